Context: an optimization exercise on an open-source flow, tuned for small area, a short achievable clock period and few clock cycles per item. The choices shown serve that exercise and are no tape-out recipe. Only simulation tests tie the RTL to the original design; equivalence was not proved. Runs are listed by start time; runs that overlapped did not see each other's results, and the first one shown may already differ from the original design. The series may have gaps, and a smaller design here may also do less where the tests do not look.

<file path="run.sh">
#!/bin/bash
# synth_recipe.tcl (not shown) runs the flow's synth.tcl, then flattens the netlist and writes it again
# the make line also repeats each setting of config.mk as NAME=value (left out here)
make -C /OpenROAD-flow-scripts/flow DESIGN_CONFIG=/design/flow/config.mk WORK_HOME=/design/flow/orfs CLKGATE_MAP_FILE= SYNTH_SCRIPT=/design/flow/synth_recipe.tcl finish
</file>
<file path="config.mk">
export PLATFORM = sky130hd
export DESIGN_NAME = mdx_sample_alu
export DESIGN_NICKNAME = mdx_sample_alu
export VERILOG_FILES = /design/flow/design.v
export SDC_FILE = /design/flow/constraint.sdc
export NUM_CORES = 4
export LEC_CHECK = 0
export CAP_MARGIN = 20
export CORE_MARGIN = 2
export CORE_UTILIZATION = 40
export SLEW_MARGIN = 20
</file>
<file path="constraint.sdc">
create_clock -name core_clock -period 19.0 [get_ports {clk}]
set_input_delay 3.8000 -clock core_clock [delete_from_list [all_inputs] [get_ports {clk}]]
set_output_delay 3.8000 -clock core_clock [all_outputs]
set_load 0.01 [all_outputs]
</file>
<file path="design.v">
module mdx_sample_alu (
    input  wire        clk,
    input  wire        rst_n,       
    input  wire        in_valid,
    output wire        in_ready,
    input  wire [1:0]  in_op,
    input  wire [31:0] in_a,
    input  wire [31:0] in_b,
    input  wire [31:0] in_c,
    output wire        out_valid,
    input  wire        out_ready,
    output wire [31:0] out_data
);
    localparam [31:0] QNAN = 32'h7FC00000;
    localparam [1:0] OP_WIN  = 2'd0;
    localparam [1:0] OP_IFR  = 2'd1;
    localparam [1:0] OP_NORM = 2'd2;
    localparam [1:0] OP_ADD  = 2'd3;
    localparam integer DK = 3;
    localparam integer DN = 9;
    localparam integer DI = DK * DN;
    function [31:0] rnd_pack;
        input        s;
        input [9:0]  e;
        input [26:0] m;
        input        st;
        reg          inc;
        reg   [30:0] pk;
        begin
            inc = m[2] & (m[1] | m[0] | st | m[3]);
            pk  = {(m[26] ? e[7:0] : 8'd0), m[25:3]} + {30'd0, inc};
            if (!e[9] && (e[8] || e[7:0] == 8'hFF))
                rnd_pack = {s, 8'hFF, 23'd0};
            else
                rnd_pack = {s, pk};
        end
    endfunction
    function [4:0] lzc27;
        input [26:0] v;
        integer i;
        begin
            lzc27 = 5'd27;
            for (i = 0; i < 27; i = i + 1)
                if (v[i]) lzc27 = 26 - i;
        end
    endfunction
    reg         s0_v;
    reg  [1:0]  op;
    reg  [31:0] ra, rb, rc;
    reg         hida, hidb;        
    reg  [6:0]  k;                 
    reg         scaled;            
    reg         sp;                
    reg  [4:0]  sh;                
    reg         dv_run;
    reg  [3:0]  dv_cnt;
    reg  [24:0] dv_rem;
    reg  [DI-1:0] dv_q;
    reg         t_v;
    reg  [31:0] rt, rcc;
    reg         t_add;
    reg         o_v;
    reg  [31:0] ro;
    assign out_valid = o_v;
    assign out_data  = ro;
    wire [7:0]  a_ef = ra[30:23];
    wire [7:0]  b_ef = rb[30:23];
    wire        a_fz = (ra[22:0] == 23'd0);
    wire        b_fz = (rb[22:0] == 23'd0);
    wire        a_e0 = (a_ef == 8'd0) & ~hida;
    wire        b_e0 = (b_ef == 8'd0) & ~hidb;
    wire        a_sub  = a_e0 & ~a_fz;
    wire        b_sub  = b_e0 & ~b_fz;
    wire        a_zero = a_e0 & a_fz;
    wire        b_zero = b_e0 & b_fz;
    wire        a_emax = (a_ef == 8'hFF);
    wire        b_emax = (b_ef == 8'hFF);
    wire        a_inf  = a_emax & a_fz;
    wire        b_inf  = b_emax & b_fz;
    wire        a_nan  = a_emax & ~a_fz;
    wire        b_nan  = b_emax & ~b_fz;
    wire        is_div  = (op == OP_NORM);
    wire        is_ifr  = (op == OP_IFR);
    wire        b_small = (b_ef <= 8'd12) & ~b_zero;
    wire        scl_pass = is_ifr & ~scaled & b_small;
    wire        ifr_fast = is_ifr & ~scaled & ~b_small;
    wire        x_const = scl_pass | (op == OP_ADD);
    wire        a_used  = ~x_const;
    wire        norm_a = a_used & a_sub;
    wire        norm_b = ~norm_a & b_sub;
    wire        normalising = norm_a | norm_b;
    wire [9:0]  a_ee = {2'b00, a_ef} | {9'd0, (a_ef == 8'd0)};
    wire [9:0]  b_ee = {2'b00, b_ef} | {9'd0, (b_ef == 8'd0)};
    wire [9:0]  k_se = {{3{k[6]}}, k};
    wire        x_s  = x_const ? 1'b0 : ra[31];
    wire [23:0] x_m  = x_const ? 24'h800000 : {~a_e0, ra[22:0]};
    wire [9:0]  x_e  = scl_pass ? 10'd115 : (op == OP_ADD) ? 10'd127 : a_ee;
    wire        x_zero = ~x_const & a_zero;
    wire        x_inf  = ~x_const & a_inf;
    wire        x_nan  = ~x_const & a_nan;
    wire [23:0] y_m  = {~b_e0, rb[22:0]};
    wire [9:0]  y_e  = ifr_fast ? (b_ee - 10'd12) : b_ee;
    wire        m_s  = x_s ^ rb[31];
    wire [9:0]  m_e  = x_e + y_e - 10'd126 - k_se;
    wire        m_nan  = x_nan | b_nan | (x_inf & b_zero) | (x_zero & b_inf);
    wire        m_inf  = x_inf | b_inf;
    wire        m_zero = x_zero | b_zero;
    wire        m_spec = m_nan | m_inf | m_zero;
    wire [31:0] m_spv  = m_nan ? QNAN : m_inf ? {m_s, 8'hFF, 23'd0} : {m_s, 31'd0};
    wire [47:0] prod = x_m * y_m;
    wire [27:0] m_w  = {prod[47:21], prod[20] | (prod[19:0] != 20'd0)};
    wire [9:0]  d_e  = a_ee - b_ee + 10'd127 - k_se;    
    wire        d_nan  = a_nan | b_nan | (a_inf & b_inf) | (a_zero & b_zero);
    wire        d_inf  = a_inf | b_zero;
    wire        d_zero = a_zero | b_inf;
    wire        d_spec = d_nan | d_inf | d_zero;
    wire        d_s    = ra[31] ^ rb[31];
    wire [31:0] d_spv  = d_nan ? QNAN : d_inf ? {d_s, 8'hFF, 23'd0} : {d_s, 31'd0};
    wire [23:0] dv_d = {1'b1, rb[22:0]};
    reg  [24:0] dv_r;
    reg  [25:0] dv_df;
    reg  [DK-1:0] dv_qb;
    integer j;
    always @* begin
        dv_r = dv_run ? dv_rem : {1'b0, 1'b1, ra[22:0]};
        for (j = DK - 1; j >= 0; j = j - 1) begin
            dv_df    = {1'b0, dv_r} - {2'b00, dv_d};
            dv_qb[j] = ~dv_df[25];
            if (!dv_df[25]) dv_r = dv_df[24:0];
            dv_r = {dv_r[23:0], 1'b0};
        end
    end
    wire        dv_last = dv_run & (dv_cnt == DN - 1);
    reg         dv_done;
    wire [DI+26:0] dv_qx = {dv_q, 27'd0};
    wire [27:0] d_w = {dv_qx[DI+26:DI], (dv_qx[DI-1:0] != 0) | (dv_rem != 25'd0)};
    wire        r_fromt = sp;
    wire        r_div   = is_div;
    wire [27:0] r_w  = r_fromt ? rt[27:0] : r_div ? d_w : m_w;
    wire [9:0]  r_e0 = r_div ? d_e : m_e;
    wire        r_s  = r_div ? d_s : m_s;
    wire        r_top = r_w[27];
    wire [26:0] r_m  = (r_fromt | r_top) ? r_w[27:1] : r_w[26:0];
    wire        r_st = (r_fromt | r_top) ? r_w[0] : 1'b0;
    wire [9:0]  r_e  = r_fromt ? 10'd1 : r_top ? r_e0 : (r_e0 - 10'd1);
    wire [31:0] r_val = rnd_pack(r_s, r_e, r_m, r_st);
    wire        r_low = r_e0[9] | (r_e0[8:1] == 8'd0);       
    wire [9:0]  r_shn = 10'd1 - r_e0;
    wire [4:0]  r_shc = (r_shn[9:5] != 5'd0) ? 5'd31 : r_shn[4:0];
    wire        o_free = ~o_v | out_ready;
    wire        t_free = ~t_v | o_free;
    wire        spec  = is_div ? d_spec : m_spec;
    wire        mul_ok = ~is_div & ~normalising & ~sp & (m_spec | ~r_low);
    wire        div_ok = is_div & ~normalising & ~sp & (d_spec | (dv_done & ~r_low));
    wire        sp_ok  = sp & (sh == 5'd0);
    wire        res_ok = mul_ok | div_ok | sp_ok;
    wire [31:0] res_v  = (~sp & spec) ? (is_div ? d_spv : m_spv) : r_val;
    wire        to_rb  = scl_pass;
    wire        sp_go  = s0_v & ~sp & ~normalising & ~t_v &
                         (is_div ? (~d_spec & dv_done & r_low) : (~m_spec & r_low));
    wire        s0_done = s0_v & res_ok & ~to_rb & t_free;
    assign in_ready = ~s0_v | s0_done;
    always @(posedge clk) begin
        if (!rst_n) begin
            s0_v   <= 1'b0;
            t_v    <= 1'b0;
            o_v    <= 1'b0;
            sp     <= 1'b0;
            dv_run <= 1'b0;
            dv_done <= 1'b0;
        end else begin
            if (t_v & o_free) begin
                o_v <= 1'b1;
            end else if (out_ready) begin
                o_v <= 1'b0;
            end
            if (s0_done) begin
                t_v <= 1'b1;
            end else if (o_free) begin
                t_v <= 1'b0;
            end
            if (in_valid & in_ready) begin
                s0_v   <= 1'b1;
            end else if (s0_done) begin
                s0_v   <= 1'b0;
            end
            if (s0_v & ~sp & ~normalising & is_div & ~d_spec & ~dv_done) begin
                dv_run <= 1'b1;
                dv_cnt <= dv_run ? dv_cnt + 4'd1 : 4'd1;
                if (DN == 1 || dv_last) begin
                    dv_run  <= 1'b0;
                    dv_done <= 1'b1;
                end
            end
            if (s0_done | (sp_ok & to_rb)) begin
                dv_done <= 1'b0;
            end
            if (sp_go) begin
                sp <= 1'b1;
            end else if (sp_ok & (to_rb | t_free)) begin
                sp <= 1'b0;
            end
        end
        if (t_v & o_free)
            ro <= t_add ? fadd(rcc, rt) : rt;
        if (s0_done) begin
            rt    <= res_v;
            rcc   <= rc;
            t_add <= (op == OP_IFR) | (op == OP_ADD);
        end else if (sp_go) begin
            rt    <= {4'd0, r_w};
            sh    <= r_shc;
        end else if (sp & ~sp_ok) begin
            rt[27:0] <= {1'b0, rt[27:2], rt[1] | rt[0]};
            sh       <= sh - 5'd1;
        end
        if (in_valid & in_ready) begin
            op     <= in_op;
            ra     <= in_a;
            rb     <= in_b;
            rc     <= (in_op == OP_ADD) ? in_a : in_c;
            hida   <= 1'b0;
            hidb   <= 1'b0;
            k      <= 7'd0;
            scaled <= 1'b0;
        end else if (s0_v & ~sp & norm_a) begin
            ra[22:0] <= {ra[21:0], 1'b0};
            hida     <= ra[22];
            k        <= k + 7'd1;
        end else if (s0_v & ~sp & norm_b) begin
            rb[22:0] <= {rb[21:0], 1'b0};
            hidb     <= rb[22];
            k        <= is_div ? k - 7'd1 : k + 7'd1;
        end else if (s0_v & to_rb & ((~sp & mul_ok) | sp_ok)) begin
            rb     <= res_v;
            hidb   <= 1'b0;
            k      <= 7'd0;
            scaled <= 1'b1;
        end
        if (s0_v & ~sp & ~normalising & is_div & ~dv_done) begin
            dv_rem <= dv_r;
            dv_q   <= dv_run ? {dv_q[DI-DK-1:0], dv_qb} : {{(DI-DK){1'b0}}, dv_qb};
        end
    end
    function [31:0] fadd;
        input [31:0] x;
        input [31:0] y;
        reg          xz, yz, xn, yn, xi, yi, swp;
        reg   [31:0] bx, sx;
        reg   [7:0]  eb, es, d;
        reg   [23:0] mb, ms;
        reg   [26:0] xa, xb, xs;
        reg          stk;
        reg   [27:0] sum;
        reg   [4:0]  lz, nsh;
        reg   [26:0] mn;
        reg   [9:0]  e;
        integer i;
        begin
            xz = (x[30:0] == 31'd0);
            yz = (y[30:0] == 31'd0);
            xi = (x[30:23] == 8'hFF) & (x[22:0] == 23'd0);
            yi = (y[30:23] == 8'hFF) & (y[22:0] == 23'd0);
            xn = (x[30:23] == 8'hFF) & (x[22:0] != 23'd0);
            yn = (y[30:23] == 8'hFF) & (y[22:0] != 23'd0);
            swp = (y[30:0] > x[30:0]);
            bx  = swp ? y : x;
            sx  = swp ? x : y;
            eb  = (bx[30:23] == 8'd0) ? 8'd1 : bx[30:23];
            es  = (sx[30:23] == 8'd0) ? 8'd1 : sx[30:23];
            mb  = {(bx[30:23] != 8'd0), bx[22:0]};
            ms  = {(sx[30:23] != 8'd0), sx[22:0]};
            d   = eb - es;
            xa  = {mb, 3'b000};
            xb  = {ms, 3'b000};
            if (d > 8'd26) begin
                xs  = 27'd0;
                stk = 1'b1;
            end else begin
                xs  = xb >> d;
                stk = 1'b0;
                for (i = 0; i < 27; i = i + 1)
                    if (i < d && xb[i]) stk = 1'b1;
            end
            xs[0] = xs[0] | stk;
            if (bx[31] == sx[31])
                sum = {1'b0, xa} + {1'b0, xs};
            else
                sum = {1'b0, xa} - {1'b0, xs};
            lz  = lzc27(sum[26:0]);
            nsh = ({3'd0, lz} < eb) ? lz : (eb[4:0] - 5'd1);
            mn  = sum[26:0] << nsh;
            e   = {2'b00, eb} - {5'd0, nsh};
            if (xn | yn | (xi & yi & (x[31] != y[31])))
                fadd = QNAN;
            else if (xi)
                fadd = x;
            else if (yi)
                fadd = y;
            else if (xz & yz)
                fadd = {x[31] & y[31], 31'd0};
            else if (xz)
                fadd = y;
            else if (yz)
                fadd = x;
            else if (sum == 28'd0)
                fadd = 32'h00000000;
            else if (sum[27])
                fadd = rnd_pack(bx[31], {2'b00, eb} + 10'd1, sum[27:1], sum[0]);
            else
                fadd = rnd_pack(bx[31], e, mn, 1'b0);
        end
    endfunction
endmodule
</file>
==> results of run 1 <==
-- per-layer routing --
| layer | routed length [um] | vias to the layer above | global-route usage |
|---|---|---|---|
| met1 | 82100 | 23188 | 0.408 |
| met3 | 19300 | 403 | 0.0605 |
| met2 | 86900 | 2318 | 0.472 |
| met5 | 0 | - | 0 |
| met4 | 8970 | 0 | 0.110 |
| li1 | - | 21005 | - |
-- cell type report --
class	count	area, sq um
fill	12497	70500
multi-input combinational	4734	38300
sequential	271	7980
inverter	764	2880
timing repair buffer	273	2430
tap	1650	2060
clock buffer	39	955
clock inverter	24	298
antenna	2	5.00
-- registers in the layout, summed over array words and instances (netlist names), 2 cells and up --
register,count
dv_cnt,4
dv_q,27
dv_rem,24
k,7
op,2
ra,32
rb,32
rc,32
rcc,32
ro,32
rt,32
sh,5
-- through the flow --
| stage | hold WS (ns) | std cells |
|---|---|---|
| after floorplan | 0.400 | 6131 |
| after global placement | 0.403 | 7687 |
| after detailed placement | 0.405 | 7687 |
| after CTS | 0.421 | 7750 |
| after global routing | 0.441 | 7755 |
| final | 0.425 | 7757 |
-- worst max-delay path by stage --
| stage | start | end | cells after the start |
|---|---|---|---|
| 5_1_grt | rcc[5] | ro[16] | 58 |
| 6_report | rcc[29] | ro[10] | 54 |
| 3_5_place_dp | rt[2] | ro[10] | 54 |
| 3_3_place_gp | dv_run | dv_rem[14] | 79 |
| 2_1_floorplan | dv_run | dv_rem[10] | 87 |
| 4_1_cts | rt[2] | ro[10] | 54 |
-- layout by cell type, fill, tap and decap left out, types with 119 or more instances in the layout --
cell             instances
clkdlybuf4s50_1        135
nor3_1                 127
xnor2_1                171
edfxtp_1               255
fa_1                   496
nand3_1                119
and3_1                 212
o21ai_0                311
nand2_1                867
nor2_1                 370
inv_1                  752
a21oi_1                307
ha_1                   395
buf_4                  134
-- logic make-up after synthesis --
family,synth area share
compound gates,0.171
xor+xnor,0.0420
fa+ha+maj,0.296
buf+inv,0.0864
flops,0.158
mux,0.0529
simple gates,0.194
-- what timing repair did --
| action | in CTS | in global routing |
|---|---|---|
| setup buffers | 0 | 1 |
| endpoints found under the setup margin | 0 | 56 |
| gates resized for setup | 0 | 12 |
==> flow_summary.ini, run 1 <==
[placed_design]
io_buffers = 135
dp_hpwl_um = 155000
place_ws_ns = 1.15
place.gp.congestion = 1.02
place_area_sq_um = 53500

[floorplanning]
row_count = 130
core_sq_um = 125000
start_util = 0.402
io_pins = 136
die_y_um = 359
dieWidth_um = 359
die-area_sq_um = 129000

[setup_path]
worstSetupStartpointType = flop
path_buf_inv = 6
crit_path_max_incr_delay_ns = 0.70
slowest_stage = a211oi_1
cp-end-kind = flop
arrival_ns = 18.42
worst-setup-path-type = reg2reg
critPathTopFamily = compound AO/OA/AOI/OAI gates
required_ns = 19.31
timing.rr.start = rcc[29]
r2r_cells = 54
cp_max_fo = 23
cp_common_cell = a21oi_1
reg2reg_setup_slack_ns = 0.90
r2r_end = ro[10]

[yosys]
synth_nets = 7125
synth_cells = 6131
yosys_warnings = 1
synth_top_flop_cell = edfxtp_1
synth_area_per_cell_sq_um = 8.22
yosysTopAreaCellShare = 0.197
yosysTopAreaCell = fa_1
synthDistinctLibCells = 128
ys_seq_elements = 271
ys_seq_area_frac = 0.158
synthTopCellsByCount = nand2_1 (868), inv_1 (753), fa_1 (497)
netlist_area_sq_um = 50400
synth.top_cells.by_area = fa_1 (20%), edfxtp_1 (15%), ha_1 (9.8%)
synth_edf_count = 255
async_flop_share = 0
yosysMostFrequentCell = nand2_1

[job]
maxCapViolations = 0

[cts]
cts.reportedPaths.clkPinSlew_ns = 0.06
clock_path_buffers = 3
cts_hold_buf = 0
root_buffer = clkbuf_16
cts_buffers = 36
clk_latency_ns = 0.60
cts_tree = built
h-tree-depth = 2
cts_sinks = 271

[hold_path]
min_from = rc[28]
hold_depth = 0
worstHoldEndpoint = rcc[28]
min_path_type = reg2reg

[sta]
setup_viol = 0
worstMarginPinSlew_ns = 1.19
min_period_ns = 18.10
slew-limit-headroom = 0.185
finalCritPeriodShare = 0.953
max_clock_freq_mhz = 55.2
hold_violations = 0
maxSlewViolCount = 0
setup_ws_ns = 0.895
rsz0062_at_grt = no
fin_tns_setup_ns = 0
fin_skew_ns = 0.0405

[detailed_routing]
first_pass_iters = 8
ant_nets = 0
post-route-drc-count = 0
vias_per_cell = 6.05
post_drt_wl_per_cell_um = 25.4
wl_um = 197000
via_count = 46914
drtIter0Drc = 5312

[finish]
finish.instance_area_sq_um = 54900
syn2layout_area_growth_pct = 8.81
nets = 7074
drive_gt1_frac = 0.0726
post-route-util = 0.437

[global_routing]
overflow = 0
grt_first_pass_wirelength_um = 297000
grtUsageTotal = 0.300
antenna_found_initial = 10
grt_pass1_vias = 45929
grt_max_degree = 62

[run_status]
status = complete, no violations
Testbench counts, summed over its fixed seeds: cycles 48,306, items 24,000.
Power of run 1 is not shown: default switching activity piles up to over one toggle a cycle in this logic, so the estimate is an artifact.
==> run 2: changes to the inputs <==
--- a/design.v
+++ b/design.v
@@ -16,8 +16,8 @@
     localparam [1:0] OP_IFR  = 2'd1;
     localparam [1:0] OP_NORM = 2'd2;
     localparam [1:0] OP_ADD  = 2'd3;
-    localparam integer DK = 3;
-    localparam integer DN = 9;
+    localparam integer DK = 5;
+    localparam integer DN = 6;
     localparam integer DI = DK * DN;
     function [31:0] rnd_pack;
         input        s;
@@ -35,15 +35,6 @@
                 rnd_pack = {s, pk};
         end
     endfunction
-    function [4:0] lzc27;
-        input [26:0] v;
-        integer i;
-        begin
-            lzc27 = 5'd27;
-            for (i = 0; i < 27; i = i + 1)
-                if (v[i]) lzc27 = 26 - i;
-        end
-    endfunction
     reg         s0_v;
     reg  [1:0]  op;
     reg  [31:0] ra, rb, rc;
@@ -54,8 +45,8 @@
     reg  [4:0]  sh;                
     reg         dv_run;
     reg  [3:0]  dv_cnt;
-    reg  [24:0] dv_rem;
-    reg  [DI-1:0] dv_q;
+    reg  [27:0] dv_ws, dv_wc;      
+    reg  [DI-1:0] dv_qp, dv_qn;    
     reg         t_v;
     reg  [31:0] rt, rcc;
     reg         t_add;
@@ -116,24 +107,39 @@
     wire        d_spec = d_nan | d_inf | d_zero;
     wire        d_s    = ra[31] ^ rb[31];
     wire [31:0] d_spv  = d_nan ? QNAN : d_inf ? {d_s, 8'hFF, 23'd0} : {d_s, 31'd0};
-    wire [23:0] dv_d = {1'b1, rb[22:0]};
-    reg  [24:0] dv_r;
-    reg  [25:0] dv_df;
-    reg  [DK-1:0] dv_qb;
+    wire [27:0] dv_d2 = {3'b000, 1'b1, rb[22:0], 1'b0};
+    reg  [27:0] dv_s, dv_c, dv_s2, dv_c2, dv_m;
+    reg  [3:0]  dv_yp, dv_yg;
+    reg         dv_y3;
+    reg  [DK-1:0] dv_pb, dv_nb;
     integer j;
     always @* begin
-        dv_r = dv_run ? dv_rem : {1'b0, 1'b1, ra[22:0]};
+        dv_s = dv_run ? dv_ws : {4'b0000, 1'b1, ra[22:0]};
+        dv_c = dv_run ? dv_wc : 28'd0;
         for (j = DK - 1; j >= 0; j = j - 1) begin
-            dv_df    = {1'b0, dv_r} - {2'b00, dv_d};
-            dv_qb[j] = ~dv_df[25];
-            if (!dv_df[25]) dv_r = dv_df[24:0];
-            dv_r = {dv_r[23:0], 1'b0};
+            dv_s2 = {dv_s[26:0], 1'b0};
+            dv_c2 = {dv_c[26:0], 1'b0};
+            dv_yp = dv_s2[27:24] ^ dv_c2[27:24];
+            dv_yg = dv_s2[27:24] & dv_c2[27:24];
+            dv_y3 = dv_yp[3] ^ (dv_yg[2] | (dv_yp[2] & dv_yg[1]) |
+                                (dv_yp[2] & dv_yp[1] & dv_yg[0]));
+            dv_pb[j] = ~dv_y3;
+            dv_nb[j] = dv_y3 & ~(&dv_yp);
+            dv_m  = ({28{dv_pb[j]}} & ~dv_d2) | ({28{dv_nb[j]}} & dv_d2);
+            dv_s  = dv_s2 ^ dv_c2 ^ dv_m;
+            dv_c  = {(dv_s2[26:0] & dv_c2[26:0]) | (dv_s2[26:0] & dv_m[26:0]) |
+                     (dv_c2[26:0] & dv_m[26:0]), dv_pb[j]};
         end
     end
     wire        dv_last = dv_run & (dv_cnt == DN - 1);
     reg         dv_done;
+    wire [27:0] dv_w   = dv_ws + dv_wc;
+    wire        dv_neg = dv_w[27];
+    wire [27:0] dv_wd  = dv_w + dv_d2;
+    wire        dv_nz  = dv_neg ? (dv_wd != 28'd0) : (dv_w != 28'd0);
+    wire [DI-1:0] dv_q = dv_qp + ~dv_qn + {{(DI-1){1'b0}}, ~dv_neg};
     wire [DI+26:0] dv_qx = {dv_q, 27'd0};
-    wire [27:0] d_w = {dv_qx[DI+26:DI], (dv_qx[DI-1:0] != 0) | (dv_rem != 25'd0)};
+    wire [27:0] d_w = {dv_qx[DI+26:DI], (dv_qx[DI-1:0] != 0) | dv_nz};
     wire        r_fromt = sp;
     wire        r_div   = is_div;
     wire [27:0] r_w  = r_fromt ? rt[27:0] : r_div ? d_w : m_w;
@@ -238,60 +244,99 @@
             scaled <= 1'b1;
         end
         if (s0_v & ~sp & ~normalising & is_div & ~dv_done) begin
-            dv_rem <= dv_r;
-            dv_q   <= dv_run ? {dv_q[DI-DK-1:0], dv_qb} : {{(DI-DK){1'b0}}, dv_qb};
+            dv_ws <= dv_s;
+            dv_wc <= dv_c;
+            dv_qp <= dv_run ? {dv_qp[DI-DK-1:0], dv_pb} : {{(DI-DK){1'b0}}, dv_pb};
+            dv_qn <= dv_run ? {dv_qn[DI-DK-1:0], dv_nb} : {{(DI-DK){1'b0}}, dv_nb};
         end
     end
+    function [4:0] tzc24;
+        input [23:0] v;
+        integer i;
+        begin
+            tzc24 = 5'd24;
+            for (i = 23; i >= 0; i = i - 1)
+                if (v[i]) tzc24 = i;
+        end
+    endfunction
+    function [4:0] lzc32;
+        input [31:0] v;
+        reg [15:0] z1; reg [15:0] c1;
+        reg [7:0]  z2; reg [15:0] c2;
+        reg [3:0]  z3; reg [11:0] c3;
+        reg [1:0]  z4; reg [7:0]  c4;
+        integer i;
+        begin
+            for (i = 0; i < 16; i = i + 1) begin
+                z1[i] = ~v[2*i+1] & ~v[2*i];
+                c1[i] = ~v[2*i+1];
+            end
+            for (i = 0; i < 8; i = i + 1) begin
+                z2[i] = z1[2*i+1] & z1[2*i];
+                c2[2*i+1 -: 2] = z1[2*i+1] ? {1'b1, c1[2*i]} : {1'b0, c1[2*i+1]};
+            end
+            for (i = 0; i < 4; i = i + 1) begin
+                z3[i] = z2[2*i+1] & z2[2*i];
+                c3[3*i+2 -: 3] = z2[2*i+1] ? {1'b1, c2[4*i+1 -: 2]} : {1'b0, c2[4*i+3 -: 2]};
+            end
+            for (i = 0; i < 2; i = i + 1) begin
+                z4[i] = z3[2*i+1] & z3[2*i];
+                c4[4*i+3 -: 4] = z3[2*i+1] ? {1'b1, c3[6*i+2 -: 3]} : {1'b0, c3[6*i+5 -: 3]};
+            end
+            lzc32 = z4[1] ? {1'b1, c4[3:0]} : {1'b0, c4[7:4]};
+        end
+    endfunction
     function [31:0] fadd;
         input [31:0] x;
         input [31:0] y;
-        reg          xz, yz, xn, yn, xi, yi, swp;
-        reg   [31:0] bx, sx;
-        reg   [7:0]  eb, es, d;
-        reg   [23:0] mb, ms;
-        reg   [26:0] xa, xb, xs;
-        reg          stk;
+        reg          hx, hy, xz, yz, xn, yn, xi, yi, swp, sub, stk, sb;
+        reg   [7:0]  exe, eye, eb, d;
+        reg   [8:0]  dxy, dyx;
+        reg   [23:0] mx, my, mb, ms;
+        reg   [4:0]  tzx, tzy, tzs, nsh;
+        reg   [26:0] xs;
         reg   [27:0] sum;
-        reg   [4:0]  lz, nsh;
+        reg   [31:0] lzv, msk;
         reg   [26:0] mn;
         reg   [9:0]  e;
-        integer i;
         begin
-            xz = (x[30:0] == 31'd0);
-            yz = (y[30:0] == 31'd0);
-            xi = (x[30:23] == 8'hFF) & (x[22:0] == 23'd0);
-            yi = (y[30:23] == 8'hFF) & (y[22:0] == 23'd0);
-            xn = (x[30:23] == 8'hFF) & (x[22:0] != 23'd0);
-            yn = (y[30:23] == 8'hFF) & (y[22:0] != 23'd0);
+            hx  = (x[30:23] != 8'd0);
+            hy  = (y[30:23] != 8'd0);
+            xz  = ~hx & (x[22:0] == 23'd0);
+            yz  = ~hy & (y[22:0] == 23'd0);
+            xi  = (x[30:23] == 8'hFF) & (x[22:0] == 23'd0);
+            yi  = (y[30:23] == 8'hFF) & (y[22:0] == 23'd0);
+            xn  = (x[30:23] == 8'hFF) & (x[22:0] != 23'd0);
+            yn  = (y[30:23] == 8'hFF) & (y[22:0] != 23'd0);
+            exe = {x[30:24], x[23] | ~hx};
+            eye = {y[30:24], y[23] | ~hy};
+            mx  = {hx, x[22:0]};
+            my  = {hy, y[22:0]};
             swp = (y[30:0] > x[30:0]);
-            bx  = swp ? y : x;
-            sx  = swp ? x : y;
-            eb  = (bx[30:23] == 8'd0) ? 8'd1 : bx[30:23];
-            es  = (sx[30:23] == 8'd0) ? 8'd1 : sx[30:23];
-            mb  = {(bx[30:23] != 8'd0), bx[22:0]};
-            ms  = {(sx[30:23] != 8'd0), sx[22:0]};
-            d   = eb - es;
-            xa  = {mb, 3'b000};
-            xb  = {ms, 3'b000};
-            if (d > 8'd26) begin
-                xs  = 27'd0;
-                stk = 1'b1;
-            end else begin
-                xs  = xb >> d;
-                stk = 1'b0;
-                for (i = 0; i < 27; i = i + 1)
-                    if (i < d && xb[i]) stk = 1'b1;
-            end
+            dxy = {1'b0, exe} - {1'b0, eye};
+            dyx = {1'b0, eye} - {1'b0, exe};
+            d   = swp ? dyx[7:0] : dxy[7:0];
+            eb  = swp ? eye : exe;
+            mb  = swp ? my : mx;
+            ms  = swp ? mx : my;
+            sb  = swp ? y[31] : x[31];
+            sub = x[31] ^ y[31];
+            tzx = tzc24(mx);
+            tzy = tzc24(my);
+            tzs = swp ? tzx : tzy;
+            stk = ({3'd0, tzs} + 8'd3 < d);
+            xs  = (d > 8'd26) ? 27'd0 : ({ms, 3'b000} >> d[4:0]);
             xs[0] = xs[0] | stk;
-            if (bx[31] == sx[31])
-                sum = {1'b0, xa} + {1'b0, xs};
+            if (sub)
+                sum = {1'b0, mb, 3'b000} - {1'b0, xs};
             else
-                sum = {1'b0, xa} - {1'b0, xs};
-            lz  = lzc27(sum[26:0]);
-            nsh = ({3'd0, lz} < eb) ? lz : (eb[4:0] - 5'd1);
+                sum = {1'b0, mb, 3'b000} + {1'b0, xs};
+            msk = (eb > 8'd27) ? 32'd0 : (32'h80000000 >> (eb[4:0] - 5'd1));
+            lzv = {sum[26:0], 5'd0} | msk | 32'd1;
+            nsh = lzc32(lzv);
             mn  = sum[26:0] << nsh;
             e   = {2'b00, eb} - {5'd0, nsh};
-            if (xn | yn | (xi & yi & (x[31] != y[31])))
+            if (xn | yn | (xi & yi & sub))
                 fadd = QNAN;
             else if (xi)
                 fadd = x;
@@ -306,9 +351,9 @@
             else if (sum == 28'd0)
                 fadd = 32'h00000000;
             else if (sum[27])
-                fadd = rnd_pack(bx[31], {2'b00, eb} + 10'd1, sum[27:1], sum[0]);
+                fadd = rnd_pack(sb, {2'b00, eb} + 10'd1, sum[27:1], sum[0]);
             else
-                fadd = rnd_pack(bx[31], e, mn, 1'b0);
+                fadd = rnd_pack(sb, e, mn, 1'b0);
         end
     endfunction
 endmodule
==> run 2 against run 1 <==
Critical path depth down 6; hold slack worse by 0.0063 ns; global-route usage up 1.4 points; non-clock buffer count up 5; via count up 15%; fmax up 15%; sequential share of layout area up 0.93 points; clock-buffer cell count up 11; sequential cell count up 61.
==> flow_summary.ini, run 2 <==
[yosys]
yosys_warnings = 1
async_flop_share = 0
yosysMostFrequentCell = nand2_1
synth_top_flop_cell = edfxtp_1
synthDistinctLibCells = 125
yosysTopAreaCellShare = 0.211
yosysTopAreaCell = fa_1
ys_seq_area_frac = 0.168
synth_nets = 8162
synth_cells = 7008
synthTopCellsByCount = nand2_1 (915), inv_1 (864), fa_1 (616)
synth.top_cells.by_area = fa_1 (21%), edfxtp_1 (16%), ha_1 (9.3%)
ys_seq_elements = 332
synth_area_per_cell_sq_um = 8.34
netlist_area_sq_um = 58400
synth_edf_count = 316

[detailed_routing]
wl_um = 237000
post_drt_wl_per_cell_um = 26.7
post-route-drc-count = 0
ant_nets = 0
first_pass_iters = 6
via_count = 53999
vias_per_cell = 6.09
drtIter0Drc = 6655

[finish]
layout_common_cells = nand2_1 (912), inv_1 (864), fa_1 (616)
instances_no_fill = 8863
mostFrequentLayoutCell = nand2_1
drive_gt1_frac = 0.0642
post-route-util = 0.436
syn2layout_area_growth_pct = 8.48
nets = 8062

[placed_design]
dp.cells = 8774
io_buffers = 135
place.gp.congestion = 1.01
dp_hpwl_um = 183000

[global_routing]
grt_max_degree = 98
grt_first_pass_wirelength_um = 352000
overflow = 0
grt_pass1_vias = 53371
grtUsageTotal = 0.314
antenna_found_initial = 7

[cts]
cts_hold_buf = 0
clk_latency_ns = 0.68
cts.reportedPaths.clkPinSlew_ns = 0.06
cts_sinks = 332
clock_path_buffers = 3
cts_buffers = 49
cts_setup_buffers = 0
cts_resized = 0
cts_tree = built
h-tree-depth = 2
root_buffer = clkbuf_16

[setup_path]
arrival_ns = 16.24
required_ns = 19.49
crit_path_max_incr_delay_ns = 0.92
cp-end-kind = flop
slowest_stage = o41ai_1
worstSetupStartpointType = flop
worst-setup-path-type = reg2reg
cp_max_fo = 53

[floorplanning]
start_util = 0.402
core_sq_um = 145000
io_pins = 136
row_count = 140
die-area_sq_um = 149000
dieWidth_um = 386
die_y_um = 386

[sta]
rsz0062_at_grt = no
fin_tns_setup_ns = 0
fin_skew_ns = 0.0450
min_period_ns = 15.75
maxSlewViolCount = 0
setup_viol = 0
hold_violations = 0
worstMarginPinSlew_ns = 1.13
finalCritPeriodShare = 0.829
slew-limit-headroom = 0.236
max_clock_freq_mhz = 63.5

[run_status]
status = complete, no violations

[job]
maxCapViolations = 0

[hold_path]
min_path_type = reg2reg
==> run 2: changes by cell type in the layout (fill, tap and decap cells not counted), moves of 21 or more <==
| cell | before | now |
|---|---|---|
| ha_1 | 395 | 436 |
| inv_1 | 752 | 864 |
| nor3_1 | 127 | 148 |
| edfxtp_1 | 255 | 316 |
| a21oi_1 | 307 | 429 |
| nor2_1 | 370 | 461 |
| and3_1 | 212 | 233 |
| nand2_1 | 867 | 912 |
| mux2_2 | 116 | 91 |
| fa_1 | 496 | 616 |
| nand4_1 | 48 | 69 |
| mux2i_1 | 89 | 115 |
| and2_1 | 84 | 114 |
| a21o_1 | 46 | 100 |
==> run 2: path summary, 6_finish.rpt <==
| kind | start | to | slack [ns] | cells past startpoint |
|---|---|---|---|---|
| min | rc[24] | rcc[24] | 0.42 | 0 |
| max reg2reg | rt[27] | ro[13] | 3.25 | 48 |
| max | rt[27] | ro[13] | 3.25 | 48 |
| min reg2reg | rc[24] | rcc[24] | 0.42 | 0 |
==> run 2: final cells by class <==
cell class	count	area, sq um
Inverter	874	3280
Sequential cell	332	9810
Tap cell	1917	2400
Multi-Input combinational cell	5373	43800
Clock inverter	38	433
Antenna cell	1	2.50
Timing Repair Buffer	278	2420
Clock buffer	50	1230
Fill cell	14408	82000
==> run 2: through the flow <==
stage	cell area (sq um)	setup slack [ns]	hold slack, ns
final	63400	3.25	0.418
after global routing	63400	2.55	0.435
after CTS	63400	3.78	0.422
after detailed placement	61700	3.85	0.409
after global placement	61700	3.69	0.401
after floorplan	58400	5.71	0.400
==> run 2: cells by family after synthesis <==
kind of cell | Yosys count | synth area share
mux | 223 | 0.0431
other cells | 1 | 0.0000642
buf+inv | 1303 | 0.0854
fa+ha+maj | 1052 | 0.304
compound gates | 1488 | 0.168
xor+xnor | 249 | 0.0377
flops | 332 | 0.168
simple gates | 2360 | 0.193
==> run 2: worst max-delay path: cells and delay by family (launching register included) <==
kind	cells	cell delay [ns]
compound gates	21	6.42
flops	1	0.71
mux	3	1.52
simple gates	11	2.70
fa+ha+maj	4	1.71
buf+inv	9	2.47
==> run 2: per-layer routing <==
metal | share of wire | wire (um) | global-route usage | up-vias
met4 | 0.054 | 12700 | 0.141 | 2
met2 | 0.42 | 100000 | 0.471 | 3018
met1 | 0.41 | 97100 | 0.426 | 26540
met3 | 0.11 | 26700 | 0.0799 | 564
li1 | - | - | - | 23875
met5 | 0.000055 | 13 | 0 | -
Testbench counts for the RTL of run 2, summed over its fixed seeds: cycles 40,212, items 24,000.
Power of run 2 is left out for the same reason.
==> run 3: changes to the inputs <==
--- a/design.v
+++ b/design.v
@@ -17,7 +17,7 @@
     localparam [1:0] OP_NORM = 2'd2;
     localparam [1:0] OP_ADD  = 2'd3;
     localparam integer DK = 5;
-    localparam integer DN = 6;
+    localparam integer DN = 5;
     localparam integer DI = DK * DN;
     function [31:0] rnd_pack;
         input        s;
@@ -44,6 +44,7 @@
     reg         sp;                
     reg  [4:0]  sh;                
     reg         dv_run;
+    reg         dv_lt;             
     reg  [3:0]  dv_cnt;
     reg  [27:0] dv_ws, dv_wc;      
     reg  [DI-1:0] dv_qp, dv_qn;    
@@ -100,7 +101,7 @@
     wire [31:0] m_spv  = m_nan ? QNAN : m_inf ? {m_s, 8'hFF, 23'd0} : {m_s, 31'd0};
     wire [47:0] prod = x_m * y_m;
     wire [27:0] m_w  = {prod[47:21], prod[20] | (prod[19:0] != 20'd0)};
-    wire [9:0]  d_e  = a_ee - b_ee + 10'd127 - k_se;    
+    wire [9:0]  d_e  = a_ee - b_ee + 10'd127 - k_se - {9'd0, dv_lt};
     wire        d_nan  = a_nan | b_nan | (a_inf & b_inf) | (a_zero & b_zero);
     wire        d_inf  = a_inf | b_zero;
     wire        d_zero = a_zero | b_inf;
@@ -114,7 +115,8 @@
     reg  [DK-1:0] dv_pb, dv_nb;
     integer j;
     always @* begin
-        dv_s = dv_run ? dv_ws : {4'b0000, 1'b1, ra[22:0]};
+        dv_s = dv_run ? dv_ws : dv_lt ? {3'b000, 1'b1, ra[22:0], 1'b0}
+                                      : {4'b0000, 1'b1, ra[22:0]};
         dv_c = dv_run ? dv_wc : 28'd0;
         for (j = DK - 1; j >= 0; j = j - 1) begin
             dv_s2 = {dv_s[26:0], 1'b0};
@@ -220,6 +222,12 @@
             rt[27:0] <= {1'b0, rt[27:2], rt[1] | rt[0]};
             sh       <= sh - 5'd1;
         end
+        if (in_valid & in_ready)
+            dv_lt <= (in_a[22:0] < in_b[22:0]);
+        else if (s0_v & ~sp & norm_a)
+            dv_lt <= ({ra[21:0], 1'b0} < rb[22:0]);
+        else if (s0_v & ~sp & norm_b)
+            dv_lt <= (ra[22:0] < {rb[21:0], 1'b0});
         if (in_valid & in_ready) begin
             op     <= in_op;
             ra     <= in_a;
--- a/config.mk
+++ b/config.mk
@@ -7,5 +7,6 @@
 export LEC_CHECK = 0
 export CAP_MARGIN = 20
 export CORE_MARGIN = 2
-export CORE_UTILIZATION = 40
+export CORE_UTILIZATION = 55
+export SETUP_SLACK_MARGIN = 4
 export SLEW_MARGIN = 20
==> run 3 against run 2 <==
Still clean on timing, DRC and antenna; sequential cell count fell by 9; critical path depth down 1; sequential share of layout area fell by 0.29 points; via count decreased by 1.5%; die area down 27%; routed wire length down 9.6%; register-to-register slack improved by 1.2 ns; largest cell class unchanged.
==> flow_summary.ini, run 3 <==
[global_routing]
antenna_found_initial = 11
grt_first_pass_wirelength_um = 323000
grt_max_degree = 98
grt_pass1_vias = 52357
overflow = 0
grtUsageTotal = 0.390

[floorplanning]
die-area_sq_um = 109000
core_sq_um = 106000
start_util = 0.557
die_y_um = 331
io_pins = 136
dieWidth_um = 331
row_count = 119

[sta]
setup_viol = 0
max_clock_freq_mhz = 68.9
rsz0062_at_grt = no
finalCritPeriodShare = 0.764
slew-limit-headroom = 0.209
min_period_ns = 14.52
worstMarginPinSlew_ns = 1.19
fin_tns_setup_ns = 0
fin_skew_ns = 0.0306
hold_violations = 0
maxSlewViolCount = 0

[setup_path]
worstSetupStartpointType = flop
required_ns = 19.29
path_buf_inv = 6
crit_path_max_incr_delay_ns = 0.70
startpoint = rt[11]
r2r_end = ro[24]
worst-setup-path-type = reg2reg
crit_end = ro[24]
cp.depth = 47
r2r_cells = 47
timing.rr.start = rt[11]
cp_max_fo = 67
arrival_ns = 14.81
cp-end-kind = flop
critPathTopFamily = simple AND/OR/NAND/NOR gates
reg2reg_setup_slack_ns = 4.48
slowest_stage = edfxtp_1

[finish]
mostFrequentLayoutCell = nand2_1
multi_input_area_sq_um = 44300
nets = 8180
syn2layout_area_growth_pct = 6.84
fillCellCount = 9669
layout_common_cells = nand2_1 (932), inv_1 (925), fa_1 (615)
ff_latch_area_sq_um = 9540
drive_gt1_frac = 0.0620
finish.instance_area_sq_um = 62800
antenna_cells = 0

[yosys]
synth_cells = 7082
ys_seq_elements = 323
yosys_warnings = 1
ys_seq_area_frac = 0.162
async_flop_share = 0
yosysTopAreaCell = fa_1
synthDistinctLibCells = 115
synth_top_flop_cell = edfxtp_1
yosysMostFrequentCell = nand2_1
synth_area_per_cell_sq_um = 8.30
synth_edf_count = 307
yosysTopAreaCellShare = 0.209
netlist_area_sq_um = 58800
synth.top_cells.by_area = fa_1 (21%), edfxtp_1 (16%), ha_1 (11%)
synthTopCellsByCount = nand2_1 (934), inv_1 (927), fa_1 (615)
synth_nets = 8304

[cts]
cts.reportedPaths.clkPinSlew_ns = 0.07
cts_tree = built
clk_latency_ns = 0.62
root_buffer = clkbuf_16
cts_hold_buf = 0
cts_sinks = 323
clock_path_buffers = 3
cts_buffers = 41
h-tree-depth = 2

[detailed_routing]
vias_per_cell = 6.35
first_pass_iters = 6
post_drt_wl_per_cell_um = 25.6
wl_um = 214000
ant_nets = 0
drtIter0Drc = 6213
post-route-drc-count = 0
via_count = 53191

[placed_design]
place.gp.congestion = 1.03
dp_hpwl_um = 169000
io_buffers = 135
place_area_sq_um = 61300

[run_status]
status = complete, no violations

[hold_path]
min_path_type = reg2reg

[job]
maxCapViolations = 0
## run 3: cell count changes after synthesis, sizes merged, moves of 18 or more
cell / previous run / this run
ha: 436 / 505
nor3: 149 / 131
inv: 871 / 934
and3: 233 / 206
mux2i: 117 / 145
mux2: 94 / 74
## run 3: cells by family (layout without fill, tap and decap cells)
| logic type | Yosys count | after routing | synth area share |
|---|---|---|---|
| simple gates | 2327 | 2327 | 0.187 |
| compound gates | 1424 | 1425 | 0.157 |
| buf+inv | 1376 | 1282 | 0.0892 |
| fa+ha+maj | 1121 | 1121 | 0.317 |
| flops | 323 | 323 | 0.162 |
| xor+xnor | 266 | 266 | 0.0396 |
| mux | 244 | 244 | 0.0485 |
| other cells | 1 | 1 | 0.0000638 |
## run 3: worst min path at each step
stage	startpoint	end	slack, ns	depth (start not counted)
after floorplan	rc[0]	rcc[0]	0.40	0
after global placement	rc[0]	rcc[0]	0.40	0
after detailed placement	rc[26]	rcc[26]	0.41	0
after CTS	rc[3]	rcc[3]	0.42	0
after global routing	rc[29]	rcc[29]	0.43	0
final	rc[3]	rcc[3]	0.42	0
## run 3: per-stage QoR
stage / utilization / hold slack, ns / std cells / setup WS [ns]
2_1_floorplan: - / 0.400 / 7082 / 4.99
3_3_place_gp: 0.580 / 0.401 / 8300 / 3.25
3_5_place_dp: 0.581 / 0.406 / 8300 / 2.97
4_1_cts: 0.593 / 0.418 / 8374 / 4.05
5_1_grt: 0.595 / 0.430 / 8380 / 4.05
6_report: 0.595 / 0.416 / 8380 / 4.48
## run 3: per-layer routing
| layer | vias up | wire length (um) | GRT usage |
|---|---|---|---|
| met4 | 8 | 12800 | 0.203 |
| li1 | 23875 | - | - |
| met2 | 2807 | 96900 | 0.622 |
| met1 | 25902 | 84700 | 0.508 |
| met5 | - | 94 | 0 |
| met3 | 599 | 19800 | 0.0705 |
## run 3: repair_timing
action / CTS / global route
setup buffers: 0 / 5
endpoints found under the setup margin: 33 / 71
gates resized for setup: 14 / 29
cloned: 0 / 1
pin swaps: 0 / 1
## run 3: area by class of cell
cell class,instances,share of cell area
multi-input combinational,5384,0.705
sequential,323,0.152
inverter,937,0.0562
timing repair buffer,271,0.0382
tap,1391,0.0277
clock buffer,50,0.0177
clock inverter,24,0.00301
## run 3: worst register-to-register path: cells and delay by family (launching register included)
kind | cells | cell delay, ns
buffers and inverters | 6 | 2.03
adder cells (fa/ha/maj) | 4 | 1.41
XOR/XNOR | 2 | 0.35
AND/OR/NAND/NOR | 19 | 6.11
flip-flops | 1 | 0.70
AO/OA/AOI/OAI | 16 | 3.65
Testbench counts for the RTL of run 3, summed over its fixed seeds: cycles 37,514, items 24,000.
Power of run 3 is left out for the same reason.
==> run 4: changes to the inputs <==
--- a/design.v
+++ b/design.v
@@ -41,6 +41,7 @@
     reg         hida, hidb;        
     reg  [6:0]  k;                 
     reg         scaled;            
+    reg         a_hq, b_hq, xc_q, settle;
     reg         sp;                
     reg  [4:0]  sh;                
     reg         dv_run;
@@ -51,10 +52,21 @@
     reg         t_v;
     reg  [31:0] rt, rcc;
     reg         t_add;
-    reg         o_v;
-    reg  [31:0] ro;
-    assign out_valid = o_v;
-    assign out_data  = ro;
+    reg         t_ph;              
+    localparam integer QB = 2;     
+    localparam integer QN = 1 << QB;
+    reg  [31:0] qm [0:QN-1];
+    reg  [QN-1:0] qr;              
+    reg  [QB-1:0] qh, qt;
+    reg  [QB:0] qc;
+    reg         dv_bg;             
+    reg  [22:0] dv_d;              
+    reg  [9:0]  dv_e;
+    reg         dv_sg;
+    reg         ph_alloc;          
+    reg  [QB-1:0] dv_slot;
+    assign out_valid = (qc != 0) & qr[qh];
+    assign out_data  = qm[qh];
     wire [7:0]  a_ef = ra[30:23];
     wire [7:0]  b_ef = rb[30:23];
     wire        a_fz = (ra[22:0] == 23'd0);
@@ -76,7 +88,7 @@
     wire        b_small = (b_ef <= 8'd12) & ~b_zero;
     wire        scl_pass = is_ifr & ~scaled & b_small;
     wire        ifr_fast = is_ifr & ~scaled & ~b_small;
-    wire        x_const = scl_pass | (op == OP_ADD);
+    wire        x_const = xc_q;    
     wire        a_used  = ~x_const;
     wire        norm_a = a_used & a_sub;
     wire        norm_b = ~norm_a & b_sub;
@@ -85,12 +97,12 @@
     wire [9:0]  b_ee = {2'b00, b_ef} | {9'd0, (b_ef == 8'd0)};
     wire [9:0]  k_se = {{3{k[6]}}, k};
     wire        x_s  = x_const ? 1'b0 : ra[31];
-    wire [23:0] x_m  = x_const ? 24'h800000 : {~a_e0, ra[22:0]};
+    wire [23:0] x_m  = x_const ? 24'h800000 : {a_hq, ra[22:0]};
     wire [9:0]  x_e  = scl_pass ? 10'd115 : (op == OP_ADD) ? 10'd127 : a_ee;
     wire        x_zero = ~x_const & a_zero;
     wire        x_inf  = ~x_const & a_inf;
     wire        x_nan  = ~x_const & a_nan;
-    wire [23:0] y_m  = {~b_e0, rb[22:0]};
+    wire [23:0] y_m  = {b_hq, rb[22:0]};
     wire [9:0]  y_e  = ifr_fast ? (b_ee - 10'd12) : b_ee;
     wire        m_s  = x_s ^ rb[31];
     wire [9:0]  m_e  = x_e + y_e - 10'd126 - k_se;
@@ -99,7 +111,7 @@
     wire        m_zero = x_zero | b_zero;
     wire        m_spec = m_nan | m_inf | m_zero;
     wire [31:0] m_spv  = m_nan ? QNAN : m_inf ? {m_s, 8'hFF, 23'd0} : {m_s, 31'd0};
-    wire [47:0] prod = x_m * y_m;
+    wire [47:0] prod = bmul(x_m, y_m);
     wire [27:0] m_w  = {prod[47:21], prod[20] | (prod[19:0] != 20'd0)};
     wire [9:0]  d_e  = a_ee - b_ee + 10'd127 - k_se - {9'd0, dv_lt};
     wire        d_nan  = a_nan | b_nan | (a_inf & b_inf) | (a_zero & b_zero);
@@ -108,7 +120,8 @@
     wire        d_spec = d_nan | d_inf | d_zero;
     wire        d_s    = ra[31] ^ rb[31];
     wire [31:0] d_spv  = d_nan ? QNAN : d_inf ? {d_s, 8'hFF, 23'd0} : {d_s, 31'd0};
-    wire [27:0] dv_d2 = {3'b000, 1'b1, rb[22:0], 1'b0};
+    wire [27:0] dv_d2 = {3'b000, 1'b1, (dv_run ? dv_d : rb[22:0]), 1'b0};
+    wire [27:0] dv_d2f = {3'b000, 1'b1, dv_d, 1'b0};
     reg  [27:0] dv_s, dv_c, dv_s2, dv_c2, dv_m;
     reg  [3:0]  dv_yp, dv_yg;
     reg         dv_y3;
@@ -137,7 +150,7 @@
     reg         dv_done;
     wire [27:0] dv_w   = dv_ws + dv_wc;
     wire        dv_neg = dv_w[27];
-    wire [27:0] dv_wd  = dv_w + dv_d2;
+    wire [27:0] dv_wd  = dv_w + dv_d2f;
     wire        dv_nz  = dv_neg ? (dv_wd != 28'd0) : (dv_w != 28'd0);
     wire [DI-1:0] dv_q = dv_qp + ~dv_qn + {{(DI-1){1'b0}}, ~dv_neg};
     wire [DI+26:0] dv_qx = {dv_q, 27'd0};
@@ -155,66 +168,108 @@
     wire        r_low = r_e0[9] | (r_e0[8:1] == 8'd0);       
     wire [9:0]  r_shn = 10'd1 - r_e0;
     wire [4:0]  r_shc = (r_shn[9:5] != 5'd0) ? 5'd31 : r_shn[4:0];
-    wire        o_free = ~o_v | out_ready;
-    wire        t_free = ~t_v | o_free;
+    wire [31:0] bg_val = rnd_pack(dv_sg, dv_e, d_w[27:1], d_w[0]);
+    wire        q_full = qc[QB];
+    wire        div_wr = dv_bg & dv_done & ph_alloc;
+    wire        t_push = t_v & ~q_full & ~div_wr;
+    wire        t_free = ~t_v | t_push;
+    wire        div_idle = ~dv_run & (~dv_done | div_wr);
+    wire        dv_can = s0_v & is_div & ~sp & ~normalising & ~d_spec & div_idle;
+    wire        d_norm = ~d_e[9] & (d_e != 10'd0);
+    wire        bg_go  = dv_can & d_norm & t_free;
+    wire        fg_go  = dv_can & ~d_norm;
+    wire        dv_start = bg_go | fg_go;
+    wire        fg_done = dv_done & ~dv_bg;
     wire        spec  = is_div ? d_spec : m_spec;
-    wire        mul_ok = ~is_div & ~normalising & ~sp & (m_spec | ~r_low);
-    wire        div_ok = is_div & ~normalising & ~sp & (d_spec | (dv_done & ~r_low));
+    wire        mul_ok = ~is_div & ~normalising & ~sp & ~settle & (m_spec | ~r_low);
+    wire        div_ok = is_div & ~normalising & ~sp & (d_spec | (fg_done & ~r_low));
     wire        sp_ok  = sp & (sh == 5'd0);
     wire        res_ok = mul_ok | div_ok | sp_ok;
     wire [31:0] res_v  = (~sp & spec) ? (is_div ? d_spv : m_spv) : r_val;
     wire        to_rb  = scl_pass;
-    wire        sp_go  = s0_v & ~sp & ~normalising & ~t_v &
-                         (is_div ? (~d_spec & dv_done & r_low) : (~m_spec & r_low));
+    wire        sp_go  = s0_v & ~sp & ~normalising & ~t_v & ~settle &
+                         (is_div ? (~d_spec & fg_done & r_low) : (~m_spec & r_low));
     wire        s0_done = s0_v & res_ok & ~to_rb & t_free;
-    assign in_ready = ~s0_v | s0_done;
+    wire        s0_free = s0_done | bg_go;
+    wire        q_pop = out_valid & out_ready;
+    wire [31:0] t_res = t_add ? fadd(rcc, rt) : rt;
+    assign in_ready = ~s0_v | s0_free;
     always @(posedge clk) begin
         if (!rst_n) begin
             s0_v   <= 1'b0;
             t_v    <= 1'b0;
-            o_v    <= 1'b0;
             sp     <= 1'b0;
             dv_run <= 1'b0;
             dv_done <= 1'b0;
+            dv_bg  <= 1'b0;
+            ph_alloc <= 1'b0;
+            qh     <= 0;
+            qt     <= 0;
+            qc     <= 0;
         end else begin
-            if (t_v & o_free) begin
-                o_v <= 1'b1;
-            end else if (out_ready) begin
-                o_v <= 1'b0;
-            end
-            if (s0_done) begin
+            qc <= qc + t_push - q_pop;
+            if (t_push)
+                qt <= qt + 1'b1;
+            if (q_pop)
+                qh <= qh + 1'b1;
+            if (t_push & t_ph)
+                ph_alloc <= 1'b1;
+            if (s0_free) begin
                 t_v <= 1'b1;
-            end else if (o_free) begin
+            end else if (t_push) begin
                 t_v <= 1'b0;
             end
             if (in_valid & in_ready) begin
                 s0_v   <= 1'b1;
-            end else if (s0_done) begin
+            end else if (s0_free) begin
                 s0_v   <= 1'b0;
             end
-            if (s0_v & ~sp & ~normalising & is_div & ~d_spec & ~dv_done) begin
-                dv_run <= 1'b1;
-                dv_cnt <= dv_run ? dv_cnt + 4'd1 : 4'd1;
-                if (DN == 1 || dv_last) begin
+            if ((fg_done & s0_done) | div_wr) begin
+                dv_done  <= 1'b0;
+                dv_bg    <= 1'b0;
+                ph_alloc <= 1'b0;
+            end
+            if (dv_start) begin
+                dv_bg  <= bg_go;
+                dv_run <= (DN > 1);
+                dv_cnt <= 4'd1;
+                if (DN == 1)
+                    dv_done <= 1'b1;
+            end else if (dv_run) begin
+                dv_cnt <= dv_cnt + 4'd1;
+                if (dv_last) begin
                     dv_run  <= 1'b0;
                     dv_done <= 1'b1;
                 end
             end
-            if (s0_done | (sp_ok & to_rb)) begin
-                dv_done <= 1'b0;
-            end
             if (sp_go) begin
                 sp <= 1'b1;
             end else if (sp_ok & (to_rb | t_free)) begin
                 sp <= 1'b0;
             end
         end
-        if (t_v & o_free)
-            ro <= t_add ? fadd(rcc, rt) : rt;
+        if (div_wr) begin
+            qm[dv_slot] <= bg_val;
+            qr[dv_slot] <= 1'b1;
+        end else if (t_push) begin
+            qm[qt] <= t_res;
+            qr[qt] <= ~t_ph;
+        end
+        if (t_push & t_ph)
+            dv_slot <= qt;
+        if (dv_start) begin
+            dv_d <= rb[22:0];
+            dv_e <= d_e;
+            dv_sg <= d_s;
+        end
         if (s0_done) begin
             rt    <= res_v;
             rcc   <= rc;
             t_add <= (op == OP_IFR) | (op == OP_ADD);
+            t_ph  <= 1'b0;
+        end else if (bg_go) begin
+            t_add <= 1'b0;
+            t_ph  <= 1'b1;
         end else if (sp_go) begin
             rt    <= {4'd0, r_w};
             sh    <= r_shc;
@@ -237,27 +292,67 @@
             hidb   <= 1'b0;
             k      <= 7'd0;
             scaled <= 1'b0;
+            a_hq   <= (in_a[30:23] != 8'd0);
+            b_hq   <= (in_b[30:23] != 8'd0);
+            xc_q   <= (in_op == OP_ADD) |
+                      ((in_op == OP_IFR) & (in_b[30:23] <= 8'd12) & (in_b[30:0] != 31'd0));
+            settle <= 1'b0;
         end else if (s0_v & ~sp & norm_a) begin
             ra[22:0] <= {ra[21:0], 1'b0};
             hida     <= ra[22];
+            a_hq     <= ra[22];
             k        <= k + 7'd1;
+            settle   <= 1'b0;
         end else if (s0_v & ~sp & norm_b) begin
             rb[22:0] <= {rb[21:0], 1'b0};
             hidb     <= rb[22];
+            b_hq     <= rb[22];
             k        <= is_div ? k - 7'd1 : k + 7'd1;
+            settle   <= 1'b0;
         end else if (s0_v & to_rb & ((~sp & mul_ok) | sp_ok)) begin
             rb     <= res_v;
             hidb   <= 1'b0;
             k      <= 7'd0;
             scaled <= 1'b1;
+            xc_q   <= 1'b0;
+            settle <= 1'b1;
+        end else if (settle) begin
+            b_hq   <= (rb[30:23] != 8'd0);
+            settle <= 1'b0;
         end
-        if (s0_v & ~sp & ~normalising & is_div & ~dv_done) begin
+        if (dv_start | dv_run) begin
             dv_ws <= dv_s;
             dv_wc <= dv_c;
             dv_qp <= dv_run ? {dv_qp[DI-DK-1:0], dv_pb} : {{(DI-DK){1'b0}}, dv_pb};
             dv_qn <= dv_run ? {dv_qn[DI-DK-1:0], dv_nb} : {{(DI-DK){1'b0}}, dv_nb};
         end
     end
+    function [47:0] bmul;
+        input [23:0] a;
+        input [23:0] b;
+        reg   [26:0] bb;
+        reg   [47:0] acc, ngv, kk;
+        reg   [24:0] sel;
+        reg          neg, one, two;
+        integer i;
+        begin
+            bb  = {2'b00, b, 1'b0};
+            acc = 48'd0;
+            ngv = 48'd0;
+            kk  = 48'd0;
+            for (i = 0; i < 13; i = i + 1) begin
+                neg = bb[2*i+2] & ~(bb[2*i+1] & bb[2*i]);
+                one = bb[2*i+1] ^ bb[2*i];
+                two = (bb[2*i+2] & ~bb[2*i+1] & ~bb[2*i]) |
+                      (~bb[2*i+2] & bb[2*i+1] & bb[2*i]);
+                sel = ({25{one}} & {1'b0, a}) | ({25{two}} & {a, 1'b0});
+                acc = acc + ({22'd0, ~neg, sel ^ {25{neg}}} << (2*i));
+                ngv[2*i] = neg;
+                kk  = kk - (48'd1 << (25 + 2*i));
+            end
+            bmul = acc + ngv + kk;
+        end
+    endfunction
     function [4:0] tzc24;
         input [23:0] v;
         integer i;
@@ -303,9 +398,8 @@
         reg   [23:0] mx, my, mb, ms;
         reg   [4:0]  tzx, tzy, tzs, nsh;
         reg   [26:0] xs;
-        reg   [27:0] sum;
+        reg   [27:0] sum, mn;
         reg   [31:0] lzv, msk;
-        reg   [26:0] mn;
         reg   [9:0]  e;
         begin
             hx  = (x[30:23] != 8'd0);
@@ -339,11 +433,11 @@
                 sum = {1'b0, mb, 3'b000} - {1'b0, xs};
             else
                 sum = {1'b0, mb, 3'b000} + {1'b0, xs};
-            msk = (eb > 8'd27) ? 32'd0 : (32'h80000000 >> (eb[4:0] - 5'd1));
-            lzv = {sum[26:0], 5'd0} | msk | 32'd1;
+            msk = (eb > 8'd27) ? 32'd0 : (32'h80000000 >> eb[4:0]);
+            lzv = {sum, 4'd0} | msk | 32'd1;
             nsh = lzc32(lzv);
-            mn  = sum[26:0] << nsh;
-            e   = {2'b00, eb} - {5'd0, nsh};
+            mn  = sum << nsh;
+            e   = {2'b00, eb} + 10'd1 - {5'd0, nsh};
             if (xn | yn | (xi & yi & sub))
                 fadd = QNAN;
             else if (xi)
@@ -358,10 +452,8 @@
                 fadd = x;
             else if (sum == 28'd0)
                 fadd = 32'h00000000;
-            else if (sum[27])
-                fadd = rnd_pack(sb, {2'b00, eb} + 10'd1, sum[27:1], sum[0]);
             else
-                fadd = rnd_pack(sb, e, mn, 1'b0);
+                fadd = rnd_pack(sb, e, mn[27:1], mn[0]);
         end
     endfunction
 endmodule
--- a/config.mk
+++ b/config.mk
@@ -8,5 +8,5 @@
 export CAP_MARGIN = 20
 export CORE_MARGIN = 2
 export CORE_UTILIZATION = 55
-export SETUP_SLACK_MARGIN = 4
+export SETUP_SLACK_MARGIN = 5
 export SLEW_MARGIN = 20
==> run 4 against run 3 <==
First-iteration DRC count is 14% higher; via count is 8.6% higher; cell area is 8.6% higher; register-to-register slack better by 1.0 ns; routed wire length is 10% higher; hold slack better by 0.075 ns; highest routed layer unchanged.
==> flow_summary.ini, run 4 <==
[run_status]
status = complete, no violations

[placed_design]
dp_hpwl_um = 184000
place_ws_ns = 4.22
place.gp.congestion = 1.04
io_buffers = 135
place_area_sq_um = 66300

[yosys]
async_flop_share = 0
yosysMostFrequentCell = inv_1
yosysTopAreaCellShare = 0.212
synth_nets = 8203
netlist_area_sq_um = 63300
ys_seq_elements = 474
synthTopCellsByCount = inv_1 (660), nand2_1 (621), ha_1 (528)
ys_seq_area_frac = 0.220
synthDistinctLibCells = 121
yosysTopAreaCell = edfxtp_1
synth_top_flop_cell = edfxtp_1
synth.top_cells.by_area = edfxtp_1 (21%), fa_1 (12%), ha_1 (10%)
synth_cells = 7192
synth_area_per_cell_sq_um = 8.80
synth_edf_count = 446
yosys_warnings = 1

[detailed_routing]
wl_um = 236000
wl_met3_um = 23800
post_drt_wl_per_cell_um = 27.2
first_pass_iters = 15
post-route-drc-count = 0
ant_nets = 0
vias_per_cell = 6.66
route.top_layer_used = met5
via_count = 57755
wl_met1_um = 92600
drtIter0Drc = 7105
wl_met2_um = 106000

[finish]
layout_common_cells = inv_1 (660), nand2_1 (619), ha_1 (522)
multi_input_area_sq_um = 45500
largest_register_ffs = 128
regMostFlops = qm
fillCellCount = 10164
finish.instance_area_sq_um = 68200
nets = 8121
mostFrequentLayoutCell = inv_1
drive_gt1_frac = 0.0776
post-route-util = 0.597
ff_latch_area_sq_um = 14000
syn2layout_area_growth_pct = 7.72

[global_routing]
grtUsageTotal = 0.393
grt_first_pass_wirelength_um = 352000
grt_pass1_vias = 55015
grt_max_degree = 79
antenna_found_initial = 10
overflow = 0

[cts]
root_buffer = clkbuf_16
cts_sinks = 474
h-tree-depth = 2
clk_latency_ns = 0.64
clock_path_buffers = 3
cts_buffers = 48
cts_tree = built
cts.reportedPaths.clkPinSlew_ns = 0.06

[sta]
worstMarginPinSlew_ns = 1.24
fin_tns_setup_ns = 0
hold_violations = 0
fin_skew_ns = 0.0396
max_clock_freq_mhz = 74.0
finalCritPeriodShare = 0.711
slew-limit-headroom = 0.165
maxSlewViolCount = 0
min_period_ns = 13.51
setup_viol = 0
rsz0062_at_grt = no
setup_ws_ns = 5.49

[setup_path]
cp_max_fo = 27
cp_common_cell = inv_1
crit_end = qm[1][25]
crit_path_max_incr_delay_ns = 0.67
reg2reg_setup_slack_ns = 5.49
r2r_cells = 46
arrival_ns = 13.83
required_ns = 19.32
worstSetupStartpointType = flop
r2r_end = qm[1][25]
timing.rr.start = rt[26]
worst-setup-path-type = reg2reg
cp-end-kind = flop
startpoint = rt[26]
slowest_stage = a31oi_4

[floorplanning]
dieWidth_um = 343
die_y_um = 343
row_count = 124
core_sq_um = 114000
start_util = 0.554
io_pins = 136
die-area_sq_um = 118000

[hold_path]
min_path_type = reg2reg

[job]
maxCapViolations = 0
## run 4: cell types whose count changed in the layout (fill, tap and decap cells not counted), sizes merged, moves of 139 or more
| cell | previous run | this run |
|---|---|---|
| nand2 | 934 | 623 |
| a22oi | 41 | 311 |
| inv | 938 | 674 |
| fa | 615 | 381 |
| and3 | 206 | 60 |
| edfxtp | 307 | 446 |
| xnor2 | 183 | 322 |
## run 4: critical path, delay by kind of cell (launching register included)
kind	cells	cell delay (ns)
AO/OA/AOI/OAI	18	5.13
XOR/XNOR	1	0.16
adder cells (fa/ha/maj)	4	1.16
buffers and inverters	7	1.07
flip-flops	1	0.54
multiplexers	3	0.96
AND/OR/NAND/NOR	13	4.11
## run 4: kinds of logic after synthesis
logic type / share of synthesized area
adder cells (fa/ha/maj): 0.225
AO/OA/AOI/OAI: 0.192
XOR/XNOR: 0.0737
multiplexers: 0.0666
buffers and inverters: 0.0674
other: 0.0000593
flip-flops: 0.220
AND/OR/NAND/NOR: 0.155
## run 4: metal layers
metal	vias up	track usage
li1	25637	-
met1	28205	0.523
met2	3284	0.617
met3	623	0.0735
met4	6	0.188
met5	-	0
## run 4: stage by stage
step           instances  hold slack (ns)
3_5_place_dp        8565            0.451
4_1_cts             8657            0.459
3_3_place_gp        8565            0.433
5_1_grt             8662            0.489
6_report            8666            0.491
2_1_floorplan       7192            0.400
## run 4: final cells by class
type / count / area share
well taps: 1512 / 0.0278
clock buffers: 58 / 0.0182
diodes: 4 / 0.000147
inverters: 676 / 0.0373
clock inverters: 32 / 0.00580
multi-input cells: 5613 / 0.668
repair buffers: 297 / 0.0380
flip-flops and latches: 474 / 0.205
## run 4: what timing repair did
item,in CTS,in global routing
resized for setup,5,31
pin swaps,1,3
setup endpoints to repair,120,125
setup buffers,2,5
endpoints found under the hold margin,0,0
hold buffers,0,0
## run 4: worst min path at each step
stage          startpoint  endpoint  cells past startpoint
2_1_floorplan       rc[0]    rcc[0]                      0
3_3_place_gp       scaled    scaled                      2
3_5_place_dp       scaled    scaled                      2
4_1_cts            scaled    scaled                      2
5_1_grt            scaled    scaled                      2
6_report           scaled    scaled                      2
Testbench counts for the RTL of run 4, summed over its fixed seeds: cycles 30,069, items 24,000.
Power of run 4 is left out for the same reason.
==> run 5: changes to the inputs <==
--- a/config.mk
+++ b/config.mk
@@ -5,6 +5,7 @@
 export SDC_FILE = /design/flow/constraint.sdc
 export NUM_CORES = 4
 export LEC_CHECK = 0
+export ABC_AREA = 1
 export CAP_MARGIN = 20
 export CORE_MARGIN = 2
 export CORE_UTILIZATION = 55
==> run 5 against run 4 <==
Largest cell class unchanged; highest routed layer unchanged; synthesized cell count up 11%; sequential share of layout area up 0.97 points; core utilization about the same; register-to-register slack better by 0.16 ns; global-route usage down 0.94 points; fmax up 1.2%; hold slack worse by 0.077 ns; routed wire length down 5.9%; critical path type unchanged; via count up 0.78%; worst setup slack better by 0.16 ns; cell count up 8.6%; cell area down 4.5%.
==> flow_summary.ini, run 5 <==
[cts]
cts.reportedPaths.clkPinSlew_ns = 0.06
clk_latency_ns = 0.70
cts_sinks = 474
root_buffer = clkbuf_16
cts_hold_buf = 0
h-tree-depth = 2
cts_tree = built
cts_buffers = 54
clock_path_buffers = 3

[detailed_routing]
ant_nets = 0
via_count = 58203
vias_per_cell = 6.18
drtIter0Drc = 6402
wl_um = 222000
first_pass_iters = 8
post-route-drc-count = 0
post_drt_wl_per_cell_um = 23.6

[setup_path]
worst-setup-path-type = reg2reg
slowest_stage = clkinv_1
cp_max_fo = 17
cp_common_cell = nand2_1
crit_path_max_incr_delay_ns = 0.84
cp-end-kind = flop
required_ns = 19.51
worstSetupStartpointType = flop
arrival_ns = 13.85

[yosys]
yosysTopAreaCell = edfxtp_1
synth.top_cells.by_area = edfxtp_1 (22%), fa_1 (13%), ha_1 (11%)
yosysMostFrequentCell = nand2_1
netlist_area_sq_um = 60600
async_flop_share = 0
synthDistinctLibCells = 79
synth_nets = 9012
ys_seq_elements = 474
yosys_warnings = 1
ys_seq_area_frac = 0.230
synth_cells = 8001
yosysTopAreaCellShare = 0.221
synthTopCellsByCount = nand2_1 (1500), inv_1 (1170), o21ai_0 (587)
synth_area_per_cell_sq_um = 7.57
synth_edf_count = 446
synth_top_flop_cell = edfxtp_1

[floorplanning]
core_sq_um = 109000
die-area_sq_um = 113000
row_count = 121
die_y_um = 336
io_pins = 136
start_util = 0.556
dieWidth_um = 336

[global_routing]
antenna_found_initial = 10
grt_pass1_vias = 54951
grt_first_pass_wirelength_um = 329000
grt_max_degree = 92
overflow = 0
grtUsageTotal = 0.383

[sta]
slew-limit-headroom = 0.228
min_period_ns = 13.35
finalCritPeriodShare = 0.702
worstMarginPinSlew_ns = 1.16
maxSlewViolCount = 0
setup_viol = 0
max_clock_freq_mhz = 74.9
fin_tns_setup_ns = 0
fin_skew_ns = 0.0639
rsz0062_at_grt = no
hold_violations = 0

[finish]
mostFrequentLayoutCell = nand2_1
layout_common_cells = nand2_1 (1492), inv_1 (1161), o21ai_0 (585)
drive_gt1_frac = 0.0487
syn2layout_area_growth_pct = 7.50
multi_input_area_sq_um = 40700
ff_latch_area_sq_um = 14000
nets = 8958
fillCellCount = 10232
largest_register_ffs = 128
regMostFlops = qm

[run_status]
status = complete, no violations

[placed_design]
dp_hpwl_um = 174000
io_buffers = 135
place.gp.congestion = 1.03

[job]
maxCapViolations = 0

[hold_path]
min_path_type = reg2reg
-- run 5: area by class of cell --
cell class	instances	area share
antenna	5	0.000192
tap	1414	0.0272
clock buffer	63	0.0213
inverter	1233	0.0716
multi-input combinational	5949	0.626
timing repair inverter	5	0.000423
clock inverter	38	0.00634
timing repair buffer	230	0.0328
sequential	474	0.214
-- run 5: final timing paths --
path	slack, ns	end	cells after the start	startpoint
worst min-delay path	0.41	rcc[14]	0	rc[14]
worst min register to register	0.41	rcc[14]	0	rc[14]
worst max register to register	5.65	rb[2]	52	rb[14]
worst max-delay path	5.65	rb[2]	52	rb[14]
-- run 5: critical path, delay by kind of cell, from the launching register on --
family	cells	cell delay, ns
buf+inv	10	2.67
xor+xnor	3	0.53
simple gates	20	3.50
compound gates	12	2.92
fa+ha+maj	7	3.03
flops	1	0.47
-- run 5: repair_timing --
item / in CTS / in global routing
endpoints found under the setup margin: 46 / 182
gates cloned: 0 / 9
gates resized for setup: 2 / 28
pin swaps: 0 / 5
setup buffers: 0 / 8
-- run 5: cells by family (layout without fill, tap and decap cells) --
group,after synthesis,count (layout),share of synthesized area
multiplexers,6,6,0.00101
flip-flops,474,474,0.230
XOR/XNOR,480,480,0.0698
buffers and inverters,1582,1569,0.101
AO/OA/AOI/OAI,1691,1693,0.161
other,1,6,0.0000619
adder cells (fa/ha/maj),909,909,0.235
AND/OR/NAND/NOR,2858,2860,0.202
-- run 5: per-layer routing --
metal,global-route usage,wire (um),vias to the layer above
li1,-,-,26704
met1,0.487,86500,27722
met2,0.626,101000,3094
met3,0.0873,22800,675
met4,0.167,11500,8
met5,0,50,-
-- run 5: metrics by stage --
step	area, sq um	instances	worst slack [ns]	utilization	hold WS (ns)
2_1_floorplan	60600	8001	7.78	-	0.400
3_3_place_gp	63000	9285	4.68	0.578	0.401
3_5_place_dp	63000	9285	4.40	0.578	0.405
4_1_cts	64800	9386	5.05	0.594	0.415
5_1_grt	65100	9406	5.07	0.597	0.425
6_report	65100	9411	5.65	0.597	0.415
Power of run 5 is left out for the same reason.
==> run 6: changes to the inputs <==
--- a/design.v
+++ b/design.v
@@ -65,8 +65,6 @@
     reg         dv_sg;
     reg         ph_alloc;          
     reg  [QB-1:0] dv_slot;
-    assign out_valid = (qc != 0) & qr[qh];
-    assign out_data  = qm[qh];
     wire [7:0]  a_ef = ra[30:23];
     wire [7:0]  b_ef = rb[30:23];
     wire        a_fz = (ra[22:0] == 23'd0);
@@ -169,9 +167,14 @@
     wire [9:0]  r_shn = 10'd1 - r_e0;
     wire [4:0]  r_shc = (r_shn[9:5] != 5'd0) ? 5'd31 : r_shn[4:0];
     wire [31:0] bg_val = rnd_pack(dv_sg, dv_e, d_w[27:1], d_w[0]);
-    wire        q_full = qc[QB];
     wire        div_wr = dv_bg & dv_done & ph_alloc;
-    wire        t_push = t_v & ~q_full & ~div_wr;
+    wire        q_hdiv = div_wr & (dv_slot == qh);
+    assign out_valid = (qc != 0) & (qr[qh] | q_hdiv);
+    assign out_data  = q_hdiv ? bg_val : qm[qh];
+    wire        q_pop  = out_valid & out_ready;
+    integer     qi;
+    wire        q_full = qc[QB] & ~q_pop;
+    wire        t_push = t_v & ~q_full;
     wire        t_free = ~t_v | t_push;
     wire        div_idle = ~dv_run & (~dv_done | div_wr);
     wire        dv_can = s0_v & is_div & ~sp & ~normalising & ~d_spec & div_idle;
@@ -191,7 +194,6 @@
                          (is_div ? (~d_spec & fg_done & r_low) : (~m_spec & r_low));
     wire        s0_done = s0_v & res_ok & ~to_rb & t_free;
     wire        s0_free = s0_done | bg_go;
-    wire        q_pop = out_valid & out_ready;
     wire [31:0] t_res = t_add ? fadd(rcc, rt) : rt;
     assign in_ready = ~s0_v | s0_free;
     always @(posedge clk) begin
@@ -248,12 +250,14 @@
                 sp <= 1'b0;
             end
         end
-        if (div_wr) begin
-            qm[dv_slot] <= bg_val;
-            qr[dv_slot] <= 1'b1;
-        end else if (t_push) begin
-            qm[qt] <= t_res;
-            qr[qt] <= ~t_ph;
+        for (qi = 0; qi < QN; qi = qi + 1) begin
+            if (t_push && qt == qi) begin
+                qm[qi] <= t_res;
+                qr[qi] <= ~t_ph;
+            end else if (div_wr && dv_slot == qi) begin
+                qm[qi] <= bg_val;
+                qr[qi] <= 1'b1;
+            end
         end
         if (t_push & t_ph)
             dv_slot <= qt;
==> run 6 against run 5 <==
Still clean on timing, DRC and antenna; core utilization is 0.56 points higher; cell area up 2.8%; global-route usage rose by 2.1 points; synthesized area up 1.8%; non-clock buffer count is 22 higher; worst setup slack worse by 0.049 ns; first-iteration DRC count grew 20%; clock-buffer cell count is 13 higher; cell count grew 3.5%; synthesized cell count rose by 2.9%; highest routed layer unchanged.
==> flow_summary.ini, run 6 <==
[run_status]
status = complete, no violations

[floorplanning]
start_util = 0.555
dieWidth_um = 339
row_count = 122
io_pins = 136
die_y_um = 339
core_sq_um = 111000
die-area_sq_um = 115000

[global_routing]
grtUsageTotal = 0.404
overflow = 0
grt_first_pass_wirelength_um = 355000
grt_max_degree = 96
antenna_found_initial = 15
grt_pass1_vias = 57081

[cts]
cts_tree = built
cts_hold_buf = 0
cts_sinks = 472
clk_latency_ns = 0.70
cts.reportedPaths.clkPinSlew_ns = 0.06
cts_buffers = 58
h-tree-depth = 2
root_buffer = clkbuf_16
clock_path_buffers = 3

[finish]
layout_common_cells = nand2_1 (1653), inv_1 (1133), nor2_1 (534)
mostFrequentLayoutCell = nand2_1
drive_gt1_frac = 0.0558
multi_input_area_sq_um = 42100
nets = 9205
fillCellCount = 10445
regMostFlops = qm
largest_register_ffs = 128
syn2layout_area_growth_pct = 8.55
ff_latch_area_sq_um = 13900

[sta]
setup_viol = 0
fin_skew_ns = 0.0442
slew-limit-headroom = 0.168
fin_tns_setup_ns = 0
max_clock_freq_mhz = 74.7
worstMarginPinSlew_ns = 1.23
finalCritPeriodShare = 0.705
maxSlewViolCount = 0
rsz0062_at_grt = yes
min_period_ns = 13.39
hold_violations = 0

[setup_path]
cp_common_cell = nand2_1
cp-end-kind = primary output
r2r_end = rt[28]
worstSetupStartpointType = flop
crit_path_max_incr_delay_ns = 0.66
timing.rr.start = xc_q
cp_max_fo = 5
reg2reg_setup_slack_ns = 5.82
arrival_ns = 9.59
r2r_cells = 56
worst-setup-path-type = reg2out
slowest_stage = clkdlybuf4s50_1
required_ns = 15.20

[detailed_routing]
drtIter0Drc = 7658
ant_nets = 0
wl_um = 240000
post_drt_wl_per_cell_um = 24.6
via_count = 60686
post-route-drc-count = 0
vias_per_cell = 6.23
first_pass_iters = 6

[placed_design]
dp_hpwl_um = 184000
place.gp.congestion = 1.03
io_buffers = 135

[yosys]
synth_edf_count = 446
synth_cells = 8235
synth_nets = 9249
synthDistinctLibCells = 79
synth_top_flop_cell = edfxtp_1
synth_area_per_cell_sq_um = 7.48
async_flop_share = 0
ys_seq_elements = 472
synthTopCellsByCount = nand2_1 (1668), inv_1 (1145), nor2_1 (546)
synth.top_cells.by_area = edfxtp_1 (22%), fa_1 (12%), ha_1 (11%)
yosysTopAreaCell = edfxtp_1
netlist_area_sq_um = 61600
ys_seq_area_frac = 0.226
yosysTopAreaCellShare = 0.217
yosysMostFrequentCell = nand2_1
yosys_warnings = 2

[hold_path]
min_from = rc[20]
min_path_type = reg2reg
worstHoldEndpoint = rcc[20]
hold_depth = 0

[job]
maxCapViolations = 0
[run 6: metal layers]
| layer | part of all wire | global-route usage |
|---|---|---|
| met2 | 0.43 | 0.624 |
| met3 | 0.12 | 0.0911 |
| met5 | 0.00033 | 0 |
| met1 | 0.39 | 0.532 |
| met4 | 0.061 | 0.208 |
[run 6: critical path: cells and delay by family (launching register included)]
family	cells	cell delay [ns]
flops	1	0.42
compound gates	14	2.61
buf+inv	7	1.33
simple gates	35	3.22
fa+ha+maj	3	0.92
xor+xnor	2	0.44
[run 6: stage by stage]
step | utilization | cells | setup slack (ns) | area [sq um] | hold slack (ns)
floorplan | - | 8235 | 7.74 | 61600 | 0.400
global placement | 0.579 | 9596 | 4.57 | 64300 | 0.404
detailed placement | 0.579 | 9596 | 4.30 | 64300 | 0.405
CTS | 0.598 | 9708 | 5.01 | 66400 | 0.413
global route | 0.603 | 9734 | 4.83 | 66900 | 0.422
finish | 0.603 | 9737 | 5.61 | 66900 | 0.414
[run 6: worst max-delay path by stage]
stage              from            to  slack (ns)
6_report       dv_qp[1]  out_data[22]        5.61
5_1_grt        dv_qp[1]  out_data[26]        4.83
4_1_cts        dv_qp[1]  out_data[26]        5.01
3_5_place_dp     dv_run      dv_ws[3]        4.30
3_3_place_gp     dv_run     dv_ws[22]        4.57
2_1_floorplan  dv_qp[1]  out_data[30]        7.74
[run 6: timing repair]
item | in CTS | in global routing
setup buffers | 2 | 11
endpoints found under the setup margin | 55 | 208
resized for setup | 8 | 86
pin swaps | 0 | 6
cloned | 0 | 10
[run 6: layout make-up]
type,instances,area share
multi-input combinational,6180,0.629
clock buffer,76,0.0239
timing repair inverter,10,0.000860
inverter,1217,0.0692
antenna,8,0.000299
tap,1488,0.0278
sequential,472,0.208
clock inverter,34,0.00630
timing repair buffer,252,0.0342
[run 6: kinds of logic (layout without fill, tap and decap cells)]
logic type / count (synthesis) / in the layout / share of synthesized area
adder cells (fa/ha/maj): 912 / 912 / 0.231
buffers and inverters: 1583 / 1589 / 0.0983
AND/OR/NAND/NOR: 3092 / 3092 / 0.216
other: 1 / 9 / 0.0000608
XOR/XNOR: 482 / 482 / 0.0688
multiplexers: 8 / 8 / 0.00132
AO/OA/AOI/OAI: 1685 / 1685 / 0.159
flip-flops: 472 / 472 / 0.226
Testbench counts for the RTL of run 6, summed over its fixed seeds: cycles 26,696, items 24,000.
Power of run 6 is left out for the same reason.
==> run 7: changes to the inputs <==
--- a/design.v
+++ b/design.v
@@ -19,20 +19,55 @@
     localparam integer DK = 5;
     localparam integer DN = 5;
     localparam integer DI = DK * DN;
+    function [32:0] bka32;
+        input [31:0] a;
+        input [31:0] b;
+        input        cin;
+        reg   [31:0] p, g, pp;
+        integer i, l;
+        begin
+            p  = a ^ b;
+            g  = a & b;
+            g[0] = g[0] | (p[0] & cin);
+            pp = p;
+            for (l = 0; l < 5; l = l + 1)
+                for (i = 0; i < 32; i = i + 1)
+                    if ((i % (2 << l)) == (2 << l) - 1) begin
+                        g[i]  = g[i] | (pp[i] & g[i - (1 << l)]);
+                        pp[i] = pp[i] & pp[i - (1 << l)];
+                    end
+            for (l = 3; l >= 0; l = l - 1)
+                for (i = 0; i < 32; i = i + 1)
+                    if (i >= (3 << l) - 1 && (i % (2 << l)) == (1 << l) - 1) begin
+                        g[i]  = g[i] | (pp[i] & g[i - (1 << l)]);
+                        pp[i] = pp[i] & pp[i - (1 << l)];
+                    end
+            bka32 = {g[31], p ^ {g[30:0], cin}};
+        end
+    endfunction
+    function lt23;
+        input [22:0] a;
+        input [22:0] b;
+        reg   [32:0] t;
+        begin
+            t    = bka32({9'd0, b}, {9'd0, ~a}, 1'b0);
+            lt23 = t[23];
+        end
+    endfunction
     function [31:0] rnd_pack;
         input        s;
         input [9:0]  e;
         input [26:0] m;
         input        st;
         reg          inc;
-        reg   [30:0] pk;
+        reg   [32:0] pk;
         begin
             inc = m[2] & (m[1] | m[0] | st | m[3]);
-            pk  = {(m[26] ? e[7:0] : 8'd0), m[25:3]} + {30'd0, inc};
+            pk  = bka32({1'b0, (m[26] ? e[7:0] : 8'd0), m[25:3]}, 32'd0, inc);
             if (!e[9] && (e[8] || e[7:0] == 8'hFF))
                 rnd_pack = {s, 8'hFF, 23'd0};
             else
-                rnd_pack = {s, pk};
+                rnd_pack = {s, pk[30:0]};
         end
     endfunction
     reg         s0_v;
@@ -146,11 +181,14 @@
     end
     wire        dv_last = dv_run & (dv_cnt == DN - 1);
     reg         dv_done;
-    wire [27:0] dv_w   = dv_ws + dv_wc;
+    wire [32:0] dv_wx  = bka32({4'd0, dv_ws}, {4'd0, dv_wc}, 1'b0);
+    wire [27:0] dv_w   = dv_wx[27:0];
     wire        dv_neg = dv_w[27];
-    wire [27:0] dv_wd  = dv_w + dv_d2f;
+    wire [32:0] dv_wdx = bka32({4'd0, dv_w}, {4'd0, dv_d2f}, 1'b0);
+    wire [27:0] dv_wd  = dv_wdx[27:0];
     wire        dv_nz  = dv_neg ? (dv_wd != 28'd0) : (dv_w != 28'd0);
-    wire [DI-1:0] dv_q = dv_qp + ~dv_qn + {{(DI-1){1'b0}}, ~dv_neg};
+    wire [32:0] dv_qx33 = bka32({{(32-DI){1'b0}}, dv_qp}, {{(32-DI){1'b0}}, ~dv_qn}, ~dv_neg);
+    wire [DI-1:0] dv_q = dv_qx33[DI-1:0];
     wire [DI+26:0] dv_qx = {dv_q, 27'd0};
     wire [27:0] d_w = {dv_qx[DI+26:DI], (dv_qx[DI-1:0] != 0) | dv_nz};
     wire        r_fromt = sp;
@@ -282,11 +320,11 @@
             sh       <= sh - 5'd1;
         end
         if (in_valid & in_ready)
-            dv_lt <= (in_a[22:0] < in_b[22:0]);
+            dv_lt <= lt23(in_a[22:0], in_b[22:0]);
         else if (s0_v & ~sp & norm_a)
-            dv_lt <= ({ra[21:0], 1'b0} < rb[22:0]);
+            dv_lt <= lt23({ra[21:0], 1'b0}, rb[22:0]);
         else if (s0_v & ~sp & norm_b)
-            dv_lt <= (ra[22:0] < {rb[21:0], 1'b0});
+            dv_lt <= lt23(ra[22:0], {rb[21:0], 1'b0});
         if (in_valid & in_ready) begin
             op     <= in_op;
             ra     <= in_a;
@@ -403,6 +441,7 @@
         reg   [4:0]  tzx, tzy, tzs, nsh;
         reg   [26:0] xs;
         reg   [27:0] sum, mn;
+        reg   [32:0] cmp, sm;
         reg   [31:0] lzv, msk;
         reg   [9:0]  e;
         begin
@@ -418,7 +457,8 @@
             eye = {y[30:24], y[23] | ~hy};
             mx  = {hx, x[22:0]};
             my  = {hy, y[22:0]};
-            swp = (y[30:0] > x[30:0]);
+            cmp = bka32({1'b0, y[30:0]}, {1'b0, ~x[30:0]}, 1'b0);
+            swp = cmp[31];
             dxy = {1'b0, exe} - {1'b0, eye};
             dyx = {1'b0, eye} - {1'b0, exe};
             d   = swp ? dyx[7:0] : dxy[7:0];
@@ -433,10 +473,8 @@
             stk = ({3'd0, tzs} + 8'd3 < d);
             xs  = (d > 8'd26) ? 27'd0 : ({ms, 3'b000} >> d[4:0]);
             xs[0] = xs[0] | stk;
-            if (sub)
-                sum = {1'b0, mb, 3'b000} - {1'b0, xs};
-            else
-                sum = {1'b0, mb, 3'b000} + {1'b0, xs};
+            sm  = bka32({5'd0, mb, 3'b000}, {5'd0, xs} ^ {32{sub}}, sub);
+            sum = sm[27:0];
             msk = (eb > 8'd27) ? 32'd0 : (32'h80000000 >> eb[4:0]);
             lzv = {sum, 4'd0} | msk | 32'd1;
             nsh = lzc32(lzv);
==> run 7 against run 6 <==
Hold slack worse by 0.040 ns; clock skew is 0.029 ns higher; synthesized cell count down 8.9%; core utilization is 0.45 points lower; non-clock buffer count is 1 lower; clock-buffer cell count shrank 8; fmax fell by 0.65%.
==> flow_summary.ini, run 7 <==
[run_status]
status = complete, no violations

[detailed_routing]
ant_nets = 0
wl_um = 220000
post-route-drc-count = 0
vias_per_cell = 6.10
via_count = 54349
first_pass_iters = 8
post_drt_wl_per_cell_um = 24.6
drtIter0Drc = 6508

[sta]
rsz0062_at_grt = no
setup_viol = 0
fin_skew_ns = 0.0737
min_period_ns = 13.48
setup_ws_ns = 5.52
slew-limit-headroom = 0.198
hold_violations = 0
max_clock_freq_mhz = 74.2
worstMarginPinSlew_ns = 1.19
fin_tns_setup_ns = 0
finalCritPeriodShare = 0.710
maxSlewViolCount = 0

[floorplanning]
die-area_sq_um = 110000
die_y_um = 332
io_pins = 136
row_count = 120
start_util = 0.554
core_sq_um = 107000
dieWidth_um = 332

[yosys]
ys_seq_elements = 472
yosysMostFrequentCell = nand2_1
synth_area_per_cell_sq_um = 7.89
synth.top_cells.by_area = edfxtp_1 (23%), fa_1 (14%), ha_1 (12%)
synthDistinctLibCells = 79
synth_top_flop_cell = edfxtp_1
synth_cells = 7500
netlist_area_sq_um = 59200
synth_nets = 8577
ys_seq_area_frac = 0.235
yosysTopAreaCellShare = 0.226
synth_edf_count = 446
async_flop_share = 0
yosysTopAreaCell = edfxtp_1
synthTopCellsByCount = nand2_1 (1378), inv_1 (1077), o21ai_0 (586)
yosys_warnings = 2

[setup_path]
worst-setup-path-type = reg2out
worstSetupStartpointType = flop
crit_path_max_incr_delay_ns = 0.51
required_ns = 15.20
cp_max_fo = 8
slowest_stage = clkdlybuf4s50_1
arrival_ns = 9.68
cp_common_cell = nand3_1
cp-end-kind = primary output

[finish]
ff_latch_area_sq_um = 13900
regMostFlops = qm
fillCellCount = 9927
layout_common_cells = nand2_1 (1371), inv_1 (1070), o21ai_0 (574)
mostFrequentLayoutCell = nand2_1
largest_register_ffs = 128
syn2layout_area_growth_pct = 8.10
nets = 8539
drive_gt1_frac = 0.0576
instances_no_fill = 8909
multi_input_area_sq_um = 40000
finish.instance_area_sq_um = 64000

[cts]
cts_tree = built
h-tree-depth = 2
clock_path_buffers = 3
root_buffer = clkbuf_16
clk_latency_ns = 0.69
cts_buffers = 54
cts.reportedPaths.clkPinSlew_ns = 0.06
cts_sinks = 472

[placed_design]
io_buffers = 135
place_ws_ns = 4.56
place.gp.congestion = 1.04
dp.cells = 8782
dp_hpwl_um = 169000
place_area_sq_um = 61700

[global_routing]
grt_pass1_vias = 51939
overflow = 0
antenna_found_initial = 3
grt_first_pass_wirelength_um = 328000
grtUsageTotal = 0.390
grt_max_degree = 87

[job]
maxCapViolations = 0

[hold_path]
min_path_type = reg2reg
[run 7: cell count changes in the layout (fill, tap and decap cells not counted), sizes merged, moves of 45 or more]
cell and delta:
nand2 -276, nand3 -151, nor2 -92, nand4 -76, inv -70, a21oi -65, fa +45
[run 7: timing repair]
action / 4_1_cts / 5_1_grt
endpoints found under the setup margin: 54 / 188
hold buffers: 0 / 0
gates cloned: 0 / 6
setup buffers: 2 / 19
gates resized for setup: 19 / 53
pin swaps: 3 / 10
[run 7: per-stage QoR]
step	hold WS (ns)	util
3_5_place_dp	0.405	0.577
6_report	0.375	0.598
4_1_cts	0.358	0.595
3_3_place_gp	0.403	0.577
2_1_floorplan	0.400	-
5_1_grt	0.370	0.598
[run 7: logic make-up (layout without fill, tap and decap cells)]
kind of cell / count (synthesis) / count (layout) / synth area share
compound gates: 1632 / 1633 / 0.160
mux: 6 / 6 / 0.00101
other cells: 1 / 2 / 0.0000634
xor+xnor: 473 / 473 / 0.0700
fa+ha+maj: 975 / 975 / 0.260
simple gates: 2459 / 2460 / 0.177
flops: 472 / 472 / 0.235
buf+inv: 1482 / 1485 / 0.0965
[run 7: final cells by class]
class,instances,area share
Multi-Input combinational cell,5548,0.625
Sequential cell,472,0.218
Inverter,1131,0.0666
Timing Repair Buffer,251,0.0349
Tap cell,1403,0.0274
Clock buffer,68,0.0226
Clock inverter,31,0.00536
Timing Repair inverter,4,0.000352
Antenna cell,1,0.0000391
[run 7: metal layers]
layer	wire [um]	share of wire	global-route usage	vias to the layer above
met3	20400	0.093	0.0680	622
li1	-	-	-	25043
met5	13	0.000059	0	-
met2	99200	0.45	0.621	2963
met1	85900	0.39	0.512	25719
met4	14000	0.064	0.201	2
[run 7: critical path, delay by kind of cell, from the launching register on]
kind                       cells  cell delay, ns
DFF                            1            0.44
AOI/OAI and AO/OA             15            2.48
and+or+nand+nor               29            3.32
xor gates and xnor gates       1            0.18
adders and majority gates      5            1.38
buffers and inverters          8            1.16
[run 7: final timing paths]
path | cells after the start | slack, ns | startpoint | end
setup / recovery | 58 | 5.52 | dv_ws[3] | out_data[26]
hold / removal | 0 | 0.37 | rc[31] | rcc[31]
setup reg to reg | 53 | 5.94 | dv_run | dv_ws[3]
hold reg to reg | 0 | 0.37 | rc[31] | rcc[31]
Testbench counts for the RTL of run 7, summed over its fixed seeds: cycles 26,696, items 24,000.
Power of run 7 is left out for the same reason.
==> run 8: changes to the inputs <==
--- a/design.v
+++ b/design.v
@@ -184,11 +184,15 @@
     wire [32:0] dv_wx  = bka32({4'd0, dv_ws}, {4'd0, dv_wc}, 1'b0);
     wire [27:0] dv_w   = dv_wx[27:0];
     wire        dv_neg = dv_w[27];
-    wire [32:0] dv_wdx = bka32({4'd0, dv_w}, {4'd0, dv_d2f}, 1'b0);
+    wire [27:0] dv_cs  = dv_ws ^ dv_wc ^ dv_d2f;
+    wire [27:0] dv_cc  = {(dv_ws[26:0] & dv_wc[26:0]) | (dv_ws[26:0] & dv_d2f[26:0]) |
+                          (dv_wc[26:0] & dv_d2f[26:0]), 1'b0};
+    wire [32:0] dv_wdx = bka32({4'd0, dv_cs}, {4'd0, dv_cc}, 1'b0);
     wire [27:0] dv_wd  = dv_wdx[27:0];
     wire        dv_nz  = dv_neg ? (dv_wd != 28'd0) : (dv_w != 28'd0);
-    wire [32:0] dv_qx33 = bka32({{(32-DI){1'b0}}, dv_qp}, {{(32-DI){1'b0}}, ~dv_qn}, ~dv_neg);
-    wire [DI-1:0] dv_q = dv_qx33[DI-1:0];
+    wire [32:0] dv_q0  = bka32({{(32-DI){1'b0}}, dv_qp}, {{(32-DI){1'b0}}, ~dv_qn}, 1'b1);
+    wire [32:0] dv_q1  = bka32({{(32-DI){1'b0}}, dv_qp}, {{(32-DI){1'b0}}, ~dv_qn}, 1'b0);
+    wire [DI-1:0] dv_q = dv_neg ? dv_q1[DI-1:0] : dv_q0[DI-1:0];
     wire [DI+26:0] dv_qx = {dv_q, 27'd0};
     wire [27:0] d_w = {dv_qx[DI+26:DI], (dv_qx[DI-1:0] != 0) | dv_nz};
     wire        r_fromt = sp;
==> run 8 against run 7 <==
Fmax barely moved; critical endpoint is now out_data[19]; clock skew down 0.043 ns; synthesized area increased by 1.4%; non-clock buffer count grew 1; highest routed layer unchanged; critical path depth shrank 13.
==> flow_summary.ini, run 8 <==
[cts]
clock_path_buffers = 3
cts_sinks = 472
h-tree-depth = 2
cts.reportedPaths.clkPinSlew_ns = 0.07
clk_latency_ns = 0.69
cts_buffers = 57
cts_tree = built
root_buffer = clkbuf_16
cts_hold_buf = 0

[global_routing]
antenna_found_initial = 4
grt_max_degree = 95
overflow = 0
grt_pass1_vias = 53985
grtUsageTotal = 0.402
grt_first_pass_wirelength_um = 339000

[yosys]
synth_cells = 7539
yosysMostFrequentCell = nand2_1
synthTopCellsByCount = nand2_1 (1345), inv_1 (1059), o21ai_0 (629)
synth_top_flop_cell = edfxtp_1
synthDistinctLibCells = 77
ys_seq_elements = 472
async_flop_share = 0
ys_seq_area_frac = 0.232
synth_edf_count = 446
synth.top_cells.by_area = edfxtp_1 (22%), fa_1 (15%), ha_1 (12%)
synth_area_per_cell_sq_um = 7.96
yosys_warnings = 2
netlist_area_sq_um = 60000
yosysTopAreaCell = edfxtp_1
yosysTopAreaCellShare = 0.223
synth_nets = 8644

[hold_path]
min_from = rc[28]
hold_depth = 0
min_path_type = reg2reg
worstHoldEndpoint = rcc[28]

[placed_design]
place.gp.congestion = 1.07
io_buffers = 135
place_area_sq_um = 62500
dp_hpwl_um = 179000

[floorplanning]
die-area_sq_um = 112000
dieWidth_um = 334
row_count = 121
die_y_um = 334
io_pins = 136
core_sq_um = 109000
start_util = 0.553

[sta]
slew-limit-headroom = 0.226
rsz0062_at_grt = no
maxSlewViolCount = 0
min_period_ns = 13.50
setup_viol = 0
max_clock_freq_mhz = 74.1
fin_tns_setup_ns = 0
finalCritPeriodShare = 0.710
worstMarginPinSlew_ns = 1.15
fin_skew_ns = 0.0311
hold_violations = 0

[detailed_routing]
via_count = 55429
drtIter0Drc = 6149
vias_per_cell = 6.18
first_pass_iters = 6
post-route-drc-count = 0
post_drt_wl_per_cell_um = 25.4
ant_nets = 0
wl_um = 228000

[setup_path]
r2r_end = dv_ws[12]
cp_max_fo = 5
worstSetupStartpointType = flop
reg2reg_setup_slack_ns = 5.92
timing.rr.start = dv_run
slowest_stage = clkdlybuf4s50_1
r2r_cells = 49
cp-end-kind = primary output
critPathTopFamily = simple AND/OR/NAND/NOR gates
arrival_ns = 9.70
crit_path_max_incr_delay_ns = 0.66
path_buf_inv = 9
cp_common_cell = nand2_1
required_ns = 15.20
worst-setup-path-type = reg2out

[job]
maxCapViolations = 0

[run_status]
status = complete, no violations

[finish]
mostFrequentLayoutCell = nand2_1
layout_common_cells = nand2_1 (1337), inv_1 (1052), o21ai_0 (620)
largest_register_ffs = 128
syn2layout_area_growth_pct = 7.98
regMostFlops = qm
drive_gt1_frac = 0.0615
finish.instance_area_sq_um = 64800
post-route-util = 0.597
nets = 8604
[run 8: cell count changes after synthesis, moves of 10 or more]
cell / delta
o21ai_1: -24
a31oi_1: -11
fa_1: +22
o221ai_1: +22
o211ai_1: -23
xnor2_1: -13
nor2_1: -14
nand2_2: +19
nand4_1: +13
nand3_2: +10
nand2_1: -33
o21ai_0: +43
inv_1: -18
[run 8: worst max path at each step]
stage | start | end | slack [ns] | cells past startpoint
floorplan | dv_ws[5] | out_data[30] | 7.79 | 46
global placement | dv_qp[1] | out_data[30] | 4.57 | 49
detailed placement | dv_qp[1] | out_data[30] | 4.45 | 49
CTS | dv_qp[1] | out_data[30] | 5.03 | 50
global route | dv_qp[1] | out_data[28] | 4.94 | 49
finish | dv_qp[1] | out_data[19] | 5.50 | 45
[run 8: what timing repair did]
item	4_1_cts	5_1_grt
gates resized for setup	8	27
setup buffers	5	17
setup endpoints to repair	11	154
pin swaps	0	4
cloned	0	1
[run 8: cells by family after synthesis]
kind of cell / Yosys count / share of synthesized area
and+or+nand+nor: 2477 / 0.180
AOI/OAI and AO/OA: 1649 / 0.159
buffers and inverters: 1466 / 0.0951
adders and majority gates: 1003 / 0.265
DFF: 472 / 0.232
xor gates and xnor gates: 464 / 0.0679
muxes: 7 / 0.00117
other: 1 / 0.0000625
[run 8: final cells by class]
cell class              count  area, sq um
multi-input cells        5601        40700
clock inverters            27          342
diodes                      3         7.51
well taps                1414         1770
clock buffers              81         1630
repair buffers            252         2240
fillers                 10021        43800
flip-flops and latches    472        13900
inverters                1114         4200
repair inverters            1         5.00
[run 8: stage by stage]
step | instances | hold slack [ns] | setup WS, ns
after floorplan | 7539 | 0.400 | 7.79
after global routing | 8962 | 0.426 | 4.94
after global placement | 8831 | 0.401 | 4.57
final | 8965 | 0.410 | 5.50
after detailed placement | 8831 | 0.405 | 4.45
after CTS | 8944 | 0.412 | 5.03
[run 8: layer usage]
metal,global-route usage,vias to the layer above,wire length [um]
met5,0,-,25
met4,0.248,4,17400
met1,0.490,26593,85200
met3,0.0685,677,19700
met2,0.663,2914,106000
li1,-,25241,-
Testbench counts for the RTL of run 8, summed over its fixed seeds: cycles 26,696, items 24,000.
Power of run 8 is left out for the same reason.
==> run 9: changes to the inputs <==
--- a/design.v
+++ b/design.v
@@ -80,6 +80,7 @@
     reg         sp;                
     reg  [4:0]  sh;                
     reg         dv_run;
+    reg         dv_run_s, dv_run_d;    
     reg         dv_lt;             
     reg  [3:0]  dv_cnt;
     reg  [27:0] dv_ws, dv_wc;      
@@ -153,7 +154,7 @@
     wire        d_spec = d_nan | d_inf | d_zero;
     wire        d_s    = ra[31] ^ rb[31];
     wire [31:0] d_spv  = d_nan ? QNAN : d_inf ? {d_s, 8'hFF, 23'd0} : {d_s, 31'd0};
-    wire [27:0] dv_d2 = {3'b000, 1'b1, (dv_run ? dv_d : rb[22:0]), 1'b0};
+    wire [27:0] dv_d2 = {3'b000, 1'b1, (dv_run_d ? dv_d : rb[22:0]), 1'b0};
     wire [27:0] dv_d2f = {3'b000, 1'b1, dv_d, 1'b0};
     reg  [27:0] dv_s, dv_c, dv_s2, dv_c2, dv_m;
     reg  [3:0]  dv_yp, dv_yg;
@@ -161,9 +162,9 @@
     reg  [DK-1:0] dv_pb, dv_nb;
     integer j;
     always @* begin
-        dv_s = dv_run ? dv_ws : dv_lt ? {3'b000, 1'b1, ra[22:0], 1'b0}
+        dv_s = dv_run_s ? dv_ws : dv_lt ? {3'b000, 1'b1, ra[22:0], 1'b0}
                                       : {4'b0000, 1'b1, ra[22:0]};
-        dv_c = dv_run ? dv_wc : 28'd0;
+        dv_c = dv_run_s ? dv_wc : 28'd0;
         for (j = DK - 1; j >= 0; j = j - 1) begin
             dv_s2 = {dv_s[26:0], 1'b0};
             dv_c2 = {dv_c[26:0], 1'b0};
@@ -244,6 +245,8 @@
             t_v    <= 1'b0;
             sp     <= 1'b0;
             dv_run <= 1'b0;
+            dv_run_s <= 1'b0;
+            dv_run_d <= 1'b0;
             dv_done <= 1'b0;
             dv_bg  <= 1'b0;
             ph_alloc <= 1'b0;
@@ -274,6 +277,15 @@
                 ph_alloc <= 1'b0;
             end
             if (dv_start) begin
+                dv_run_s <= (DN > 1);
+                dv_run_d <= (DN > 1);
+            end else begin
+                if (dv_run_s & (dv_cnt == DN - 1))
+                    dv_run_s <= 1'b0;
+                if (dv_run_d & (dv_cnt == DN - 1))
+                    dv_run_d <= 1'b0;
+            end
+            if (dv_start) begin
                 dv_bg  <= bg_go;
                 dv_run <= (DN > 1);
                 dv_cnt <= 4'd1;
--- a/config.mk
+++ b/config.mk
@@ -8,6 +8,6 @@
 export ABC_AREA = 1
 export CAP_MARGIN = 20
 export CORE_MARGIN = 2
-export CORE_UTILIZATION = 55
+export CORE_UTILIZATION = 70
 export SETUP_SLACK_MARGIN = 5
 export SLEW_MARGIN = 20
==> run 9 against run 8 <==
Still clean on timing, DRC and antenna; register-to-register slack lost 0.16 ns; cell area shrank 1.6%; clock skew grew 0.036 ns; routed wire length shrank 5.5%; via count grew 3.7%; fmax is essentially flat; critical path depth shrank 10.
==> flow_summary.ini, run 9 <==
[cts]
cts.reportedPaths.clkPinSlew_ns = 0.06
h-tree-depth = 2
clock_path_buffers = 3
cts_hold_buf = 0
clk_latency_ns = 0.66
cts_tree = built
root_buffer = clkbuf_16
cts_buffers = 54
cts_sinks = 474

[floorplanning]
io_pins = 136
start_util = 0.708
die_y_um = 295
row_count = 106
die-area_sq_um = 87300
dieWidth_um = 295
core_sq_um = 84000

[yosys]
synth_nets = 8536
synth_comb_area_leader = adder cells
synth_top_flop_cell = edfxtp_1
netlist_area_sq_um = 59500
synth-xor-area-share = 0.0694
synth_edf_count = 446
synthAdderAreaFrac = 0.267
yosys_warnings = 2
yosysTopAreaCellShare = 0.225
synth_cells = 7431
synthMuxAreaShare = 0.00202
synth_area_per_cell_sq_um = 8.00
synthDistinctLibCells = 78
synthTopCellsByCount = nand2_1 (1323), inv_1 (1033), o21ai_0 (665)
yosysTopAreaCell = edfxtp_1
synth_compound_area_frac = 0.163
ys_seq_area_frac = 0.235
synth-simple-area-share = 0.171
async_flop_share = 0
synth.top_cells.by_area = edfxtp_1 (23%), fa_1 (15%), ha_1 (12%)
ys_seq_elements = 474
yosysMostFrequentCell = nand2_1

[global_routing]
grtUsageTotal = 0.485
grt_pass1_vias = 55345
overflow = 0
grt_max_degree = 126
met1_usage = 0.580
use_met2 = 0.737
grt_use_met3 = 0.154
grt.busiest_layer = met2
antenna_found_initial = 6
grt_first_pass_wirelength_um = 322000

[job]
maxCapViolations = 0

[finish]
regMostFlops = qm
syn2layout_area_growth_pct = 7.19
layout_common_cells = nand2_1 (1316), inv_1 (1026), o21ai_0 (653)
mostFrequentLayoutCell = nand2_1
nets = 8493
largest_register_ffs = 128
drive_gt1_frac = 0.0503

[hold_path]
min_path_type = reg2reg

[setup_path]
critPathTopFamily = simple AND/OR/NAND/NOR gates
worstSetupStartpointType = flop
arrival_ns = 9.69
cp-end-kind = primary output
path_buf_inv = 7
cp_common_cell = nor2_1
required_ns = 15.20
slowest_stage = edfxtp_1
worst-setup-path-type = reg2out
cp_max_fo = 5
crit_path_max_incr_delay_ns = 0.72

[placed_design]
dp_hpwl_um = 163000
io_buffers = 135
place.gp.congestion = 1.07

[sta]
fin_tns_setup_ns = 0
min_period_ns = 13.49
worstMarginPinSlew_ns = 1.39
max_clock_freq_mhz = 74.1
finalCritPeriodShare = 0.710
rsz0062_at_grt = yes
setup_viol = 0
slew-limit-headroom = 0.0652
maxSlewViolCount = 0
fin_skew_ns = 0.0673
hold_violations = 0

[detailed_routing]
drtIter0Drc = 8388
via_count = 57471
vias_per_cell = 6.70
ant_nets = 0
post-route-drc-count = 0
first_pass_iters = 9
post_drt_wl_per_cell_um = 25.1
wl_um = 215000

[run_status]
status = complete, no violations
==> run 9: cell count changes in the layout (fill, tap and decap cells not counted), moves of 16 or more <==
cell,change
o21ai_0,+33
nand2_1,-21
inv_1,-26
o221ai_1,+16
nand2_2,-25
a22oi_1,-23
nor2_1,-41
o211ai_1,+17
==> run 9: worst reg2reg max path: cells and delay by family (launching register included) <==
family                   cells  cell delay, ns
adder cells (fa/ha/maj)      9            2.84
AND/OR/NAND/NOR             17            2.32
AO/OA/AOI/OAI               18            3.92
buffers and inverters       15            2.74
XOR/XNOR                     2            0.49
flip-flops                   1            0.61
==> run 9: layout make-up <==
type | count | area, sq um
diodes | 5 | 12.5
clock inverters | 42 | 403
repair buffers | 239 | 2180
inverters | 1083 | 4090
clock buffers | 59 | 1380
well taps | 1134 | 1420
multi-input cells | 5533 | 40300
fillers | 6269 | 20200
flip-flops and latches | 474 | 14000
repair inverters | 3 | 17.5
==> run 9: logic make-up after synthesis <==
kind of cell             count (synthesis)
buffers and inverters                 1427
other                                    1
XOR/XNOR                               471
AND/OR/NAND/NOR                       2367
flip-flops                             474
AO/OA/AOI/OAI                         1676
adder cells (fa/ha/maj)               1003
multiplexers                            12
==> run 9: through the flow <==
stage / worst slack [ns] / util / instance area (sq um) / cells / hold slack [ns]
2_1_floorplan: 7.62 / - / 59500 / 7431 / 0.400
4_1_cts: 5.06 / 0.756 / 63500 / 8552 / 0.391
3_5_place_dp: 5.03 / 0.735 / 61700 / 8450 / 0.406
6_report: 5.51 / 0.759 / 63800 / 8572 / 0.404
5_1_grt: 4.91 / 0.759 / 63700 / 8568 / 0.396
3_3_place_gp: 5.34 / 0.734 / 61700 / 8449 / 0.403
==> run 9: repair_timing <==
item	CTS	global route
endpoints found under the setup margin	4	173
pin swaps	0	4
setup buffers	1	7
gates resized for setup	2	28
gates cloned	0	6
endpoints found under the hold margin	0	0
==> run 9: path summary, 6_finish.rpt <==
kind / start / slack [ns] / end / cells past startpoint
worst max-delay path: rb[22] / 5.51 / in_ready / 35
worst max register to register: rt[24] / 5.76 / qm[1][5] / 61
worst min-delay path: rc[20] / 0.40 / rcc[20] / 0
worst min register to register: rc[20] / 0.40 / rcc[20] / 0
==> run 9: layer usage <==
layer  share of wire  vias up
met5         0.00082        -
met1            0.33    26532
li1                -    25022
met2            0.43     4645
met4           0.093       10
met3            0.14     1262
Testbench counts for the RTL of run 9, summed over its fixed seeds: cycles 26,696, items 24,000.
Power of run 9 is left out for the same reason.
==> run 10: changes to the inputs <==
==> design.v: back to that of run 7 <==
--- a/config.mk
+++ b/config.mk
@@ -8,6 +8,6 @@
 export ABC_AREA = 1
 export CAP_MARGIN = 20
 export CORE_MARGIN = 2
-export CORE_UTILIZATION = 70
+export CORE_UTILIZATION = 75
 export SETUP_SLACK_MARGIN = 5
 export SLEW_MARGIN = 20
==> run 10 against run 9 <==
First-iteration DRC count grew 20%; cell area shrank 0.43%; largest cell class unchanged; worst setup slack lost 0.42 ns; synthesized area shrank 0.51%; clock skew is essentially flat; sequential share of layout area is essentially flat; register-to-register slack gained 0.06 ns; non-clock buffer count shrank 1; synthesized cell count grew 0.93%; core utilization grew 4.9 points.
==> flow_summary.ini, run 10 <==
[setup_path]
cp-end-kind = primary output
slowest_stage = fa_1
cp.depth = 52
r2r_cells = 49
critPathTopFamily = compound AO/OA/AOI/OAI gates
arrival_ns = 10.11
timing.rr.start = rb[5]
required_ns = 15.20
startpoint = dv_ws[3]
cp_max_fo = 4
path_buf_inv = 9
worst-setup-path-type = reg2out
crit_path_max_incr_delay_ns = 0.68
worstSetupStartpointType = flop

[global_routing]
overflow = 0
grt_pass1_vias = 57865
grt_max_degree = 105
grtUsageTotal = 0.535
antenna_found_initial = 15
grt_first_pass_wirelength_um = 333000

[cts]
h-tree-depth = 2
cts_hold_buf = 0
root_buffer = clkbuf_16
clock_path_buffers = 3
cts_tree = built
clk_latency_ns = 0.67
cts_buffers = 53
cts_sinks = 472
cts.reportedPaths.clkPinSlew_ns = 0.06

[yosys]
ys_seq_area_frac = 0.235
synth_area_per_cell_sq_um = 7.89
synth_edf_count = 446
yosysTopAreaCellShare = 0.226
synth_top_flop_cell = edfxtp_1
netlist_area_sq_um = 59200
yosysTopAreaCell = edfxtp_1
yosysMostFrequentCell = nand2_1
synth.top_cells.by_area = edfxtp_1 (23%), fa_1 (14%), ha_1 (12%)
ys_seq_elements = 472
synthTopCellsByCount = nand2_1 (1378), inv_1 (1077), o21ai_0 (586)
synth_nets = 8577
yosys_warnings = 2
synthDistinctLibCells = 79
async_flop_share = 0
synth_cells = 7500

[floorplanning]
row_count = 103
die_y_um = 285
io_pins = 136
dieWidth_um = 285
core_sq_um = 78500
start_util = 0.754
die-area_sq_um = 81200

[finish]
finish.instance_area_sq_um = 63500
nets = 8527
drive_gt1_frac = 0.0570
largest_register_ffs = 128
syn2layout_area_growth_pct = 7.28
multi_input_area_sq_um = 39900
instances_no_fill = 8551
fillCellCount = 5030
mostFrequentLayoutCell = nand2_1
ff_latch_area_sq_um = 13900
layout_common_cells = nand2_1 (1368), inv_1 (1067), o21ai_0 (577)
post-route-util = 0.809
regMostFlops = qm

[detailed_routing]
via_count = 59360
ant_nets = 0
wl_um = 223000
vias_per_cell = 6.94
first_pass_iters = 21
post_drt_wl_per_cell_um = 26.1
post-route-drc-count = 0
drtIter0Drc = 10107

[hold_path]
hold_depth = 0
min_path_type = reg2reg
min_from = rc[25]

[sta]
worstMarginPinSlew_ns = 1.30
max_clock_freq_mhz = 71.9
setup_viol = 0
maxSlewViolCount = 0
slew-limit-headroom = 0.125
min_period_ns = 13.91
fin_tns_setup_ns = 0
hold_violations = 0
finalCritPeriodShare = 0.732
fin_skew_ns = 0.0668
rsz0062_at_grt = yes

[run_status]
status = complete, no violations

[job]
maxCapViolations = 0

[placed_design]
dp_hpwl_um = 161000
io_buffers = 135
place_area_sq_um = 61200
dp.cells = 8420
place.gp.congestion = 1.13
==> run 10: changes by cell type after synthesis, moves of 8 or more <==
cell,change
fa_1,-22
nand2_1,+55
o21ai_0,-79
o21a_1,+8
o221ai_1,-38
xnor2_1,+13
o21ai_1,+21
a22oi_1,+22
nor2_1,+56
xor2_1,-11
inv_1,+44
nand4_1,-24
==> run 10: layer usage <==
layer | up-vias | track usage | share of wire
met5 | - | 0 | 0.00040
met4 | 12 | 0.450 | 0.12
li1 | 25008 | - | -
met3 | 1808 | 0.175 | 0.15
met2 | 5607 | 0.802 | 0.42
met1 | 26925 | 0.624 | 0.31
==> run 10: worst register-to-register path: cells and delay by family (launching register included) <==
kind	cells	cell delay, ns
adder cells (fa/ha/maj)	10	4.05
AO/OA/AOI/OAI	18	4.36
buffers and inverters	5	1.05
AND/OR/NAND/NOR	14	2.48
XOR/XNOR	2	0.35
flip-flops	1	0.54
==> run 10: what timing repair did <==
| item | in CTS | in global routing |
|---|---|---|
| gates cloned | 0 | 8 |
| pin swaps | 4 | 14 |
| setup endpoints to repair | 13 | 189 |
| setup buffers | 4 | 11 |
| gates resized for setup | 17 | 46 |
==> run 10: cell families after synthesis <==
group,count (synthesis),share of synthesized area
other,1,0.0000634
buffers and inverters,1482,0.0965
AND/OR/NAND/NOR,2459,0.177
multiplexers,6,0.00101
AO/OA/AOI/OAI,1632,0.160
XOR/XNOR,473,0.0700
flip-flops,472,0.235
adder cells (fa/ha/maj),975,0.260
==> run 10: cell type report <==
cell class                 count  share of cell area
timing repair inverter         6            0.000512
antenna                        7            0.000276
multi-input combinational   5548               0.629
timing repair buffer         238              0.0340
clock buffer                  57              0.0211
inverter                    1131              0.0672
sequential                   472               0.219
tap                         1050              0.0207
clock inverter                42             0.00818
==> run 10: worst paths after layout <==
| check | to | slack [ns] |
|---|---|---|
| min | rcc[25] | 0.42 |
| max reg2reg | rb[29] | 5.82 |
| max | out_data[24] | 5.09 |
| min reg2reg | rcc[25] | 0.42 |
==> run 10: stage by stage <==
step / setup WS [ns] / hold WS (ns)
after floorplan: 7.03 / 0.400
after global placement: 5.13 / 0.404
after detailed placement: 4.65 / 0.407
after CTS: 4.95 / 0.421
after global routing: 4.85 / 0.431
final: 5.09 / 0.421
Testbench counts for the RTL of run 10, summed over its fixed seeds: cycles 26,696, items 24,000.
Power of run 10 is left out for the same reason.
==> run 11: changes to the inputs <==
==> design.v: back to that of run 9 <==
--- a/config.mk
+++ b/config.mk
@@ -8,6 +8,7 @@
 export ABC_AREA = 1
 export CAP_MARGIN = 20
 export CORE_MARGIN = 2
-export CORE_UTILIZATION = 75
+export CORE_UTILIZATION = 70
+export CTS_CLUSTER_SIZE = 30
 export SETUP_SLACK_MARGIN = 5
 export SLEW_MARGIN = 20
==> run 11 against run 10 <==
Hold slack got worse by 0.018 ns; fmax increased by 3.1%; die area increased by 7.6%; critical path depth decreased by 17; cell count is 0.25% higher; routed wire length shrank 3.5%; core utilization shrank 4.9 points; clock skew about the same; critical endpoint is now in_ready.
==> flow_summary.ini, run 11 <==
[detailed_routing]
ant_nets = 0
via_count = 57471
first_pass_iters = 9
post_drt_wl_per_cell_um = 25.1
drtIter0Drc = 8388
post-route-drc-count = 0
vias_per_cell = 6.70
wl_um = 215000

[finish]
multi_input_area_sq_um = 40300
ff_latch_area_sq_um = 14000
regMostFlops = qm
layout_common_cells = nand2_1 (1316), inv_1 (1026), o21ai_0 (653)
drive_gt1_frac = 0.0503
largest_register_ffs = 128
syn2layout_area_growth_pct = 7.19
mostFrequentLayoutCell = nand2_1
fillCellCount = 6269
nets = 8493
instances_no_fill = 8572

[setup_path]
timing.rr.start = rt[24]
cp_common_cell = nor2_1
required_ns = 15.20
startpoint = rb[22]
r2r_cells = 61
r2r_end = qm[1][5]
reg2reg_setup_slack_ns = 5.76
arrival_ns = 9.69
worstSetupStartpointType = flop
crit_path_max_incr_delay_ns = 0.72
cp-end-kind = primary output
worst-setup-path-type = reg2out
cp_max_fo = 5
slowest_stage = edfxtp_1
crit_end = in_ready

[sta]
worstMarginPinSlew_ns = 1.39
min_period_ns = 13.49
finalCritPeriodShare = 0.710
holdWs_ns = 0.404
setup_viol = 0
fin_skew_ns = 0.0673
hold_violations = 0
max_clock_freq_mhz = 74.1
maxSlewViolCount = 0
slew-limit-headroom = 0.0652
fin_tns_setup_ns = 0
rsz0062_at_grt = yes

[global_routing]
grt.busiest_layer = met2
grt_first_pass_wirelength_um = 322000
overflow = 0
grtUsageTotal = 0.485
grt_pass1_vias = 55345
antenna_found_initial = 6
met1_usage = 0.580
use_met2 = 0.737
grt_max_degree = 126
grt_use_met3 = 0.154

[yosys]
synthTopCellsByCount = nand2_1 (1323), inv_1 (1033), o21ai_0 (665)
synth_edf_count = 446
ys_seq_area_frac = 0.235
netlist_area_sq_um = 59500
yosys_warnings = 2
synth.top_cells.by_area = edfxtp_1 (23%), fa_1 (15%), ha_1 (12%)
yosysTopAreaCell = edfxtp_1
yosysMostFrequentCell = nand2_1
synthDistinctLibCells = 78
yosysTopAreaCellShare = 0.225
synth_top_flop_cell = edfxtp_1
synth_cells = 7431
async_flop_share = 0
synth_area_per_cell_sq_um = 8.00
synth_nets = 8536
ys_seq_elements = 474

[cts]
clk_latency_ns = 0.66
h-tree-depth = 2
clock_path_buffers = 3
cts.reportedPaths.clkPinSlew_ns = 0.06
root_buffer = clkbuf_16
cts_hold_buf = 0
cts_tree = built
cts_sinks = 474
cts_buffers = 54

[floorplanning]
die-area_sq_um = 87300
die_y_um = 295
row_count = 106
start_util = 0.708
io_pins = 136
dieWidth_um = 295
core_sq_um = 84000

[hold_path]
min_from = rc[20]
min_path_type = reg2reg

[placed_design]
dp_hpwl_um = 163000
io_buffers = 135
dp.cells = 8450
place.gp.congestion = 1.07

[run_status]
status = complete, no violations

[job]
maxCapViolations = 0
==> run 11: cell count changes after synthesis, sizes merged, moves of 22 or more <==
cell | before | now
nand2 | 1410 | 1349
a22oi | 23 | 1
inv | 1112 | 1066
o221ai | 30 | 68
nor2 | 469 | 409
nand4 | 80 | 103
fa | 425 | 447
o21ai | 642 | 695
==> run 11: how the worst min path moves through the flow <==
stage,to,slack (ns),cells after the start
3_5_place_dp,rcc[26],0.41,0
6_report,rcc[20],0.40,0
5_1_grt,rcc[20],0.40,0
2_1_floorplan,rcc[0],0.40,0
4_1_cts,rcc[20],0.39,0
3_3_place_gp,rcc[7],0.40,0
==> run 11: logic make-up (layout without fill, tap and decap cells) <==
| family | Yosys count | in the layout | synth area share |
|---|---|---|---|
| AO/OA/AOI/OAI | 1676 | 1678 | 0.163 |
| XOR/XNOR | 471 | 471 | 0.0694 |
| adder cells (fa/ha/maj) | 1003 | 1003 | 0.267 |
| buffers and inverters | 1427 | 1426 | 0.0924 |
| flip-flops | 474 | 474 | 0.235 |
| multiplexers | 12 | 12 | 0.00202 |
| other | 1 | 6 | 0.0000630 |
| AND/OR/NAND/NOR | 2367 | 2368 | 0.171 |
==> run 11: what timing repair did <==
action / 4_1_cts / 5_1_grt
cloned: 0 / 6
gates resized for setup: 2 / 28
endpoints found under the hold margin: 0 / 0
pin swaps: 0 / 4
setup endpoints to repair: 4 / 173
setup buffers: 1 / 7
==> run 11: cell type report <==
| class | instances | area share |
|---|---|---|
| repair buffers | 239 | 0.0342 |
| repair inverters | 3 | 0.000275 |
| flip-flops and latches | 474 | 0.219 |
| multi-input cells | 5533 | 0.632 |
| diodes | 5 | 0.000196 |
| inverters | 1083 | 0.0642 |
| well taps | 1134 | 0.0223 |
| clock buffers | 59 | 0.0216 |
| clock inverters | 42 | 0.00632 |
==> run 11: critical path: cells and delay by family, from the launching register on <==
| family | cells | cell delay [ns] |
|---|---|---|
| fa+ha+maj | 4 | 1.39 |
| flops | 1 | 0.72 |
| buf+inv | 7 | 1.69 |
| simple gates | 17 | 4.03 |
| xor+xnor | 1 | 0.16 |
| compound gates | 6 | 1.01 |
==> run 11: metal layers <==
layer,share of wire,wire length [um]
met1,0.33,71700
met2,0.43,92300
met3,0.14,31100
met4,0.093,20000
met5,0.00082,176
==> run 11: stage by stage <==
step | utilization | setup slack (ns) | instance area (sq um)
after floorplan | - | 7.62 | 59500
after global placement | 0.734 | 5.34 | 61700
after detailed placement | 0.735 | 5.03 | 61700
after CTS | 0.756 | 5.06 | 63500
after global routing | 0.759 | 4.91 | 63700
final | 0.759 | 5.51 | 63800
Testbench counts for the RTL of run 11, summed over its fixed seeds: cycles 26,696, items 24,000.
Power of run 11 is left out for the same reason.

==> port drivers added, routing unchanged <==
The results above use ideal ports. As a check the final layouts listed here were re-extracted and re-timed, cells and wires unchanged.
Step 1, drivers: a clkbuf_16 drives clk and a buf_2 each remaining input, both assumed.
Step 2 moves the port delays by t, midway between the first and last clock arrival at a register: inputs arrive t later, outputs are due t later. That takes back most of the time a late clock gives input paths.
a / b / c = no drivers / after step 1 / after step 2; a / b = the first two.
| run | t (ns) | setup WS [ns] | hold slack, ns | worst setup path at the end |
|---|---|---|---|---|
| run 1 | 0.647 | 0.895 / 0.895 / 0.895 | 0.425 / 0.425 / 0.425 | register to register |
| run 2 | 0.732 | 3.245 / 3.245 / 3.245 | 0.418 / 0.418 / 0.418 | register to register |
| run 3 | 0.692 | 4.481 / 4.481 / 4.481 | 0.416 / 0.416 / 0.416 | register to register |
| run 4 | 0.689 | 5.493 / 5.493 / 5.493 | 0.491 / 0.491 / 0.491 | register to register |
| run 5 | 0.742 | 5.654 / 5.654 / 5.654 | 0.415 / 0.415 / 0.415 | register to register |
| run 6 | 0.755 | 5.605 / 5.531 / 5.817 | 0.414 / 0.414 / 0.414 | register to register |
| run 7 | 0.728 | 5.517 / 5.439 / 5.943 | 0.375 / 0.375 / 0.375 | register to register |
| run 8 | 0.752 | 5.505 / 5.426 / 5.918 | 0.410 / 0.410 / 0.410 | register to register |
| run 9 | 0.705 | 5.509 / 5.429 / 5.763 | 0.404 / 0.404 / 0.404 | register to register |
| run 10 | 0.710 | 5.090 / 5.017 / 5.726 | 0.421 / 0.421 / 0.421 | register to output |
| run 11 | 0.705 | 5.509 / 5.429 / 5.763 | 0.404 / 0.404 / 0.404 | register to register |
After both steps every run listed still meets setup and hold.
